From an optimization exercise on the open Yosys and OpenROAD flow, aimed at small area, a short achievable clock period and few clock cycles per item; shortcuts taken in it are not production practice. At most, simulation tests tie the RTL to the original design; equivalence was not proved. Order is by start time. A run may have started before the one above it ended, and the first run may already hold edits. Some runs may be left out. An edit can pass the tests and still lose a function that they never use. Only the layout flow was run in runs 1 and 3; the RTL was not checked for function there. No activity file was given, so power comes from the tool's default toggle rates.

==> flow/design.v <==
module mdb_table (
    input  wire         clk,
    input  wire         rst,             
    input  wire         cmd_valid,
    output wire         cmd_ready,
    input  wire [1:0]   cmd_op,          
    input  wire         cmd_cfg_valid,   
    input  wire [31:0]  arg_id,
    input  wire [31:0]  arg_pressure,
    input  wire [31:0]  arg_temp,
    input  wire [31:0]  arg_now,
    input  wire [127:0] cfg_ids,         
    output reg          done,
    output reg  [3:0]   result,
    output reg  [6:0]   tblres,          
    output reg  [47:0]  view,            
    input  wire [3:0]   rd_slot,
    output wire [31:0]  rd_id,
    output wire [31:0]  rd_pressure,
    output wire [31:0]  rd_temp,
    output wire [7:0]   rd_score,
    output wire [31:0]  rd_lastseen
);
    localparam [1:0] OP_ONFRAME = 2'd0, OP_DECAY = 2'd1, OP_VIEW = 2'd2, OP_APPLYCFG = 2'd3;
    localparam [3:0] R_OK = 4'd0, R_ZERO_ID = 4'd5;
    localparam [7:0] SCORE_MAX = 8'd250;
    localparam [7:0] SCORE_ADD = 8'd10;
    localparam [7:0] SCORE_DEC = 8'd10;
    localparam       N_SLOTS = 12;
    reg [31:0] s_id    [0:N_SLOTS-1];
    reg [31:0] s_press [0:N_SLOTS-1];
    reg [31:0] s_temp  [0:N_SLOTS-1];
    reg [7:0]  s_score [0:N_SLOTS-1];
    reg [31:0] s_seen  [0:N_SLOTS-1];
    assign cmd_ready = 1'b1;
    wire rd_ok = (rd_slot < N_SLOTS);
    assign rd_id       = rd_ok ? s_id[rd_slot]    : 32'd0;
    assign rd_pressure = rd_ok ? s_press[rd_slot] : 32'd0;
    assign rd_temp     = rd_ok ? s_temp[rd_slot]  : 32'd0;
    assign rd_score    = rd_ok ? s_score[rd_slot] : 8'd0;
    assign rd_lastseen = rd_ok ? s_seen[rd_slot]  : 32'd0;
    reg        cfg_hit, ext_hit;
    reg [3:0]  cfg_idx, ext_idx, victim;
    reg [7:0]  v_score;
    reg [31:0] v_seen;
    reg        v_live;
    integer i;
    always @(*) begin
        cfg_hit = 1'b0; cfg_idx = 4'd0;
        for (i = 3; i >= 0; i = i - 1)
            if (s_id[i] == arg_id) begin
                cfg_hit = 1'b1; cfg_idx = i;
            end
        ext_hit = 1'b0; ext_idx = 4'd0;
        for (i = N_SLOTS - 1; i >= 4; i = i - 1)
            if (s_id[i] == arg_id) begin
                ext_hit = 1'b1; ext_idx = i;
            end
        victim  = 4'd4;
        v_score = s_score[4];
        v_seen  = s_seen[4];
        v_live  = (s_id[4] != 32'd0);
        for (i = 5; i < N_SLOTS; i = i + 1) begin
            if ((s_score[i] < v_score) ||
                (s_score[i] == v_score && s_seen[i] < v_seen) ||
                (s_score[i] == v_score && s_seen[i] == v_seen &&
                 (s_id[i] == 32'd0) && v_live)) begin
                victim  = i;
                v_score = s_score[i];
                v_seen  = s_seen[i];
                v_live  = (s_id[i] != 32'd0);
            end
        end
    end
    reg [3:0]  rank [4:N_SLOTS-1];
    reg [47:0] view_next;
    integer a, b;
    always @(*) begin
        for (a = 4; a < N_SLOTS; a = a + 1) begin
            rank[a] = 4'd0;
            for (b = 4; b < N_SLOTS; b = b + 1)
                if (b != a && ((s_score[b] > s_score[a]) ||
                               (s_score[b] == s_score[a] && b < a)))
                    rank[a] = rank[a] + 4'd1;
        end
        view_next = 48'd0;
        for (a = 0; a < 4; a = a + 1)
            view_next[4 * a +: 4] = a;
        for (a = 4; a < N_SLOTS; a = a + 1)
            view_next[4 * (4 + rank[a]) +: 4] = a;
    end
    function automatic [7:0] sat_add(input [7:0] s);
        sat_add = (s > SCORE_MAX - SCORE_ADD) ? SCORE_MAX : s + SCORE_ADD;
    endfunction
    function automatic [7:0] sat_sub(input [7:0] s);
        sat_sub = (s > SCORE_DEC) ? s - SCORE_DEC : 8'd0;
    endfunction
    reg [3:0] upd;
    always @(posedge clk) begin
        if (rst) begin
            for (i = 0; i < N_SLOTS; i = i + 1) begin
                s_id[i] <= 32'd0; s_press[i] <= 32'd0; s_temp[i] <= 32'd0;
                s_score[i] <= 8'd0; s_seen[i] <= 32'd0;
            end
            done   <= 1'b0;
            result <= R_OK;
            tblres <= 7'd0;
            view   <= 48'd0;
        end else begin
            done <= 1'b0;
            if (cmd_valid) begin
                done   <= 1'b1;
                result <= R_OK;
                case (cmd_op)
                    OP_ONFRAME: begin
                        if (arg_id == 32'd0) begin
                            result <= R_ZERO_ID;
                            tblres <= 7'd0;
                        end else if (cfg_hit || ext_hit) begin
                            upd = cfg_hit ? cfg_idx : ext_idx;
                            s_press[upd] <= arg_pressure;
                            s_temp[upd]  <= arg_temp;
                            s_score[upd] <= sat_add(s_score[upd]);
                            s_seen[upd]  <= arg_now;
                            tblres <= {1'b0, cfg_hit ? 2'd1 : 2'd2, upd};
                        end else begin
                            s_id[victim]    <= arg_id;
                            s_press[victim] <= arg_pressure;
                            s_temp[victim]  <= arg_temp;
                            s_score[victim] <= SCORE_ADD;
                            s_seen[victim]  <= arg_now;
                            tblres <= {v_live, 2'd3, victim};
                        end
                    end
                    OP_DECAY: begin
                        for (i = 0; i < 4; i = i + 1)
                            s_score[i] <= sat_sub(s_score[i]);
                        for (i = 4; i < N_SLOTS; i = i + 1) begin
                            s_score[i] <= sat_sub(s_score[i]);
                            if (sat_sub(s_score[i]) == 8'd0) begin
                                s_id[i] <= 32'd0; s_press[i] <= 32'd0;
                                s_temp[i] <= 32'd0; s_seen[i] <= 32'd0;
                            end
                        end
                    end
                    OP_VIEW: begin
                        view <= view_next;
                    end
                    OP_APPLYCFG: begin
                        for (i = 0; i < 4; i = i + 1) begin
                            s_id[i]    <= cmd_cfg_valid ? cfg_ids[32 * i +: 32] : 32'd0;
                            s_press[i] <= 32'd0; s_temp[i] <= 32'd0;
                            s_score[i] <= 8'd0;  s_seen[i] <= 32'd0;
                        end
                    end
                endcase
            end
        end
    end
endmodule
==> flow/run.sh <==
#!/bin/bash
# synth_recipe.tcl (not shown) runs the flow's synth.tcl, then flattens the netlist and writes it again
# the make line also repeats each setting of config.mk as NAME=value (left out here)
make -C /OpenROAD-flow-scripts/flow DESIGN_CONFIG=/design/flow/config.mk WORK_HOME=/design/flow/orfs CLKGATE_MAP_FILE= SYNTH_SCRIPT=/design/flow/synth_recipe.tcl finish
==> flow/config.mk <==
export PLATFORM = sky130hd
export DESIGN_NAME = mdb_table
export DESIGN_NICKNAME = mdb_table
export VERILOG_FILES = /design/flow/design.v
export SDC_FILE = /design/flow/constraint.sdc
export NUM_CORES = 4
export LEC_CHECK = 0
export CAP_MARGIN = 20
export CORE_MARGIN = 2
export CORE_UTILIZATION = 40
export SLEW_MARGIN = 20
==> flow/constraint.sdc <==
create_clock -name core_clock -period 25.0 [get_ports {clk}]
set_input_delay 5.0000 -clock core_clock [delete_from_list [all_inputs] [get_ports {clk}]]
set_output_delay 5.0000 -clock core_clock [all_outputs]
set_load 0.01 [all_outputs]
==> summary.txt, run 1 <==
Synth
  • Most frequent cell after synthesis: edfxtp_1
  • Post-synth cell types: 101
  • Post-synthesis register bit count: 1693
  • Top cells by count, synth: 1636 x edfxtp_1, 1367 x and2_1, 587 x ha_1
  • Asr flop ratio synth: 0%
  • Synthesized area: 0.103 sq mm
  • Yosys top cell by area: edfxtp_1
  • Post-synth EDFFs: 1636
  • Sequential fraction of the synthesis area: 49.0%
  • Synth top area share: 47.9%
  • Synth area leaders: edfxtp_1 48%, mux4_2 9.0%, and2_1 8.3%, ha_1 7.2%, mux2i_1 2.9%
  • Mean Syn Cell Area: 11.9 sq um
  • Top FF cell, synth: edfxtp_1
  • Synth Instances: 8636
  • Synthesis Warnings: 2

STA
  • Slew Limit Headroom: 14.3%
  • Worst Hold Slack: 0.451 ns
  • Final Cycle Share: 93.5%
  • Max Slew Vio Count: 0
  • Worst-margin pin slew: 1.28 ns
  • Setup TNS: 0 ns
  • Setup-failing EPs final: 0
  • Final Hold Fails: 0
  • Final Skew: 0.110 ns
  • Tmin final: 23.38 ns
  • Maximum clock frequency: 42.8 MHz
  • RSZ-0062 raised after global routing: false

Setup path
  • Worst setup path startpoint: s_score[5][1]
  • Crit Path Max Fanout: 73
  • Slowest-stage cell, CP: edfxtp_1
  • Crit path max-delay family: compound AO/OA/AOI/OAI gates
  • FF-to-FF Start: s_score[5][1]
  • Critical path startpoint category: flip-flop
  • Setup CP Type: reg2reg
  • Most Frequent Cell on Critical Path: a21o_1
  • CP Buf/Inv Count: 12
  • CP max stage delay: 0.74 ns
  • CP Data Arrival Time: 24.06 ns
  • Crit end category: flip-flop
  • Worst EP required: 25.68 ns

Worst hold path
  • Hold WC Path Type: reg2reg
  • HP Start: view[10]

Final layout
  • Nets: 9820
  • Post-route cell area: 0.118 sq mm
  • Layout Area Growth over Synthesis: 15.5%
  • Layout cell share with drive strength beyond 1: 12.0%

Global route
  • Vias in the first global route: 74026
  • GRT Total Usage: 28.1%
  • GRT overflow: 0
  • Initial antenna violation count: 34
  • Pin count of the biggest net entering global routing: 117
  • First-pass GRT wire length: 533000 microns

Clock network
  • Postcts setup bufs: 0
  • Clock transition at path regs: 0.06 ns
  • PostCTS Resize Cnt: 0
  • CTS tree: built
  • TritonCTS Buffers: 191
  • Post-CTS Hold Fix Bufs: 0
  • Clk latency of the worst-skew pair: 0.89 ns
  • Clock Sinks: 1693
  • Max clock buf depth: 3
  • CTS root buf: clkbuf_16
  • H-tree depth: 4

Floorplanning
  • Die Span X: 510 microns
  • Initial core utilization: 40.3%
  • Standard-cell rows: 185
  • Die Y: 510 microns
  • Core footprint: 0.255 sq mm
  • I/O pin total: 463
  • Die area: 0.261 sq mm

Routing
  • Final wirelength: 371000 microns
  • Wire length per cell: 29.7 microns
  • TritonRoute pass-1 iters: 6
  • Routed Antenna Nets: 0
  • Detailed-route vias per instance: 5.93
  • DR vias: 74124
  • # DRC: 0
  • Iteration-0 DRC Markers: 8009

Flow run
  • Maximum Capacitance Violations: 0

Status
  • Status: complete, no violations

Power
  • VDD IR-drop max: 0.0877 mV
  • PwrDens: 83.6 mW/mm^2
  • Leak: 45.8 nW

Placement
  • GP Congestion: 0.980
  • Port Buffer Count: 459
  • Area after DPL: 0.112 sq mm
  • DPL Wire Length: 256000 microns
final timing paths:
path | to | cells past startpoint | slack (ns)
max | s_seen[10][6] | 101 | 1.62
min | view[10] | 2 | 0.45
max reg2reg | s_seen[10][6] | 101 | 1.62
min reg2reg | view[10] | 2 | 0.45
metal layers:
metal / GRT usage, % / wire, microns
met1: 38.2 / 155000
met2: 45.7 / 174000
met3: 4.88 / 30000
met4: 8.64 / 12100
met5: 0 / 279
cells in the final DEF, fill, tap and decap left out, types with 60 or more instances in the layout:
master,n
a21o_1,135
a21oi_1,234
and2_1,1367
and3_1,215
buf_12,63
buf_4,206
clkbuf_16,192
clkdlybuf4s50_1,454
edfxtp_1,1636
ha_1,587
inv_1,292
mux2i_1,297
mux4_2,408
nand2_1,466
nand2b_1,67
nand4_1,202
nor2_1,260
nor2b_1,60
nor3_1,77
nor4_1,162
o21ai_0,406
o22ai_1,75
xnor2_1,252
xor2_1,287
through the flow:
step                power (mW)  std cells  utilization, %  setup slack (ns)
floorplan                 5.87       8641               -             0.352
global placement          7.04      12137            44.1              2.09
detailed placement        7.10      12137            44.1              1.79
CTS                       9.91      12483            46.5              1.68
global route              10.4      12488            46.5            0.0899
finish                    9.90      12491            46.5              1.62
layout make-up:
type                            count  area [sq um]
Sequential cell                  1693         50300
Timing Repair Buffer              729          7460
Multi-Input combinational cell   6057         49200
Inverter                          295          1110
Antenna cell                        5          12.5
Tap cell                         3366          4210
Clock inverter                    118          1250
Fill cell                       22915        136000
Clock buffer                      228          4960
flip-flops by register name, summed over array words and instances, names as in the netlist:
register / cells
done: 1
result: 1
s_id: 384
s_press: 384
s_score: 100
s_seen: 384
s_temp: 384
tblres: 7
view: 48
power breakdown:
part / switching (mW) / leakage, nW / internal [mW] / total, mW
Combinational: 2.34 / 25.5 / 1.36 / 3.70
Sequential: 0.128 / 17.4 / 3.27 / 3.40
Clock: 1.24 / 2.98 / 1.57 / 2.81
Total: 3.70 / 45.8 / 6.20 / 9.90
worst min-delay path, cell delays in order (launching register included):
cell,delay [ns]
dfxtp_1,0.30
nand2_1,0.05
a21oi_1,0.05
cell families after synthesis:
family / share of synthesized area (%)
compound gates: 6.72
fa+ha+maj: 7.19
flops: 49.0
buf+inv: 3.37
xor+xnor: 4.69
simple gates: 16.8
mux: 12.3
other cells: 0.00732
==> run 2, diff against run 1 <==
==> flow/design.v (replaced) <==
module mdb_table (
    input  wire         clk,
    input  wire         rst,             
    input  wire         cmd_valid,
    output wire         cmd_ready,
    input  wire [1:0]   cmd_op,          
    input  wire         cmd_cfg_valid,   
    input  wire [31:0]  arg_id,
    input  wire [31:0]  arg_pressure,
    input  wire [31:0]  arg_temp,
    input  wire [31:0]  arg_now,
    input  wire [127:0] cfg_ids,         
    output reg          done,
    output wire [3:0]   result,
    output reg  [6:0]   tblres,          
    output wire [47:0]  view,            
    input  wire [3:0]   rd_slot,
    output wire [31:0]  rd_id,
    output wire [31:0]  rd_pressure,
    output wire [31:0]  rd_temp,
    output wire [7:0]   rd_score,
    output wire [31:0]  rd_lastseen
);
    localparam N = 12;
    reg [31:0] s_id [0:N-1];
    reg [31:0] s_pr [0:N-1];
    reg [31:0] s_tp [0:N-1];
    reg [31:0] s_sn [0:N-1];
    reg [6:0]  s_h  [0:N-1];            
    assign cmd_ready = 1'b1;
    wire go  = cmd_valid & ~rst;
    wire op0 = go & (cmd_op == 2'd0);
    wire zid = ~|arg_id;
    wire onf = op0 & ~zid;
    wire dcy = go & (cmd_op == 2'd1);
    wire vw  = go & (cmd_op == 2'd2);
    wire apl = go & (cmd_op == 2'd3);
    wire [N-1:0] eq;
    genvar g, a, b;
    generate
        for (g = 0; g < N; g = g + 1) begin : g_eq
            assign eq[g] = (s_id[g] == arg_id);
        end
    endgenerate
    wire [3:0] cf = {eq[3] & ~eq[2] & ~eq[1] & ~eq[0], eq[2] & ~eq[1] & ~eq[0],
                     eq[1] & ~eq[0], eq[0]};
    wire cfg_hit = |eq[3:0];
    wire ext_hit = |eq[11:4];           
    wire miss    = ~cfg_hit & ~ext_hit;
    wire [38:0] key [0:7];
    generate
        for (g = 0; g < 8; g = g + 1) begin : g_key
            assign key[g] = {s_h[4 + g], s_sn[4 + g]};
        end
    endgenerate
    wire [3:0]  p1;
    wire [38:0] k1 [0:3];
    generate
        for (g = 0; g < 4; g = g + 1) begin : g_l1
            assign p1[g] = key[2 * g + 1] < key[2 * g];
            assign k1[g] = p1[g] ? key[2 * g + 1] : key[2 * g];
        end
    endgenerate
    wire [1:0]  p2;
    wire [38:0] k2 [0:1];
    generate
        for (g = 0; g < 2; g = g + 1) begin : g_l2
            assign p2[g] = k1[2 * g + 1] < k1[2 * g];
            assign k2[g] = p2[g] ? k1[2 * g + 1] : k1[2 * g];
        end
    endgenerate
    wire p3 = k2[1] < k2[0];
    wire       v_b1 = p3 ? p2[1] : p2[0];
    wire       v_b0 = p1[{p3, v_b1}];
    wire [2:0] v_off = {p3, v_b1, v_b0};
    wire [3:0] v_idx = {v_off[2], ~v_off[2], v_off[1:0]};
    wire [7:0] live;
    generate
        for (g = 0; g < 8; g = g + 1) begin : g_live
            assign live[g] = |s_h[4 + g];
        end
    endgenerate
    wire evict = &live;
    wire [N-1:0] upd, nw, wr, clr;
    generate
        for (g = 0; g < 4; g = g + 1) begin : g_cs
            assign upd[g] = onf & cf[g];
            assign nw[g]  = 1'b0;
            assign clr[g] = rst | apl;
        end
        for (g = 4; g < N; g = g + 1) begin : g_es
            assign upd[g] = onf & ~cfg_hit & eq[g];
            assign nw[g]  = onf & miss & (v_off == g - 4);
            assign clr[g] = rst | (dcy & ~|s_h[g][6:3]);    
        end
        for (g = 0; g < N; g = g + 1) begin : g_wr
            assign wr[g] = upd[g] | nw[g];
        end
    endgenerate
    generate
        for (g = 0; g < N; g = g + 1) begin : g_slot
            wire keep = ~wr[g] & ~clr[g];
            always @(posedge clk) begin
                s_pr[g] <= ({32{wr[g]}} & arg_pressure) | ({32{keep}} & s_pr[g]);
                s_tp[g] <= ({32{wr[g]}} & arg_temp)     | ({32{keep}} & s_tp[g]);
                s_sn[g] <= ({32{wr[g]}} & arg_now)      | ({32{keep}} & s_sn[g]);
            end
            wire [6:0] h    = s_h[g];
            wire       hmax = &h[6:2];                     
            wire       hlow = ~|h[6:3];                    
            wire [6:0] hinc = hmax ? h : h + 7'd5;
            wire [6:0] hdec = hlow ? 7'd0 : h - 7'd5;
            wire       hkeep = ~upd[g] & ~nw[g] & ~dcy & ~clr[g];
            always @(posedge clk)
                s_h[g] <= ({7{upd[g]}} & hinc) | ({7{nw[g]}} & 7'd5) |
                          ({7{dcy & ~rst}} & hdec) | ({7{hkeep}} & h);
        end
        for (g = 0; g < 4; g = g + 1) begin : g_cid
            wire we   = apl & cmd_cfg_valid;
            wire keep = ~apl & ~rst;
            always @(posedge clk)
                s_id[g] <= ({32{we}} & cfg_ids[32 * g +: 32]) | ({32{keep}} & s_id[g]);
        end
        for (g = 4; g < N; g = g + 1) begin : g_eid
            wire keep = ~nw[g] & ~clr[g];
            always @(posedge clk)
                s_id[g] <= ({32{nw[g]}} & arg_id) | ({32{keep}} & s_id[g]);
        end
    endgenerate
    wire [2:0] rank [0:7];
    generate
        for (g = 0; g < 8; g = g + 1) begin : g_rank
            wire [7:0] ahead;
            for (b = 0; b < 8; b = b + 1) begin : g_b
                if (b < g)      assign ahead[b] = s_h[4 + b] >= s_h[4 + g];
                else if (b > g) assign ahead[b] = s_h[4 + b] >  s_h[4 + g];
                else            assign ahead[b] = 1'b0;
            end
            assign rank[g] = ahead[0] + ahead[1] + ahead[2] + ahead[3] +
                             ahead[4] + ahead[5] + ahead[6] + ahead[7];
        end
    endgenerate
    reg        vv;
    reg  [2:0] vj [0:7];
    generate
        for (g = 0; g < 8; g = g + 1) begin : g_view
            wire [7:0] at;
            for (a = 0; a < 8; a = a + 1) begin : g_at
                assign at[a] = (rank[a] == g);
            end
            wire [2:0] nj = {|(at & 8'hF0), |(at & 8'hCC), |(at & 8'hAA)};
            always @(posedge clk)
                vj[g] <= ({3{vw}} & nj) | ({3{~vw & ~rst}} & vj[g]);
            assign view[4 * (4 + g) +: 4] = {vj[g][2], vv & ~vj[g][2], vj[g][1:0]};
        end
    endgenerate
    assign view[15:0] = {2'b00, vv, vv, 2'b00, vv, 1'b0, 3'b000, vv, 4'b0000};
    reg rz;
    assign result = {1'b0, rz, 1'b0, rz};
    wire [3:0] hit_cfg_idx = {2'b00, cf[3] | cf[2], cf[3] | cf[1]};
    wire [3:0] hit_ext_idx = {|eq[11:8], |eq[7:4], eq[6] | eq[7] | eq[10] | eq[11],
                              eq[5] | eq[7] | eq[9] | eq[11]};
    wire [3:0] slot_idx = cfg_hit ? hit_cfg_idx : ext_hit ? hit_ext_idx : v_idx;
    wire [6:0] tb_onf   = {miss & evict, ~cfg_hit, cfg_hit | miss, slot_idx};
    always @(posedge clk) begin
        done   <= go;
        rz     <= (op0 & zid) | (~go & ~rst & rz);
        vv     <= vw | (~rst & vv);
        tblres <= ({7{onf}} & tb_onf) | ({7{~op0 & ~rst}} & tblres);
    end
    reg [31:0] r_id, r_pr, r_tp, r_sn;
    reg [6:0]  r_h;
    integer i;
    always @(*) begin
        r_id = 32'd0; r_pr = 32'd0; r_tp = 32'd0; r_sn = 32'd0; r_h = 7'd0;
        for (i = 0; i < N; i = i + 1) begin
            r_id = r_id | ({32{rd_slot == i}} & s_id[i]);
            r_pr = r_pr | ({32{rd_slot == i}} & s_pr[i]);
            r_tp = r_tp | ({32{rd_slot == i}} & s_tp[i]);
            r_sn = r_sn | ({32{rd_slot == i}} & s_sn[i]);
            r_h  = r_h  | ({7{rd_slot == i}}  & s_h[i]);
        end
    end
    assign rd_id       = r_id;
    assign rd_pressure = r_pr;
    assign rd_temp     = r_tp;
    assign rd_lastseen = r_sn;
    assign rd_score    = {r_h, 1'b0};
endmodule
==> run 2 against run 1 <==
Worst hold slack got worse by 0.0083 ns. Non-clock buffer count fell by 115. Area after synthesis fell by 15%. Via count rose by 16%. Utilization fell by 0.56 points. Highest routed layer unchanged.
==> summary.txt, run 2 <==
Status
  • Status: complete, no violations

Final layout
  • Multi-input gate area: 0.0491 sq mm
  • Post-route cell area: 0.0998 sq mm
  • Post-route insts no fill: 13823
  • Most common cell after layout, fill and taps aside: nand2_1
  • Layout cell share with drive strength beyond 1: 5.46%
  • Fillers: 20834
  • Commonest cells after routing, fill and taps aside: 2216 x nand2_1, 1654 x dfxtp_1, 1395 x o21ai_0
  • Storage element area: 0.0331 sq mm
  • Layout Area Growth over Synthesis: 14.2%
  • Nets: 11561

Floorplanning
  • Die Span X: 472 microns
  • I/O pin total: 463
  • Standard-cell rows: 171
  • Die Y: 472 microns
  • Die area: 0.222 sq mm
  • Core footprint: 0.217 sq mm
  • Initial core utilization: 40.3%

Synth
  • Largest family of logic cells by synthesized area: compound AO/OA/AOI/OAI gates
  • Synth top area share: 37.9%
  • Post-synth EDFFs: 0
  • Synth area leaders: dfxtp_1 38%, nand2_1 9.5%, o21ai_0 8.0%, ha_1 7.0%, a22o_1 5.3%
  • Yosys top cell by area: dfxtp_1
  • Synthesized area: 0.0874 sq mm
  • Mean Syn Cell Area: 8.00 sq um
  • Asr flop ratio synth: 0%
  • Post-synthesis register bit count: 1654
  • Adder-cell share of the synthesized area: 7.59%
  • Post-synth cell types: 91
  • Multiplexer share of the synthesized area: 3.11%
  • Compound-gate portion of the synthesized area: 23.6%
  • Synthesis Warnings: 7
  • Top cells by count, synth: 2218 x nand2_1, 1654 x dfxtp_1, 1396 x o21ai_0
  • Top FF cell, synth: dfxtp_1
  • Post-synthesis xor/xnor area fraction: 4.01%
  • Sequential fraction of the synthesis area: 37.9%
  • Simple logic cell fraction of the synthesized area: 17.4%
  • Most frequent cell after synthesis: nand2_1
  • Synth Instances: 10925

Global route
  • Pin count of the biggest net entering global routing: 199
  • GRT overflow: 0
  • Initial antenna violation count: 64
  • Vias in the first global route: 80218
  • GRT Total Usage: 33.3%
  • First-pass GRT wire length: 556000 microns

Routing
  • # DRC: 0
  • Final wirelength: 388000 microns
  • Routed Antenna Nets: 0
  • DR vias: 86092
  • Wire length per cell: 28.1 microns
  • TritonRoute pass-1 iters: 7
  • Detailed-route vias per instance: 6.23
  • Iteration-0 DRC Markers: 11988

Setup path
  • CP Data Arrival Time: 10.08 ns
  • Worst EP required: 20.00 ns
  • Slowest-stage cell, CP: buf_4
  • Crit end category: output port
  • CP max stage delay: 0.90 ns
  • Setup CP Type: in2out
  • Worst-path cell chain: clkdlybuf4s50_1, nand2b_1, nor2_4, buf_4, buf_4, buf_4, a22o_1, a221oi_1, nand3_1, clkdlybuf4s50_1
  • Most Frequent Cell on Critical Path: buf_4
  • Critical path startpoint category: input pin
  • Crit Path Max Fanout: 52

Worst hold path
  • Hold WC Path Type: reg2reg

Clock network
  • Postcts setup bufs: 0
  • H-tree depth: 4
  • Clock transition at path regs: 0.05 ns
  • TritonCTS Buffers: 184
  • Clock Sinks: 1654
  • Post-CTS Hold Fix Bufs: 0
  • CTS tree: built
  • PostCTS Resize Cnt: 0
  • Clk latency of the worst-skew pair: 0.89 ns
  • Max clock buf depth: 3
  • CTS root buf: clkbuf_16

STA
  • RSZ-0062 raised after global routing: false
  • Worst Hold Slack: 0.443 ns
  • Setup-failing EPs final: 0
  • Final Skew: 0.0560 ns
  • Maximum clock frequency: 66.3 MHz
  • Final Cycle Share: 60.3%
  • Tmin final: 15.08 ns
  • Slew Limit Headroom: 5.68%
  • Setup TNS: 0 ns
  • Final Hold Fails: 0
  • Max Slew Vio Count: 0
  • Worst-margin pin slew: 1.41 ns

Flow run
  • Maximum Capacitance Violations: 0

Placement
  • DPL Wire Length: 238000 microns
  • Placed insts: 13448
  • GP Congestion: 0.996
  • Port Buffer Count: 446
  • Area after DPL: 0.0933 sq mm
run 2: kinds of logic (layout without fill, tap and decap cells):
family / after synthesis / in the layout
other: 2 / 44
flip-flops: 1654 / 1654
AND/OR/NAND/NOR: 3537 / 3537
XOR/XNOR: 400 / 400
multiplexers: 268 / 268
buffers and inverters: 1375 / 1377
adder cells (fa/ha/maj): 514 / 514
AO/OA/AOI/OAI: 3175 / 3175
run 2: stage by stage:
step	setup WS (ns)	utilization, %
finish	9.92	46.0
global route	9.97	46.0
CTS	10.16	45.9
detailed placement	10.16	43.0
global placement	10.21	43.0
floorplan	13.26	-
run 2: worst paths after layout:
kind	startpoint	end	slack, ns	depth (start not counted)
setup / recovery	rd_slot[2]	rd_id[25]	9.92	10
hold / removal	tblres[5]	tblres[5]	0.44	2
setup reg to reg	s_sn[8][22]	s_pr[4][15]	11.55	34
hold reg to reg	tblres[5]	tblres[5]	0.44	2
run 2: per-layer routing:
metal	track usage (%)	vias up	part of all wire, %
met2	49.8	5308	42
met1	44.0	41162	40
met3	8.33	1154	12
met4	17.8	70	5.5
li1	-	38398	-
met5	0	-	0.13
run 2: final cells by class:
| type | count | share of cell area (%) |
|---|---|---|
| clock buffer | 262 | 5.32 |
| clock inverter | 84 | 1.14 |
| multi-input combinational | 7910 | 49.2 |
| timing repair buffer | 614 | 5.94 |
| tap | 2854 | 3.58 |
| inverter | 417 | 1.57 |
| antenna | 28 | 0.0702 |
| sequential | 1654 | 33.2 |
run 2: worst max-delay path: cells and delay by family:
kind	cells	cell delay [ns]
buffers and inverters	5	3.74
and+or+nand+nor	3	0.87
AOI/OAI and AO/OA	2	0.32
Testbench counts for the RTL of run 2, summed over its fixed seeds: cycles 8,008, items 8,000.
Power of run 2 is left out: the tool's default activity adds up to more than one toggle a clock period on the data nets, which glitch-free logic cannot reach.
==> run 3, diff against run 2 <==
--- a/flow/design.v
+++ b/flow/design.v
@@ -28,3 +28,3 @@
     reg [31:0] s_sn [0:N-1];
-    reg [6:0]  s_h  [0:N-1];            
+    reg [4:0]  s_h  [0:N-1];            
     assign cmd_ready = 1'b1;
@@ -49,3 +49,23 @@
     wire miss    = ~cfg_hit & ~ext_hit;
-    wire [38:0] key [0:7];
+    function automatic lt37(input [36:0] x, input [36:0] y);
+        integer k;
+        reg r;
+        begin
+            r = 1'b0;
+            for (k = 0; k < 37; k = k + 1)
+                r = (~x[k] & y[k]) | (~x[k] & r) | (y[k] & r);
+            lt37 = r;
+        end
+    endfunction
+    function automatic lt5(input [4:0] x, input [4:0] y);
+        integer k;
+        reg r;
+        begin
+            r = 1'b0;
+            for (k = 0; k < 5; k = k + 1)
+                r = (~x[k] & y[k]) | (~x[k] & r) | (y[k] & r);
+            lt5 = r;
+        end
+    endfunction
+    wire [36:0] key [0:7];
     generate
@@ -56,6 +76,6 @@
     wire [3:0]  p1;
-    wire [38:0] k1 [0:3];
+    wire [36:0] k1 [0:3];
     generate
         for (g = 0; g < 4; g = g + 1) begin : g_l1
-            assign p1[g] = key[2 * g + 1] < key[2 * g];
+            assign p1[g] = lt37(key[2 * g + 1], key[2 * g]);
             assign k1[g] = p1[g] ? key[2 * g + 1] : key[2 * g];
@@ -64,6 +84,6 @@
     wire [1:0]  p2;
-    wire [38:0] k2 [0:1];
+    wire [36:0] k2 [0:1];
     generate
         for (g = 0; g < 2; g = g + 1) begin : g_l2
-            assign p2[g] = k1[2 * g + 1] < k1[2 * g];
+            assign p2[g] = lt37(k1[2 * g + 1], k1[2 * g]);
             assign k2[g] = p2[g] ? k1[2 * g + 1] : k1[2 * g];
@@ -71,3 +91,3 @@
     endgenerate
-    wire p3 = k2[1] < k2[0];
+    wire p3 = lt37(k2[1], k2[0]);
     wire       v_b1 = p3 ? p2[1] : p2[0];
@@ -93,3 +113,3 @@
             assign nw[g]  = onf & miss & (v_off == g - 4);
-            assign clr[g] = rst | (dcy & ~|s_h[g][6:3]);    
+            assign clr[g] = rst | (dcy & ~|s_h[g][4:1]);    
         end
@@ -107,11 +127,10 @@
             end
-            wire [6:0] h    = s_h[g];
-            wire       hmax = &h[6:2];                     
-            wire       hlow = ~|h[6:3];                    
-            wire [6:0] hinc = hmax ? h : h + 7'd5;
-            wire [6:0] hdec = hlow ? 7'd0 : h - 7'd5;
+            wire [4:0] h    = s_h[g];
+            wire       hmax = h[4] & h[3] & h[0];          
+            wire [4:0] hinc = hmax ? h : h + 5'd1;
+            wire [4:0] hdec = (h == 5'd0) ? h : h - 5'd1;
             wire       hkeep = ~upd[g] & ~nw[g] & ~dcy & ~clr[g];
             always @(posedge clk)
-                s_h[g] <= ({7{upd[g]}} & hinc) | ({7{nw[g]}} & 7'd5) |
-                          ({7{dcy & ~rst}} & hdec) | ({7{hkeep}} & h);
+                s_h[g] <= ({5{upd[g]}} & hinc) | ({5{nw[g]}} & 5'd1) |
+                          ({5{dcy & ~rst}} & hdec) | ({5{hkeep}} & h);
         end
@@ -134,4 +153,4 @@
             for (b = 0; b < 8; b = b + 1) begin : g_b
-                if (b < g)      assign ahead[b] = s_h[4 + b] >= s_h[4 + g];
-                else if (b > g) assign ahead[b] = s_h[4 + b] >  s_h[4 + g];
+                if (b < g)      assign ahead[b] = ~lt5(s_h[4 + b], s_h[4 + g]);
+                else if (b > g) assign ahead[b] = lt5(s_h[4 + g], s_h[4 + b]);
                 else            assign ahead[b] = 1'b0;
@@ -171,6 +190,6 @@
     reg [31:0] r_id, r_pr, r_tp, r_sn;
-    reg [6:0]  r_h;
+    reg [7:0]  r_sc;
     integer i;
     always @(*) begin
-        r_id = 32'd0; r_pr = 32'd0; r_tp = 32'd0; r_sn = 32'd0; r_h = 7'd0;
+        r_id = 32'd0; r_pr = 32'd0; r_tp = 32'd0; r_sn = 32'd0; r_sc = 8'd0;
         for (i = 0; i < N; i = i + 1) begin
@@ -180,3 +199,3 @@
             r_sn = r_sn | ({32{rd_slot == i}} & s_sn[i]);
-            r_h  = r_h  | ({7{rd_slot == i}}  & s_h[i]);
+            r_sc = r_sc | ({8{rd_slot == i}}  & ({3'b000, s_h[i]} * 8'd10));
         end
@@ -187,3 +206,3 @@
     assign rd_lastseen = r_sn;
-    assign rd_score    = {r_h, 1'b0};
+    assign rd_score    = r_sc;
 endmodule
==> flow/flow/run.sh (new file) <==
#!/bin/bash
set -euo pipefail
bash standard.sh SETUP_SLACK_MARGIN=13 TNS_END_PERCENT=20 finish > make_finish.log 2>&1
==> flow/standard.sh (new file) <==
#!/bin/bash
# synth_recipe.tcl (not shown) runs the flow's synth.tcl, then flattens the netlist and writes it again
# the make line also repeats each setting of config.mk as NAME=value (left out here)
make -C /OpenROAD-flow-scripts/flow DESIGN_CONFIG=/design/flow/config.mk WORK_HOME=/design/flow/orfs CLKGATE_MAP_FILE= SYNTH_SCRIPT=/design/flow/synth_recipe.tcl "${@:-finish}"
--- a/flow/config.mk
+++ b/flow/config.mk
@@ -9,3 +9,3 @@
 export CORE_MARGIN = 2
-export CORE_UTILIZATION = 40
+export CORE_UTILIZATION = 55
 export SLEW_MARGIN = 20
removed: flow/run.sh
==> run 3 against run 2 <==
First-iteration DRC count down 9.0%. Global-route usage grew 12 points. Flip-flop and latch count decreased by 24. Setup slack better by 2.7 ns. Largest cell class unchanged. Highest routed layer unchanged.
==> summary.txt, run 3 <==
Status
  • Status: complete, no violations

Final layout
  • Nets: 9869
  • Storage element area: 0.0326 sq mm
  • Layout cell share with drive strength beyond 1: 7.67%
  • Fillers: 12644
  • Post-layout util: 64.6%
  • Multi-input gate area: 0.0463 sq mm
  • Most common cell after layout, fill and taps aside: dfxtp_1
  • Layout Area Growth over Synthesis: 16.6%
  • Commonest cells after routing, fill and taps aside: 1630 x dfxtp_1, 1568 x nand2_1, 1055 x mux2i_1

Synth
  • Post-synthesis register bit count: 1630
  • Yosys top cell by area: dfxtp_1
  • Post-synth EDFFs: 0
  • Most frequent cell after synthesis: dfxtp_1
  • Synth top area share: 39.3%
  • Sequential fraction of the synthesis area: 39.3%
  • Top cells by count, synth: 1630 x dfxtp_1, 1574 x nand2_1, 1055 x mux2i_1
  • Post-synth cell types: 104
  • Mean Syn Cell Area: 8.82 sq um
  • Synthesized area: 0.0829 sq mm
  • Top FF cell, synth: dfxtp_1
  • Asr flop ratio synth: 0%
  • Synth Instances: 9402
  • Synth area leaders: dfxtp_1 39%, mux2i_1 13%, nand2_1 7.1%, a22o_1 5.7%, a221oi_1 4.5%
  • Synthesis Warnings: 7

STA
  • Tmin final: 12.35 ns
  • Final Skew: 0.0566 ns
  • Final Cycle Share: 49.4%
  • Worst Hold Slack: 0.458 ns
  • Setup TNS: 0 ns
  • Maximum clock frequency: 81.0 MHz
  • Final Hold Fails: 0
  • RSZ-0062 raised after global routing: true
  • Setup-failing EPs final: 0
  • Worst-margin pin slew: 1.22 ns
  • Max Slew Vio Count: 0
  • Slew Limit Headroom: 18.4%

Floorplanning
  • Core footprint: 0.150 sq mm
  • Die Y: 392 microns
  • Initial core utilization: 55.4%
  • I/O pin total: 463
  • Standard-cell rows: 142
  • Die Span X: 392 microns
  • Die area: 0.154 sq mm

Placement
  • Port Buffer Count: 446
  • GP Congestion: 0.983
  • DPL Wire Length: 204000 microns

Setup path
  • Critical path startpoint category: input pin
  • Crit end category: output port
  • Worst setup path startpoint: rd_slot[3]
  • CP Data Arrival Time: 7.35 ns
  • Worst-path cell chain: buf_4, nand2b_4, nor3_4, buf_12, buf_16, a22o_1, a221oi_1, nand3_1, clkdlybuf4s50_1
  • FF-to-FF Start: s_sn[5][22]
  • Crit Path Max Fanout: 26
  • Slowest-stage cell, CP: clkdlybuf4s50_1
  • Worst EP required: 20.00 ns
  • CP max stage delay: 0.60 ns
  • Setup CP Type: in2out

Global route
  • First-pass GRT wire length: 518000 microns
  • Initial antenna violation count: 40
  • Pin count of the biggest net entering global routing: 164
  • GRT Total Usage: 45.3%
  • Vias in the first global route: 75506
  • GRT overflow: 0

Clock network
  • H-tree depth: 4
  • TritonCTS Buffers: 172
  • Clock Sinks: 1630
  • Clk latency of the worst-skew pair: 0.83 ns
  • CTS root buf: clkbuf_16
  • Clock transition at path regs: 0.06 ns
  • Max clock buf depth: 3
  • CTS tree: built

Worst hold path
  • Hold WC Path Type: reg2reg
  • HP Start: s_tp[10][9]

Routing
  • Detailed-route vias per instance: 6.82
  • TritonRoute pass-1 iters: 12
  • # DRC: 0
  • Final wirelength: 360000 microns
  • Wire length per cell: 30.9 microns
  • Iteration-0 DRC Markers: 10904
  • Routed Antenna Nets: 0
  • DR vias: 79506

Flow run
  • Maximum Capacitance Violations: 0
run 3: changes by cell type after synthesis, moves of 97 or more:
| cell | previous run | this run |
|---|---|---|
| o21ai_0 | 1396 | 575 |
| mux2i_1 | 236 | 1055 |
| nand2_1 | 2218 | 1574 |
| ha_1 | 486 | 96 |
| inv_1 | 410 | 237 |
| clkbuf_1 | 724 | 567 |
| nor2_1 | 313 | 174 |
| a21oi_1 | 331 | 198 |
| clkinv_1 | 5 | 103 |
| xor2_1 | 75 | 172 |
run 3: path summary, 6_finish.rpt:
kind / to / slack, ns / cells after the start
max: rd_pressure[29] / 12.65 / 9
min: s_tp[10][9] / 0.46 / 2
max reg2reg: s_tp[7][9] / 13.10 / 25
min reg2reg: s_tp[10][9] / 0.46 / 2
run 3: routing by layer:
metal,track usage [%],part of all wire (%),up-vias
li1,-,-,34105
met4,26.2,6.2,42
met5,0,0.085,-
met3,14.1,13,1328
met1,57.9,38,38603
met2,67.3,42,5428
run 3: cells by family after synthesis:
| group | count (synthesis) | share of synthesized area [%] |
|---|---|---|
| AOI/OAI and AO/OA | 2238 | 19.8 |
| xor gates and xnor gates | 415 | 4.38 |
| adders and majority gates | 207 | 3.27 |
| buffers and inverters | 1134 | 5.64 |
| DFF | 1630 | 39.3 |
| muxes | 1102 | 13.4 |
| other | 2 | 0.00905 |
| and+or+nand+nor | 2674 | 14.2 |
run 3: worst max-delay path: cells and delay by family:
family,cells,cell delay (ns)
buf+inv,4,1.29
simple gates,3,0.74
compound gates,2,0.27
run 3: final cells by class:
cell class                      count  share of cell area (%)
Inverter                          345                    1.34
Clock inverter                     61                    1.02
Timing Repair Buffer              665                    7.94
Tap cell                         2016                    2.61
Multi-Input combinational cell   6653                    47.9
Antenna cell                       24                  0.0621
Clock buffer                      257                    5.36
Sequential cell                  1630                    33.7
run 3: stage by stage:
| step | instance area (sq um) | setup WS [ns] | instances |
|---|---|---|---|
| floorplan | 83000 | 13.24 | 9416 |
| global placement | 88200 | 10.41 | 11226 |
| detailed placement | 88200 | 10.33 | 11226 |
| CTS | 96600 | 12.75 | 11625 |
| global route | 96700 | 12.66 | 11632 |
| finish | 96700 | 12.65 | 11651 |
run 3: timing repair:
item / 4_1_cts / 5_1_grt
resized for setup: 242 / 10
endpoints found under the setup margin: 135 / 314
hold buffers: 0 / 0
setup buffers: 38 / 0
pin swaps: 34 / 3
gates cloned: 43 / 1
Power of run 3 is not shown: the default activity estimate is doubtful for this run.
==> run 4, diff against run 3 <==
--- a/flow/design.v
+++ b/flow/design.v
@@ -50,9 +50,35 @@
     function automatic lt37(input [36:0] x, input [36:0] y);
-        integer k;
-        reg r;
+        integer c, k;
+        reg r, e;
+        reg [9:0] l0, e0;
+        reg [4:0] l1, e1;
+        reg [2:0] l2, e2;
+        reg [1:0] l3, e3;
         begin
-            r = 1'b0;
-            for (k = 0; k < 37; k = k + 1)
-                r = (~x[k] & y[k]) | (~x[k] & r) | (y[k] & r);
-            lt37 = r;
+            for (c = 0; c < 10; c = c + 1) begin
+                r = 1'b0;
+                e = 1'b1;
+                for (k = 4 * c; k < 4 * c + 4; k = k + 1)
+                    if (k < 37) begin
+                        r = (~x[k] & y[k]) | (~x[k] & r) | (y[k] & r);
+                        e = e & (x[k] ~^ y[k]);
+                    end
+                l0[c] = r;
+                e0[c] = e;
+            end
+            for (c = 0; c < 5; c = c + 1) begin
+                l1[c] = l0[2 * c + 1] | (e0[2 * c + 1] & l0[2 * c]);
+                e1[c] = e0[2 * c + 1] & e0[2 * c];
+            end
+            for (c = 0; c < 2; c = c + 1) begin
+                l2[c] = l1[2 * c + 1] | (e1[2 * c + 1] & l1[2 * c]);
+                e2[c] = e1[2 * c + 1] & e1[2 * c];
+            end
+            l2[2] = l1[4];
+            e2[2] = e1[4];
+            l3[0] = l2[1] | (e2[1] & l2[0]);
+            e3[0] = e2[1] & e2[0];
+            l3[1] = l2[2];
+            e3[1] = e2[2];
+            lt37 = l3[1] | (e3[1] & l3[0]);
         end
==> flow/flow/run.sh (replaced) <==
#!/bin/bash
# The standard layout (standard.sh), with three changes to how it is made:
#  * Yosys maps logic with ABC's area-oriented &nf mapper (flow/abc_area.script,
#    used through a copy of the ORFS scripts folder); registers are mapped by
#    dfflibmap before ABC exactly as in the standard synthesis;
#  * port buffers are buf_2 instead of the default delay-cell buffers;
#  * timing repair is asked to keep 13 ns of setup slack, so it works on the
#    critical paths. Clock, SDC and all constraints are the design's.
set -euo pipefail
here=$(pwd)
rm -rf "$here/scripts_copy"
mkdir -p "$here/scripts_copy"
cp -r "$FLOW_HOME/scripts/." "$here/scripts_copy/"
cp "$here/flow/abc_area.script" "$here/scripts_copy/abc_area.script"
bash standard.sh SCRIPTS_DIR="$here/scripts_copy" ABC_AREA=1 \
    SETUP_SLACK_MARGIN=13 TNS_END_PERCENT=20 \
    "BUFFER_PORTS_ARGS=-buffer_cell sky130_fd_sc_hd__buf_2" finish > "$here/make_finish.log" 2>&1
==> flow/flow/abc_area.script (new file) <==
&get -n
&st
&dch
&nf -R 1000
&put
--- a/flow/config.mk
+++ b/flow/config.mk
@@ -7,2 +7,3 @@
 export LEC_CHECK = 0
+export ABC_AREA = 1
 export CAP_MARGIN = 20
==> run 4 against run 3 <==
Critical path type unchanged. Via count shrank 12%. Still clean on timing, DRC and antenna. Flip-flop and latch count is the same. Synthesized cell count shrank 24%. Final cell count shrank 16%. Die area shrank 10%. Largest cell class unchanged.
==> summary.txt, run 4 <==
Placement
  • Port Buffer Count: 446
  • GP Congestion: 0.949
  • DPL Wire Length: 169000 microns

Setup path
  • Crit end category: output port
  • Crit path max-delay family: buffers and inverters
  • Crit Path Max Fanout: 35
  • Slowest-stage cell, CP: buf_4
  • CP Data Arrival Time: 7.45 ns
  • Setup CP Type: in2out
  • Worst EP required: 20.00 ns
  • Critical path startpoint category: input pin
  • Most Frequent Cell on Critical Path: buf_4
  • CP Buf/Inv Count: 6
  • Worst-path cell chain: buf_12, buf_4, nand2_8, buf_4, nor2_4, buf_4, buf_4, a22o_1, a221oi_1, and3_1, nand3_1, buf_2
  • CP max stage delay: 0.51 ns

STA
  • Final Cycle Share: 49.8%
  • Setup TNS: 0 ns
  • Tmin final: 12.45 ns
  • Worst-margin pin slew: 1.06 ns
  • Maximum clock frequency: 80.3 MHz
  • Max Slew Vio Count: 0
  • Slew Limit Headroom: 29.3%
  • Final Skew: 0.0537 ns
  • RSZ-0062 raised after global routing: true
  • Setup-failing EPs final: 0
  • Final Hold Fails: 0

Clock network
  • Max clock buf depth: 3
  • Clock transition at path regs: 0.05 ns
  • TritonCTS Buffers: 170
  • Post-CTS Hold Fix Bufs: 0
  • Clk latency of the worst-skew pair: 0.82 ns
  • CTS root buf: clkbuf_16
  • CTS tree: built
  • H-tree depth: 4
  • Clock Sinks: 1630

Routing
  • Detailed-route vias per instance: 7.14
  • TritonRoute pass-1 iters: 10
  • Routed Antenna Nets: 0
  • Final wirelength: 302000 microns
  • Iteration-0 DRC Markers: 10762
  • # DRC: 0
  • Wire length per cell: 30.7 microns
  • DR vias: 70250

Synth
  • Adder-cell share of the synthesized area: 7.71%
  • Top FF cell, synth: dfxtp_1
  • Largest family of logic cells by synthesized area: compound AO/OA/AOI/OAI gates
  • Synth area leaders: dfxtp_1 44%, a22o_1 18%, ha_1 5.9%, xor2_1 4.8%, a222oi_1 4.4%
  • Synth top area share: 44.0%
  • Compound-gate portion of the synthesized area: 30.0%
  • Multiplexer share of the synthesized area: 1.87%
  • Sequential fraction of the synthesis area: 44.0%
  • Most frequent cell after synthesis: dfxtp_1
  • Yosys top cell by area: dfxtp_1
  • Simple logic cell fraction of the synthesized area: 8.95%
  • Synthesis Warnings: 7
  • Post-synth cell types: 58
  • Post-synthesis xor/xnor area fraction: 5.65%
  • Asr flop ratio synth: 0%
  • Post-synth EDFFs: 0
  • Top cells by count, synth: 1630 x dfxtp_1, 1553 x a22o_1, 533 x nand2_1
  • Synthesized area: 0.0741 sq mm
  • Synth Instances: 7100
  • Mean Syn Cell Area: 10.4 sq um
  • Post-synthesis register bit count: 1630

Floorplanning
  • I/O pin total: 463
  • Die Span X: 371 microns
  • Die Y: 371 microns
  • Initial core utilization: 55.5%
  • Core footprint: 0.134 sq mm
  • Standard-cell rows: 134
  • Die area: 0.138 sq mm

Worst hold path
  • Hold WC Path Type: reg2reg

Final layout
  • Fillers: 10820
  • Most common cell after layout, fill and taps aside: dfxtp_1
  • Storage element area: 0.0326 sq mm
  • Layout cell share with drive strength beyond 1: 12.9%
  • Commonest cells after routing, fill and taps aside: 1629 x dfxtp_1, 1553 x a22o_1, 529 x nand2_1
  • Layout Area Growth over Synthesis: 18.9%
  • Multi-input gate area: 0.0411 sq mm
  • Nets: 8571

Global route
  • GRT Total Usage: 42.2%
  • Vias in the first global route: 66581
  • First-pass GRT wire length: 442000 microns
  • Initial antenna violation count: 34
  • Pin count of the biggest net entering global routing: 136
  • GRT overflow: 0

Status
  • Status: complete, no violations

Flow run
  • Maximum Capacitance Violations: 0
run 4: cell types whose count changed after synthesis, sizes merged, moves of 172 or more:
| cell | change |
|---|---|
| a221oi | -337 |
| xor2 | +235 |
| nand2 | -1041 |
| a22o | +1015 |
| nand3 | -282 |
| xnor2 | -172 |
| mux2i | -921 |
| inv | -242 |
| a222oi | +313 |
| o21ai | -461 |
| buf | -200 |
| clkinv | +210 |
| ha | +256 |
| clkbuf | -567 |
run 4: area by class of cell:
type                       instances  share of cell area (%)
antenna                           22                  0.0624
clock buffer                     243                    5.60
clock inverter                    65                    1.20
inverter                         313                    1.33
multi-input combinational       5161                    46.7
sequential                      1630                    37.0
tap                             1768                    2.51
timing repair buffer             637                    5.64
run 4: path summary, 6_finish.rpt:
kind               from           end  slack, ns  cells after the start
max          rd_slot[0]   rd_score[6]      12.55                     12
min            vj[5][1]      vj[5][1]       0.45                      2
max reg2reg  s_sn[8][0]  s_pr[11][18]      12.97                     43
min reg2reg    vj[5][1]      vj[5][1]       0.45                      2
run 4: logic make-up after synthesis:
kind of cell	after synthesis
adders and majority gates	443
AOI/OAI and AO/OA	2678
muxes	138
xor gates and xnor gates	478
other	2
buffers and inverters	335
and+or+nand+nor	1396
DFF	1630
run 4: metal layers:
metal	share of wire (%)	track usage, %	vias up	wire length [microns]
met4	5.1	20.6	36	15400
met2	43	63.8	4603	131000
met1	40	56.4	34628	119000
met5	0.073	0	-	222
li1	-	-	30184	-
met3	12	10.3	799	36000
run 4: worst min-delay path, stage by stage (launching register included):
cell	delay [ns]
dfxtp_1	0.32
nand2_1	0.04
o21ai_0	0.05
run 4: what timing repair did:
action	CTS	global route
pin swaps	64	5
cloned	29	4
resized for setup	180	46
setup endpoints to repair	1051	1157
setup buffers	44	2
run 4: stage by stage:
stage	setup WS [ns]	area, sq um	instances	util, %	hold slack (ns)
floorplan	10.03	74400	7114	-	0.437
global placement	11.21	80000	9427	59.9	0.432
detailed placement	11.22	80000	9429	59.9	0.438
CTS	12.58	87900	9810	65.8	0.454
global route	12.54	88200	9829	66.0	0.475
finish	12.55	88200	9839	66.0	0.446
Testbench counts for the RTL of run 4, summed over its fixed seeds: cycles 8,008, items 8,000.
Power of run 4 is left out: the tool's default activity adds up to more than one toggle a clock period on the data nets, which glitch-free logic cannot reach.
==> run 5, diff against run 4 <==
==> flow/flow/run.sh (replaced) <==
#!/bin/bash
# The standard layout (standard.sh), with these changes to how it is made:
#  * Yosys maps logic with ABC's area-oriented &nf mapper (flow/abc_area.script,
#    used through a copy of the ORFS scripts folder) and without the separate
#    adder-cell mapping; registers are mapped by dfflibmap before ABC exactly
#    as in the standard synthesis;
#  * port buffers are buf_2 instead of the default delay-cell buffers;
#  * timing repair is asked to keep 13 ns of setup slack, so it works on the
#    critical paths. Clock, SDC and all constraints are the design's.
# Each tool's output is in make_finish.log and the ORFS logs under orfs/logs.
set -euo pipefail
here=$(pwd)
rm -rf "$here/scripts_copy"
mkdir -p "$here/scripts_copy"
cp -r "$FLOW_HOME/scripts/." "$here/scripts_copy/"
cp "$here/flow/abc_area.script" "$here/scripts_copy/abc_area.script"
bash standard.sh SCRIPTS_DIR="$here/scripts_copy" ADDER_MAP_FILE= \
    SETUP_SLACK_MARGIN=13 \
    "BUFFER_PORTS_ARGS=-buffer_cell sky130_fd_sc_hd__buf_2" finish > "$here/make_finish.log" 2>&1
--- a/flow/config.mk
+++ b/flow/config.mk
@@ -10,3 +10,6 @@
 export CORE_MARGIN = 2
-export CORE_UTILIZATION = 55
+export CORE_UTILIZATION = 62
+export CTS_CLUSTER_DIAMETER = 80
+export CTS_CLUSTER_SIZE = 25
 export SLEW_MARGIN = 20
+export TNS_END_PERCENT = 5
==> run 5 against run 4 <==
Global-route usage increased by 4.7 points. Area after synthesis fell by 3.0%. Sequential share of layout area increased by 2.9 points. Largest cell class unchanged. Highest routed layer unchanged. Final cell count decreased by 5.2%. Utilization increased by 5.3 points. Synthesized cell count decreased by 0.68%. Setup slack better by 0.17 ns. Design area down 7.3%. Routed wire length down 2.7%. Maximum frequency up 1.4%. Register-to-register slack barely moved. Via count increased by 0.27%.
==> summary.txt, run 5 <==
Synth
  • Synth Instances: 7052
  • Post-synthesis register bit count: 1630
  • Synthesized area: 0.0719 sq mm
  • Asr flop ratio synth: 0%
  • Sequential fraction of the synthesis area: 45.4%
  • Most frequent cell after synthesis: dfxtp_1
  • Post-synth EDFFs: 0
  • Synthesis Warnings: 7
  • Mean Syn Cell Area: 10.2 sq um
  • Post-synth cell types: 65
  • Yosys top cell by area: dfxtp_1
  • Top cells by count, synth: 1630 x dfxtp_1, 1570 x a22o_1, 610 x nand2_1
  • Top FF cell, synth: dfxtp_1
  • Synth top area share: 45.4%
  • Synth area leaders: dfxtp_1 45%, a22o_1 19%, xnor2_1 5.6%, a222oi_1 4.6%, nand2_1 3.2%

Routing
  • # DRC: 0
  • Iteration-0 DRC Markers: 12632
  • Detailed-route vias per instance: 7.55
  • Wire length per cell: 31.5 microns
  • TritonRoute pass-1 iters: 10
  • DR vias: 70440
  • Final wirelength: 294000 microns
  • Routed Antenna Nets: 0

Placement
  • DPL Wire Length: 156000 microns
  • GP Congestion: 0.995
  • Port Buffer Count: 446

Floorplanning
  • Die Span X: 345 microns
  • Core footprint: 0.115 sq mm
  • Die area: 0.119 sq mm
  • Initial core utilization: 62.7%
  • Die Y: 345 microns
  • Standard-cell rows: 124
  • I/O pin total: 463

Flow run
  • Maximum Capacitance Violations: 0

Global route
  • Pin count of the biggest net entering global routing: 106
  • Met3 layer usage reported by global route: 16.3%
  • GRT Total Usage: 46.9%
  • Vias in the first global route: 65389
  • Met2 Use GR: 69.0%
  • First-pass GRT wire length: 423000 microns
  • GRT overflow: 0
  • Initial antenna violation count: 43
  • Met1 usage: 59.2%
  • GR peak layer: met2

Final layout
  • Fillers: 8813
  • Most common cell after layout, fill and taps aside: dfxtp_1
  • Layout cell share with drive strength beyond 1: 11.3%
  • Nets: 8033
  • Commonest cells after routing, fill and taps aside: 1625 x dfxtp_1, 1570 x a22o_1, 606 x nand2_1
  • Layout Area Growth over Synthesis: 13.7%

STA
  • RSZ-0062 raised after global routing: true
  • Maximum clock frequency: 81.4 MHz
  • Worst Hold Slack: 0.446 ns
  • Tmin final: 12.28 ns
  • Final Cycle Share: 49.1%
  • Worst-margin pin slew: 1.30 ns
  • Slew Limit Headroom: 13.4%
  • Max Slew Vio Count: 0
  • Setup TNS: 0 ns
  • Final Skew: 0.0517 ns
  • Final Hold Fails: 0
  • Setup-failing EPs final: 0

Clock network
  • Clock transition at path regs: 0.08 ns
  • CTS root buf: clkbuf_16
  • CTS tree: built
  • Clk latency of the worst-skew pair: 0.74 ns
  • Max clock buf depth: 3
  • TritonCTS Buffers: 80
  • H-tree depth: 3
  • Post-CTS Hold Fix Bufs: 0
  • Clock Sinks: 1630

Worst hold path
  • Hold WC Path Type: reg2reg

Setup path
  • CP max stage delay: 0.43 ns
  • Worst EP required: 20.00 ns
  • Crit end category: output port
  • Crit Path Max Fanout: 34
  • CP Data Arrival Time: 7.28 ns
  • Worst-path cell chain: buf_8, nand2b_4, buf_4, nor2_4, clkbuf_16, a222oi_1, and3_1, nand2_1, buf_2
  • Setup CP Type: in2out
  • Slowest-stage cell, CP: nor2_4
  • Critical path startpoint category: input pin

Status
  • Status: complete, no violations
[run 5: cell count changes in the layout (fill, tap and decap cells not counted), sizes merged, moves of 40 or more]
cell	previous run	this run
xor2	407	136
clkbuf	244	90
ha	352	0
nor4	124	63
fa	40	0
xnor2	71	459
clkinv	346	212
nand2	533	612
nor2b	7	49
maj3	51	172
[run 5: worst paths after layout]
check,slack [ns],from,to,cells after the start
hold reg to reg,0.45,vj[1][0],vj[1][0],2
setup reg to reg,12.96,s_sn[11][2],s_pr[4][22],47
setup / recovery,12.72,rd_slot[1],rd_lastseen[1],9
hold / removal,0.45,vj[1][0],vj[1][0],2
[run 5: cell type report]
type,count,area (sq um),share of cell area [%]
Antenna cell,24,60.1,0.0734
Clock buffer,83,2060,2.51
Clock inverter,21,344,0.421
Inverter,205,776,0.949
Multi-Input combinational cell,5220,39300,48.1
Sequential cell,1630,32600,39.9
Tap cell,1512,1890,2.31
Timing Repair Buffer,630,4700,5.75
[run 5: what timing repair did]
| action | CTS | global route |
|---|---|---|
| endpoints found under the setup margin | 1153 | 1091 |
| cloned | 31 | 6 |
| setup buffers | 39 | 6 |
| gates resized for setup | 112 | 52 |
| endpoints found under the hold margin | 0 | 0 |
| pin swaps | 37 | 19 |
[run 5: per-layer routing]
layer  vias to the layer above  part of all wire, %
met5                         -                0.086
met4                        40                  6.8
met3                      1236                   15
met2                      5568                   42
met1                     33942                   36
li1                      29654                    -
[run 5: metrics by stage]
stage               std cells  cell area (sq um)  util [%]  worst slack (ns)
floorplan                7066              72300         -             10.16
global placement         9115              77500      67.6             10.94
detailed placement       9115              77500      67.6             10.87
CTS                      9289              81400      71.0             12.90
global route             9314              81800      71.3             12.80
finish                   9325              81800      71.3             12.72
[run 5: worst max-delay path, delay by kind of cell]
kind                   cells  cell delay (ns)
and+or+nand+nor            4             1.11
buffers and inverters      4             0.92
AOI/OAI and AO/OA          1             0.18
[run 5: logic make-up (layout without fill, tap and decap cells)]
kind of cell	count (synthesis)	after routing	synth area share [%]
AOI/OAI and AO/OA	2725	2725	31.5
xor gates and xnor gates	595	595	7.25
adders and majority gates	172	172	2.39
buffers and inverters	227	939	1.30
DFF	1630	1630	45.4
muxes	136	136	1.91
other	2	40	0.0104
and+or+nand+nor	1565	1576	10.3
Power of run 5 is not shown: the default activity estimate is doubtful for this run.
==> run 6, diff against run 5 <==
--- a/flow/design.v
+++ b/flow/design.v
@@ -215,20 +215,37 @@
     end
-    reg [31:0] r_id, r_pr, r_tp, r_sn;
-    reg [7:0]  r_sc;
-    integer i;
-    always @(*) begin
-        r_id = 32'd0; r_pr = 32'd0; r_tp = 32'd0; r_sn = 32'd0; r_sc = 8'd0;
-        for (i = 0; i < N; i = i + 1) begin
-            r_id = r_id | ({32{rd_slot == i}} & s_id[i]);
-            r_pr = r_pr | ({32{rd_slot == i}} & s_pr[i]);
-            r_tp = r_tp | ({32{rd_slot == i}} & s_tp[i]);
-            r_sn = r_sn | ({32{rd_slot == i}} & s_sn[i]);
-            r_sc = r_sc | ({8{rd_slot == i}}  & ({3'b000, s_h[i]} * 8'd10));
-        end
-    end
-    assign rd_id       = r_id;
-    assign rd_pressure = r_pr;
-    assign rd_temp     = r_tp;
-    assign rd_lastseen = r_sn;
-    assign rd_score    = r_sc;
+    wire [N-1:0] rsel;
+    wire [7:0]   s_sc [0:N-1];          
+    generate
+        for (g = 0; g < N; g = g + 1) begin : g_rsel
+            assign rsel[g] = (rd_slot == g);
+            assign s_sc[g] = {3'b000, s_h[g]} * 8'd10;
+        end
+    endgenerate
+    function automatic [31:0] rmux(input [11:0] s,
+                                   input [31:0] d0, input [31:0] d1, input [31:0] d2,
+                                   input [31:0] d3, input [31:0] d4, input [31:0] d5,
+                                   input [31:0] d6, input [31:0] d7, input [31:0] d8,
+                                   input [31:0] d9, input [31:0] d10, input [31:0] d11);
+        reg [31:0] t0, t1, t2, t3;
+        begin
+            t0 = ~(({32{s[0]}} & d0) | ({32{s[1]}}  & d1)  | ({32{s[2]}}  & d2));
+            t1 = ~(({32{s[3]}} & d3) | ({32{s[4]}}  & d4)  | ({32{s[5]}}  & d5));
+            t2 = ~(({32{s[6]}} & d6) | ({32{s[7]}}  & d7)  | ({32{s[8]}}  & d8));
+            t3 = ~(({32{s[9]}} & d9) | ({32{s[10]}} & d10) | ({32{s[11]}} & d11));
+            rmux = ~(t0 & t1 & t2 & t3);
+        end
+    endfunction
+    assign rd_id       = rmux(rsel, s_id[0], s_id[1], s_id[2], s_id[3], s_id[4], s_id[5],
+                              s_id[6], s_id[7], s_id[8], s_id[9], s_id[10], s_id[11]);
+    assign rd_pressure = rmux(rsel, s_pr[0], s_pr[1], s_pr[2], s_pr[3], s_pr[4], s_pr[5],
+                              s_pr[6], s_pr[7], s_pr[8], s_pr[9], s_pr[10], s_pr[11]);
+    assign rd_temp     = rmux(rsel, s_tp[0], s_tp[1], s_tp[2], s_tp[3], s_tp[4], s_tp[5],
+                              s_tp[6], s_tp[7], s_tp[8], s_tp[9], s_tp[10], s_tp[11]);
+    assign rd_lastseen = rmux(rsel, s_sn[0], s_sn[1], s_sn[2], s_sn[3], s_sn[4], s_sn[5],
+                              s_sn[6], s_sn[7], s_sn[8], s_sn[9], s_sn[10], s_sn[11]);
+    wire [31:0] rd_sc32 = rmux(rsel, {24'd0, s_sc[0]}, {24'd0, s_sc[1]}, {24'd0, s_sc[2]},
+                               {24'd0, s_sc[3]}, {24'd0, s_sc[4]}, {24'd0, s_sc[5]},
+                               {24'd0, s_sc[6]}, {24'd0, s_sc[7]}, {24'd0, s_sc[8]},
+                               {24'd0, s_sc[9]}, {24'd0, s_sc[10]}, {24'd0, s_sc[11]});
+    assign rd_score    = rd_sc32[7:0];
 endmodule
==> flow/flow/abc_area.script (replaced) <==
&get -n
&st
&dch
&nf -R 1000
&st
&dch
&nf -R 1000
&put
==> run 6 against run 5 <==
Critical endpoint is now rd_id[5]. Clock skew rose by 0.0076 ns. Critical path type unchanged. Routed wire length rose by 13%. First-iteration DRC count rose by 25%.
==> summary.txt, run 6 <==
Status
  • Status: complete, no violations

Synth
  • Synthesized area: 0.0706 sq mm
  • Top cells by count, synth: 1630 x dfxtp_1, 1556 x a22o_1, 540 x nand2_1
  • Largest family of logic cells by synthesized area: compound AO/OA/AOI/OAI gates
  • Adder-cell share of the synthesized area: 0.255%
  • Synth Instances: 7030
  • Most frequent cell after synthesis: dfxtp_1
  • Simple logic cell fraction of the synthesized area: 10.3%
  • Yosys top cell by area: dfxtp_1
  • Synth area leaders: dfxtp_1 46%, a22o_1 19%, a222oi_1 4.9%, xnor2_1 2.9%, nand2_1 2.9%
  • Multiplexer share of the synthesized area: 0.666%
  • Compound-gate portion of the synthesized area: 35.5%
  • Post-synthesis register bit count: 1630
  • Post-synthesis xor/xnor area fraction: 5.43%
  • Asr flop ratio synth: 0%
  • Synth top area share: 46.2%
  • Sequential fraction of the synthesis area: 46.2%
  • Post-synth EDFFs: 0
  • Top FF cell, synth: dfxtp_1
  • Mean Syn Cell Area: 10.0 sq um
  • Synthesis Warnings: 7
  • Post-synth cell types: 65

Final layout
  • Layout Area Growth over Synthesis: 14.2%
  • Layout cell share with drive strength beyond 1: 10.8%
  • Commonest cells after routing, fill and taps aside: 1627 x dfxtp_1, 1556 x a22o_1, 538 x nand2_1
  • Post-route cell area: 0.0807 sq mm
  • Fillers: 8630
  • Nets: 8011
  • Most common cell after layout, fill and taps aside: dfxtp_1

Clock network
  • Clock Sinks: 1630
  • Clk latency of the worst-skew pair: 0.75 ns
  • CTS root buf: clkbuf_16
  • Max clock buf depth: 3
  • H-tree depth: 3
  • TritonCTS Buffers: 80
  • Clock transition at path regs: 0.10 ns
  • CTS tree: built
  • Post-CTS Hold Fix Bufs: 0

STA
  • Slew Limit Headroom: 14.6%
  • Final Cycle Share: 49.1%
  • Worst Hold Slack: 0.471 ns
  • Setup-failing EPs final: 0
  • Max Slew Vio Count: 0
  • Tmin final: 12.27 ns
  • Setup TNS: 0 ns
  • Worst-margin pin slew: 1.28 ns
  • RSZ-0062 raised after global routing: true
  • Final Skew: 0.0593 ns
  • Final Hold Fails: 0
  • Maximum clock frequency: 81.5 MHz

Routing
  • Wire length per cell: 35.8 microns
  • TritonRoute pass-1 iters: 13
  • Final wirelength: 333000 microns
  • DR vias: 75388
  • Routed Antenna Nets: 0
  • # DRC: 0
  • Detailed-route vias per instance: 8.10
  • Iteration-0 DRC Markers: 15802

Setup path
  • Slowest-stage cell, CP: bufbuf_16
  • Setup CP Type: in2out
  • Crit end category: output port
  • CP Data Arrival Time: 7.27 ns
  • Worst-path cell chain: buf_6, nand2b_4, buf_4, nor2_4, buf_16, bufbuf_16, a22oi_1, and4_1, nand2_1, buf_2
  • Critical path startpoint category: input pin
  • CP max stage delay: 0.38 ns
  • Worst EP required: 20.00 ns
  • Crit Path Max Fanout: 19

Power
  • PwrDens: 82.3 mW/mm^2
  • Leak: 30.3 nW
  • Overall power: 6.64 mW
  • VDD IR-drop max: 0.109 mV

Global route
  • Vias in the first global route: 69479
  • GRT overflow: 0
  • GRT Total Usage: 53.7%
  • Initial antenna violation count: 55
  • First-pass GRT wire length: 471000 microns
  • Pin count of the biggest net entering global routing: 91

Flow run
  • Maximum Capacitance Violations: 0

Floorplanning
  • I/O pin total: 463
  • Die Y: 342 microns
  • Die area: 0.117 sq mm
  • Initial core utilization: 62.6%
  • Die Span X: 342 microns
  • Standard-cell rows: 123
  • Core footprint: 0.113 sq mm

Worst hold path
  • Hold WC Path Type: reg2reg

Placement
  • DPL Wire Length: 173000 microns
  • Port Buffer Count: 446
  • Area after DPL: 0.0762 sq mm
  • GP Congestion: 1.01
-- run 6: changes by cell type after synthesis, moves of 66 or more --
cell / delta
nand2_1: -70
o22ai_1: +83
and3_1: -66
nand4_1: -117
xnor2_1: -225
a21oi_1: +98
a22oi_1: +150
xor2_1: +68
maj3_1: -154
nor2_1: +145
and4_1: +125
mux2i_1: -79
-- run 6: layout make-up --
| type | count | area (sq um) | share of cell area (%) |
|---|---|---|---|
| antenna | 42 | 105 | 0.130 |
| clock buffer | 82 | 2030 | 2.52 |
| clock inverter | 20 | 389 | 0.482 |
| inverter | 259 | 978 | 1.21 |
| multi-input combinational | 5142 | 37700 | 46.7 |
| sequential | 1630 | 32600 | 40.5 |
| tap | 1500 | 1880 | 2.33 |
| timing repair buffer | 632 | 4950 | 6.14 |
-- run 6: per-stage QoR --
step,utilization [%],worst slack (ns),std cells
floorplan,-,11.13,7044
global placement,67.5,10.87,9080
detailed placement,67.5,10.88,9081
CTS,71.0,12.90,9243
global route,71.5,12.78,9285
finish,71.5,12.73,9307
-- run 6: timing repair --
item,CTS,global route
pin swaps,15,8
gates resized for setup,75,40
setup buffers,28,13
cloned,32,8
setup endpoints to repair,794,857
-- run 6: power by group --
part	internal, mW	switching [mW]
combinational	0.734	1.63
sequential	2.66	0.0469
clock	0.647	0.915
-- run 6: layer usage --
metal | up-vias | GRT usage (%) | part of all wire [%]
met5 | - | 0 | 0.084
met1 | 35268 | 66.1 | 33
met3 | 2120 | 22.0 | 18
li1 | 30045 | - | -
met2 | 7911 | 73.9 | 39
met4 | 44 | 42.3 | 9.9
-- run 6: path summary, 6_finish.rpt --
check             startpoint     endpoint  slack (ns)  cells after the start
setup / recovery  rd_slot[2]     rd_id[5]       12.73                     10
setup reg to reg  s_sn[5][2]  s_pr[6][18]       13.31                     42
hold / removal     tblres[5]    tblres[5]        0.47                      1
hold reg to reg    tblres[5]    tblres[5]        0.47                      1
-- run 6: cells by family (layout without fill, tap and decap cells) --
logic type / Yosys count / in the layout
flops: 1630 / 1630
mux: 47 / 47
compound gates: 3087 / 3087
buf+inv: 281 / 993
simple gates: 1527 / 1536
other cells: 2 / 58
fa+ha+maj: 18 / 18
xor+xnor: 438 / 438
-- run 6: worst max-delay path: cells and delay by family --
kind	cells	cell delay [ns]
simple gates	4	0.99
compound gates	1	0.09
buf+inv	5	1.12
Testbench counts for the RTL of run 6, summed over its fixed seeds: cycles 8,008, items 8,000.
==> run 7, diff against run 6 <==
--- a/flow/flow/run.sh
+++ b/flow/flow/run.sh
@@ -6,3 +6,3 @@
 #    as in the standard synthesis;
-#  * port buffers are buf_2 instead of the default delay-cell buffers;
+#  * port buffers are buf_1 instead of the default delay-cell buffers;
 #  * timing repair is asked to keep 13 ns of setup slack, so it works on the
@@ -18,2 +18,2 @@
     SETUP_SLACK_MARGIN=13 \
-    "BUFFER_PORTS_ARGS=-buffer_cell sky130_fd_sc_hd__buf_2" finish > "$here/make_finish.log" 2>&1
+    "BUFFER_PORTS_ARGS=-buffer_cell sky130_fd_sc_hd__buf_1" finish > "$here/make_finish.log" 2>&1
==> run 7 against run 6 <==
Clock-buffer cell count grew 5. Design area shrank 0.57%. Utilization shrank 0.40 points. Worst hold slack gained 0.0065 ns. Combinational power shrank 2%. Still clean on timing, DRC and antenna. First-iteration DRC count grew 2.1%. Maximum frequency grew 0.65%. Via count shrank 0.43%. Die area is the same.
==> summary.txt, run 7 <==
Status
  • Status: complete, no violations

Final layout
  • Fillers: 8755
  • Layout cell share with drive strength beyond 1: 5.72%
  • Multi-input gate area: 0.0377 sq mm
  • Commonest cells after routing, fill and taps aside: 1627 x dfxtp_1, 1556 x a22o_1, 538 x nand2_1
  • Storage element area: 0.0326 sq mm
  • Most common cell after layout, fill and taps aside: dfxtp_1
  • Layout Area Growth over Synthesis: 13.6%
  • Nets: 8054

Clock network
  • Clock transition at path regs: 0.07 ns
  • Post-CTS Hold Fix Bufs: 0
  • Clk latency of the worst-skew pair: 0.74 ns
  • H-tree depth: 3
  • CTS root buf: clkbuf_16
  • TritonCTS Buffers: 80
  • CTS tree: built
  • Clock Sinks: 1630
  • Max clock buf depth: 3

Setup path
  • Stages on worst setup path: 8
  • FF-to-FF Start: s_sn[10][0]
  • CP Capture Point: rd_pressure[29]
  • CP Data Arrival Time: 7.19 ns
  • Crit path max-delay family: simple AND/OR/NAND/NOR gates
  • Worst setup path startpoint: rd_slot[1]
  • Crit Path Max Fanout: 33
  • Capturing point of the worst reg2reg path: s_tp[5][29]
  • Worst EP required: 20.00 ns
  • CP max stage delay: 0.58 ns
  • Critical path startpoint category: input pin
  • Reg2reg setup slack: 13.16 ns
  • CP Buf/Inv Count: 3
  • Slowest-stage cell, CP: bufbuf_16
  • Crit end category: output port
  • Worst-path cell chain: buf_4, nand2_4, nor2_4, bufbuf_16, a22oi_1, and4_1, nand2_1, buf_1
  • Setup CP Type: in2out
  • FF-to-FF path depth: 48

STA
  • Max Slew Vio Count: 0
  • Final Skew: 0.0759 ns
  • Setup-failing EPs final: 0
  • RSZ-0062 raised after global routing: true
  • Worst Hold Slack: 0.477 ns
  • Final Cycle Share: 48.8%
  • Worst-margin pin slew: 1.22 ns
  • Tmin final: 12.19 ns
  • Final Hold Fails: 0
  • Maximum clock frequency: 82.1 MHz
  • Slew Limit Headroom: 18.4%
  • Setup TNS: 0 ns

Synth
  • Post-synth EDFFs: 0
  • Yosys top cell by area: dfxtp_1
  • Asr flop ratio synth: 0%
  • Synthesized area: 0.0706 sq mm
  • Synthesis Warnings: 7
  • Top cells by count, synth: 1630 x dfxtp_1, 1556 x a22o_1, 540 x nand2_1
  • Sequential fraction of the synthesis area: 46.2%
  • Most frequent cell after synthesis: dfxtp_1
  • Mean Syn Cell Area: 10.0 sq um
  • Post-synthesis register bit count: 1630
  • Synth area leaders: dfxtp_1 46%, a22o_1 19%, a222oi_1 4.9%, xnor2_1 2.9%, nand2_1 2.9%
  • Synth Instances: 7030
  • Post-synth cell types: 65
  • Synth top area share: 46.2%
  • Top FF cell, synth: dfxtp_1

Floorplanning
  • Die area: 0.117 sq mm
  • Initial core utilization: 62.6%
  • Core footprint: 0.113 sq mm
  • Die Span X: 342 microns
  • I/O pin total: 463
  • Die Y: 342 microns
  • Standard-cell rows: 123

Routing
  • DR top layer: met5
  • Met3 Wirelength: 58000 microns
  • TritonRoute pass-1 iters: 14
  • Final wirelength: 330000 microns
  • Detailed-route vias per instance: 8.04
  • DR WL met2: 130000 microns
  • Met1 WL: 111000 microns
  • DR vias: 75063
  • Wire length per cell: 35.3 microns
  • Routed Antenna Nets: 0
  • Iteration-0 DRC Markers: 16130
  • # DRC: 0

Worst hold path
  • Hold WC Path Type: reg2reg

Global route
  • Pin count of the biggest net entering global routing: 81
  • Vias in the first global route: 68533
  • GRT Total Usage: 52.3%
  • First-pass GRT wire length: 462000 microns
  • Initial antenna violation count: 42
  • GRT overflow: 0

Flow run
  • Maximum Capacitance Violations: 0

Placement
  • DPL Wire Length: 176000 microns
  • Port Buffer Count: 446
  • GP Congestion: 1.02

Power
  • Leak: 28.8 nW
  • PwrDens: 81.9 mW/mm^2
  • VDD IR-drop max: 0.118 mV
run 7: worst min-delay path by stage:
stage,startpoint,slack [ns],to,depth (start not counted)
2_1_floorplan,s_pr[6][10],0.44,s_pr[6][10],1
3_3_place_gp,tblres[5],0.44,tblres[5],1
3_5_place_dp,tblres[5],0.45,tblres[5],1
4_1_cts,tblres[5],0.48,tblres[5],1
5_1_grt,s_pr[11][28],0.49,s_pr[11][28],1
6_report,vj[5][1],0.48,vj[5][1],1
run 7: cell type report:
cell class | instances | share of cell area (%)
diodes | 29 | 0.0905
well taps | 1500 | 2.34
inverters | 259 | 1.22
clock buffers | 87 | 2.58
flip-flops and latches | 1630 | 40.7
multi-input cells | 5144 | 47.0
repair buffers | 673 | 5.74
clock inverters | 19 | 0.357
run 7: what timing repair did:
item                       CTS  global route
cloned                      22            16
pin swaps                   12            14
gates resized for setup     82            83
setup buffers               31            26
setup endpoints to repair  608           954
run 7: cell families after synthesis:
logic type,Yosys count,synth area share (%)
xor gates and xnor gates,438,5.43
and+or+nand+nor,1527,10.3
DFF,1630,46.2
adders and majority gates,18,0.255
muxes,47,0.666
other,2,0.0106
AOI/OAI and AO/OA,3087,35.5
buffers and inverters,281,1.61
run 7: routing by layer:
layer  track usage, %  vias up
met5            0.572        -
met1             66.2    35286
li1                 -    30124
met3             18.2     1877
met4             39.2       33
met2             73.2     7743
run 7: through the flow:
stage	instance area, sq um	std cells	utilization [%]	worst slack (ns)	total power [mW]
after global placement	75800	9110	67.2	11.17	4.85
after detailed placement	75800	9110	67.2	11.13	4.87
after global routing	80200	9330	71.1	12.88	6.73
final	80200	9341	71.1	12.81	6.57
after CTS	79300	9269	70.3	12.90	6.36
after floorplan	71000	7044	-	11.13	4.11
run 7: worst register-to-register path: cells and delay by family, from the launching register on:
kind	cells	cell delay (ns)
compound gates	28	6.13
buf+inv	6	1.96
flops	1	0.40
simple gates	14	3.20
run 7: where the power goes:
part	total (mW)	switching (mW)	internal, mW
logic	2.33	1.61	0.720
clock network	1.53	0.902	0.631
registers	2.71	0.0480	2.66
total	6.57	2.56	4.01

re-timing with driven ports:
How much do the figures lean on ideal ports? The routed layouts below were timed once more, with nothing changed but the port constraints.
Step 1 assumes that a clkbuf_16 drives the clock port and a buf_2 every other input.
Step 2 also shifts input and output timing later by t, the mid clock arrival at the registers, as if the neighbouring blocks saw the same clock.
Three values: no drivers, after step 1, after step 2; two values: the first two.
| run | t, ns | setup WS [ns] | worst hold slack (ns) | worst data-port slew with drivers (ns) |
|---|---|---|---|---|
| run 1 | 0.934 | 1.624 / 1.624 / 1.624 | 0.451 / 0.451 / 0.451 | 0.15 |
| run 2 | 0.963 | 9.919 / 9.897 / 9.897 | 0.443 / 0.443 / 0.443 | 0.27 |
| run 3 | 0.889 | 12.651 / 12.630 / 12.630 | 0.458 / 0.458 / 0.458 | 0.35 |
| run 4 | 0.881 | 12.551 / 12.486 / 12.486 | 0.446 / 0.446 / 0.446 | 0.21 |
| run 5 | 0.801 | 12.722 / 12.681 / 12.681 | 0.446 / 0.446 / 0.446 | 0.20 |
| run 6 | 0.803 | 12.733 / 12.687 / 12.687 | 0.471 / 0.471 / 0.471 | 0.22 |
| run 7 | 0.791 | 12.813 / 12.775 / 12.775 | 0.477 / 0.477 / 0.477 | 0.20 |
After both steps every run listed still meets setup and hold. For run 4, which loses most, drivers alone change the setup slack by -0.065 ns; drivers and shift together by -0.065 ns.
